Background: an optimization exercise with open tools, aiming at small area, a short achievable clock period and few clock cycles. Do not read the settings as production practice.
Function was checked by simulation only, so behaviour that the tests miss may differ from the original.
The runs stand in the order in which they began. Some may have run side by side, so a run need not build on the results above it, and the first need not be the original design.
Some runs may be left out. An edit can pass the tests and still lose a function that they never use.
Power figures rest on the tool's default switching activity, not on a simulated workload.

===== flow/config.mk =====
export PLATFORM = sky130hd
export DESIGN_NAME = py8bit_core
export DESIGN_NICKNAME = py8bit_core
export VERILOG_FILES = /design/flow/design.v
export SDC_FILE = /design/flow/constraint.sdc
export NUM_CORES = 4
export LEC_CHECK = 0
export CAP_MARGIN = 20
export CORE_MARGIN = 2
export CORE_UTILIZATION = 40
export SLEW_MARGIN = 20

===== flow/constraint.sdc =====
create_clock -name core_clock -period 8.0 [get_ports {clk}]
set_input_delay 1.6000 -clock core_clock [delete_from_list [all_inputs] [get_ports {clk}]]
set_output_delay 1.6000 -clock core_clock [all_outputs]
set_load 0.01 [all_outputs]

===== flow/design.v =====
module py8bit_core (
    input  wire        clk,
    input  wire        rst,          
    input  wire        host_we,
    input  wire [7:0]  host_addr,
    input  wire [7:0]  host_wdata,
    output reg  [7:0]  host_rdata,   
    input  wire [2:0]  reg_sel,
    output reg  [7:0]  reg_rdata,    
    output wire [7:0]  pc,
    output wire [3:0]  flags,        
    output wire        halted
);
    localparam OP_NOP   = 4'd0;
    localparam OP_LOAD  = 4'd1;
    localparam OP_STORE = 4'd2;
    localparam OP_MOV   = 4'd3;
    localparam OP_ADD   = 4'd4;
    localparam OP_SUB   = 4'd5;
    localparam OP_AND   = 4'd6;
    localparam OP_OR    = 4'd7;
    localparam OP_XOR   = 4'd8;
    localparam OP_NOT   = 4'd9;
    localparam OP_SHL   = 4'd10;
    localparam OP_SHR   = 4'd11;
    localparam OP_JMP   = 4'd12;
    localparam OP_JZ    = 4'd13;
    localparam OP_JNZ   = 4'd14;
    localparam OP_HALT  = 4'd15;
    localparam PH_FETCH_LO = 2'd0;
    localparam PH_FETCH_HI = 2'd1;
    localparam PH_EXECUTE  = 2'd2;
    reg [7:0]  mem [0:255];
    reg [7:0]  regs [0:7];
    reg [7:0]  pc_q;
    reg [15:0] ir_q;
    reg        halted_q;
    reg [1:0]  phase_q;
    reg        flag_z, flag_c, flag_n, flag_v;
    wire [3:0] opcode = ir_q[15:12];
    wire [3:0] rd     = ir_q[11:8];
    wire [3:0] rs1    = ir_q[7:4];
    wire [3:0] rs2    = ir_q[3:0];
    wire [7:0] addr   = ir_q[7:0];
    wire [7:0] val_rs1 = rs1[3] ? 8'h00 : regs[rs1[2:0]];
    wire [7:0] val_rs2 = rs2[3] ? 8'h00 : regs[rs2[2:0]];
    wire [7:0] val_rd  = rd[3]  ? 8'h00 : regs[rd[2:0]];
    wire [7:0] pc_plus1 = pc_q + 8'd1;
    reg  [7:0] mem_raddr;
    always @(*) begin
        case (phase_q)
            PH_FETCH_LO: mem_raddr = pc_q;
            PH_FETCH_HI: mem_raddr = pc_plus1;
            default:     mem_raddr = addr;
        endcase
    end
    wire [7:0] mem_rdata = mem[mem_raddr];
    reg [7:0] alu_y;
    reg       alu_c, alu_v;
    reg [8:0] sum;
    always @(*) begin
        sum   = 9'd0;
        alu_y = val_rs1;
        alu_c = 1'b0;
        alu_v = 1'b0;
        case (opcode)
            OP_ADD: begin
                sum   = {1'b0, val_rs1} + {1'b0, val_rs2};
                alu_y = sum[7:0];
                alu_c = sum[8];
                alu_v = (val_rs1[7] == val_rs2[7]) && (sum[7] != val_rs1[7]);
            end
            OP_SUB: begin
                sum   = {1'b0, val_rs1} + {1'b0, ~val_rs2} + 9'd1;
                alu_y = sum[7:0];
                alu_c = ~sum[8];
                alu_v = (val_rs1[7] != val_rs2[7]) && (sum[7] != val_rs1[7]);
            end
            OP_AND: alu_y = val_rs1 & val_rs2;
            OP_OR:  alu_y = val_rs1 | val_rs2;
            OP_XOR: alu_y = val_rs1 ^ val_rs2;
            OP_NOT: alu_y = ~val_rs1;
            OP_SHL: begin
                alu_y = {val_rs1[6:0], 1'b0};
                alu_c = val_rs1[7];
            end
            OP_SHR: begin
                alu_y = {1'b0, val_rs1[7:1]};
                alu_c = val_rs1[0];
            end
            default: ;
        endcase
    end
    wire is_alu = (opcode >= OP_ADD) && (opcode <= OP_SHR);
    wire exec = (phase_q == PH_EXECUTE) && !halted_q && !rst;
    reg       reg_we;
    reg [7:0] reg_wdata;
    reg       mem_we;
    reg       pc_load;
    always @(*) begin
        reg_we    = 1'b0;
        reg_wdata = alu_y;
        mem_we    = 1'b0;
        pc_load   = 1'b0;
        case (opcode)
            OP_LOAD:  begin reg_we = 1'b1; reg_wdata = mem_rdata; end
            OP_STORE: mem_we = 1'b1;
            OP_MOV:   begin reg_we = 1'b1; reg_wdata = val_rs1; end
            OP_JMP:   pc_load = 1'b1;
            OP_JZ:    pc_load = flag_z;
            OP_JNZ:   pc_load = !flag_z;
            default:  if (is_alu) reg_we = 1'b1;
        endcase
    end
    always @(posedge clk) begin
        if (rst) begin
            pc_q     <= 8'h00;
            ir_q     <= 16'h0000;
            halted_q <= 1'b0;
            phase_q  <= PH_FETCH_LO;
        end else if (!halted_q) begin
            case (phase_q)
                PH_FETCH_LO: begin
                    ir_q[7:0] <= mem_rdata;
                    phase_q   <= PH_FETCH_HI;
                end
                PH_FETCH_HI: begin
                    ir_q[15:8] <= mem_rdata;
                    phase_q    <= PH_EXECUTE;
                end
                default: begin
                    phase_q <= PH_FETCH_LO;
                    if (opcode == OP_HALT)
                        halted_q <= 1'b1;
                    else if (pc_load)
                        pc_q <= addr;
                    else
                        pc_q <= pc_q + 8'd2;
                end
            endcase
        end
    end
    always @(posedge clk) begin
        if (exec) begin
            if (reg_we && !rd[3])
                regs[rd[2:0]] <= reg_wdata;
            if (is_alu) begin
                flag_z <= (alu_y == 8'h00);
                flag_c <= alu_c;
                flag_n <= alu_y[7];
                flag_v <= alu_v;
            end
        end
    end
    always @(posedge clk) begin
        if (host_we)
            mem[host_addr] <= host_wdata;
        else if (exec && mem_we)
            mem[addr] <= val_rd;
    end
    always @(posedge clk) begin
        host_rdata <= mem[host_addr];
        reg_rdata  <= regs[reg_sel];
    end
    assign pc         = pc_q;
    assign flags      = {flag_z, flag_c, flag_n, flag_v};
    assign halted     = halted_q;
endmodule

===== flow/run.sh =====
#!/bin/bash
# synth_recipe.tcl (not shown) runs the flow's synth.tcl, then flattens the netlist and writes it again
# the make line also repeats each setting of config.mk as NAME=value (left out here)
make -C /OpenROAD-flow-scripts/flow DESIGN_CONFIG=/design/flow/config.mk WORK_HOME=/design/flow/orfs CLKGATE_MAP_FILE= SYNTH_SCRIPT=/design/flow/synth_recipe.tcl finish

==> results of run 1 <==
==> state kept, by name, summed over array words and instances, names as in the netlist, named ones only <==
signal / flops
flag_c: 1
flag_n: 1
flag_v: 1
flag_z: 1
halted_q: 1
host_rdata: 8
ir_q: 16
mem: 2048
pc_q: 8
phase_q: 2
reg_rdata: 8
regs: 64
==> synthesized netlist by cell type (8+ instances only) <==
cell and number:
sky130_fd_sc_hd__a2111oi_0 19, sky130_fd_sc_hd__a211oi_1 21, sky130_fd_sc_hd__a21oi_1 157, sky130_fd_sc_hd__a22oi_1 10, sky130_fd_sc_hd__a311oi_1 9, sky130_fd_sc_hd__a31oi_1 27
sky130_fd_sc_hd__and2_1 12, sky130_fd_sc_hd__and3_1 31, sky130_fd_sc_hd__buf_1 78, sky130_fd_sc_hd__buf_2 101, sky130_fd_sc_hd__buf_4 58, sky130_fd_sc_hd__buf_6 30
sky130_fd_sc_hd__clkbuf_1 201, sky130_fd_sc_hd__dfxtp_1 52, sky130_fd_sc_hd__edfxtp_1 2116, sky130_fd_sc_hd__ha_1 29, sky130_fd_sc_hd__inv_1 33, sky130_fd_sc_hd__mux2_2 24
sky130_fd_sc_hd__mux2i_1 120, sky130_fd_sc_hd__mux4_2 1120, sky130_fd_sc_hd__nand2_1 611, sky130_fd_sc_hd__nand2b_1 38, sky130_fd_sc_hd__nand3_1 166, sky130_fd_sc_hd__nand3b_1 10
sky130_fd_sc_hd__nand4_1 24, sky130_fd_sc_hd__nor2_1 399, sky130_fd_sc_hd__nor2b_1 9, sky130_fd_sc_hd__nor3_1 35, sky130_fd_sc_hd__nor4_1 15, sky130_fd_sc_hd__o211ai_1 16
sky130_fd_sc_hd__o21ai_0 62, sky130_fd_sc_hd__o221ai_1 18, sky130_fd_sc_hd__o22ai_1 124, sky130_fd_sc_hd__o31ai_1 13, sky130_fd_sc_hd__o32ai_1 9, sky130_fd_sc_hd__or3_1 9
sky130_fd_sc_hd__or4_1 23, sky130_fd_sc_hd__xnor2_1 8
==> worst min-delay path by stage <==
stage / from / end / cells after the start
6_report: ir_q[14] / ir_q[14] / 2
5_1_grt: ir_q[14] / ir_q[14] / 2
4_1_cts: ir_q[11] / ir_q[11] / 2
3_5_place_dp: ir_q[11] / ir_q[11] / 2
3_3_place_gp: ir_q[11] / ir_q[11] / 2
2_1_floorplan: ir_q[11] / ir_q[11] / 2
==> through the flow <==
| step | setup slack [ns] | cells | util | total power (W) |
|---|---|---|---|---|
| finish | 1.29 | 9576 | 0.450 | 0.0281 |
| CTS | 1.65 | 9570 | 0.450 | 0.0281 |
| floorplan | -2.75 | 5948 | - | 0.0157 |
| global placement | 0.785 | 9147 | 0.420 | 0.0173 |
| global route | 1.34 | 9573 | 0.450 | 0.0288 |
| detailed placement | 1.68 | 9153 | 0.421 | 0.0173 |
==> area by class of cell <==
cell class / instances / area, sq um / area share
Antenna cell: 6 / 15.0 / 0.000129
Clock buffer: 262 / 5800 / 0.0497
Clock inverter: 155 / 1820 / 0.0156
Inverter: 33 / 124 / 0.00106
Multi-Input combinational cell: 3275 / 37300 / 0.319
Sequential cell: 2168 / 64600 / 0.553
Tap cell: 3402 / 4260 / 0.0365
Timing Repair Buffer: 275 / 2840 / 0.0244
==> layer usage <==
layer,GRT usage,up-vias,wire length [um]
met1,0.377,34300,136000
met2,0.407,4945,164000
met4,0.114,28,17700
met5,0,-,208
li1,-,24800,-
met3,0.0812,761,48500
==> cell families (layout without fill, tap and decap cells) <==
| group | Yosys count | after routing | share of synthesized area |
|---|---|---|---|
| flops | 2168 | 2168 | 0.620 |
| mux | 1266 | 1266 | 0.257 |
| xor+xnor | 13 | 13 | 0.00127 |
| fa+ha+maj | 31 | 31 | 0.00387 |
| other cells | 0 | 6 | 0 |
| compound gates | 566 | 566 | 0.0356 |
| buf+inv | 505 | 725 | 0.0242 |
| simple gates | 1399 | 1399 | 0.0581 |
==> report_power, final <==
group	leakage, nW	internal, W	switching [W]	total [W]
clock network	3.67	0.00629	0.00467	0.0110
registers	19.5	0.0126	0.0000957	0.0127
logic	13.2	0.00166	0.00285	0.00451
total	36.3	0.0205	0.00762	0.0281
==> worst register-to-register path, delay by kind of cell (launching register included) <==
kind,cells,cell delay (ns)
buffers and inverters,1,0.42
adder cells (fa/ha/maj),1,0.31
flip-flops,1,0.65
AND/OR/NAND/NOR,4,2.18
AO/OA/AOI/OAI,4,2.42
multiplexers,1,0.39
==> flow_results.org, run 1 <==
** GRT
- Total Routing Usage GR :: 0.274
- Global-route wire length before repair :: 510000 um
- The number of global-route vias before repair is 62400.
- Initial antenna violation count :: 33
- GR Overflow Total :: 0
- Entering global routing, the biggest net connects 130 pins.

** Worst setup path
- List of cells traversed by the critical path :: ha_1 > and4_1 > mux2i_2 > nand2_2 > nand3_2 > buf_4 > a21oi_1 > or4_1 > a2111oi_0 > o31ai_1 > o21ai_0
- Number of stages on the worst setup path :: 11
- The number of cells on the worst reg-to-reg path is 11.
- The slowest stage of the critical path is the sky130_fd_sc_hd__a2111oi_0 cell.
- Data on the critical path is required at its endpoint by 8.56 ns.
- Nature of the critical path endpoint :: register
- Largest stage delay on the critical path :: 1.01 ns
- Largest fanout of any net on the critical path :: 19
- Among cell families on the critical path, the largest total delay comes from compound AO/OA/AOI/OAI gates.
- Worst Setup SP :: pc_q[0]
- Crit path kind :: reg2reg
- Arr. time, crit path :: 7.27 ns
- Sort of element at the start of the critical path :: register
- Worst Path Buf+Inv :: 1
- The endpoint identified for the worst register-to-register timing path is regs[2][2].
- The critical path ends at regs[2][2].
- Reg2reg start :: pc_q[0]
- R2R setup slack :: 1.29 ns

** CTS
- The tree built by TritonCTS fans out to 2168 sinks.
- At the later pin of the worst-skew pair, clock insertion delay measures 0.91 ns.
- CTS placed an instance of sky130_fd_sc_hd__clkbuf_16 at the clock tree root.
- Counting the buffers created by CTS gives 225.
- Once the clock tree was built, the setup fixing pass inserted 0 buffers.
- Count of instances resized after the clock tree is built :: 0
- The number of hold buffers added after CTS was 0.
- CTS H-tree lvls :: 4
- Clk buf depth :: 3
- TritonCTS clock tree :: done
- Clock-pin slew was measured on the worst setup and hold paths at 0.07 ns.

** Die
- Floorplan die height :: 514 um
- Number of placement rows :: 187
- Overall die width :: 514 um
- The die covers 0.264 sq mm.
- The initial utilization of the core area, before any placement, comes to 0.402.
- Pin placement for this block handled 51 I/O pins.
- The region available for standard cell placement spans 0.259 sq mm.

** Place
- Detailed placement finished with a half-perimeter wire length of 243000 um.
- Total placed instance area :: 0.109 sq mm
- The congestion estimate from routability-driven global placement came to 0.963.
- Buffers added on ports :: 50

** Power and ir drop
- In this run the static leakage power is 36.3 nW.
- Power spread over the standard cell area amounts to 241 mW/mm^2.
- Maximum resistive drop on vdd :: 0.280 mV

** Timing
- Slew of the pin with the lowest slew margin :: 1.35 ns
- Setup violations remaining at the end of the flow were counted as 0.
- Setup repair after global routing left no endpoint under its margin.
- Count of endpoints failing hold in the final timing report :: 0
- Max frequency :: 149 MHz
- Skew final :: 0.0282 ns
- The smallest clock period supported by the final layout is computed as 6.71 ns.
- Final period utilization :: 0.838
- Tightest hold margin :: 0.530 ns
- Total negative setup slack :: 0 ns
- Max transition margin :: 0.0985
- The count of pins over their slew limit was 0.

** Route
- Drt drc :: 0
- The detailed router finished its first iteration with 11200 violations.
- Dividing the detail-routed wire length by the instance count gives 38.2 um.
- Total number of vias :: 64900
- Number of iterations in the first detailed-routing pass :: 7
- In this run the remaining antenna-violating nets after routing total 0.
- After detailed routing, the number of vias per cell comes to 6.77.
- The final layout contains routed wiring with a total length of 366000 um.

** Final layout
- Number of fillers in the final layout :: 22000
- Once layout is done, the placed cells without fillers occupy 0.117 sq mm.
- Area growth syn-to-layout :: 12.1%
- Net count of the finished layout :: 6031
- Of the cells placed in the final design, the portion with a size suffix greater than 1 is 0.291.
- Highest-count cells in the layout ignoring fill and taps :: sky130_fd_sc_hd__edfxtp_1 (2116), sky130_fd_sc_hd__mux4_2 (1120), sky130_fd_sc_hd__nand2_1 (595)
- Leaving out fill and tap cells, the most frequent cell in the layout is sky130_fd_sc_hd__edfxtp_1.

** Yosys
- For this run, the number of Yosys warnings is 1.
- For this run, asynchronously set or reset flops after synthesis account for 0.
- Of the synthesized area, sequential elements account for 0.620.
- Each instance of the synthesized netlist takes up on average 17.5 sq um.
- Synthesis produced 5948 cells.
- Cell taking the most area after synthesis :: sky130_fd_sc_hd__edfxtp_1
- Count of flip-flops with a built-in enable after synthesis :: 2116
- Post-Syn Area :: 0.104 sq mm
- After synthesis the netlist holds a flip-flop and latch count of 2168.
- Cell variety after synth :: 84
- Main area contributors after synthesis :: sky130_fd_sc_hd__edfxtp_1 (61%), sky130_fd_sc_hd__mux4_2 (24%), sky130_fd_sc_hd__nand2_1 (2.2%)
- Counting every net in the synthesized netlist gives 6001.
- Among all flip-flop cells after synthesis, the most frequent one is sky130_fd_sc_hd__edfxtp_1.
- Of the post-synthesis cell area, the dominant cell type holds 0.610.

** Job
- Max-cap violations in this run came to 0.

** Status
- The run finished with no timing, DRC or antenna violations.

** Min path
- Worst hold path type :: reg2reg
Testbench counts, summed over its fixed seeds: cycles 168,636.
==> run 2: changes to the inputs <==
==> flow/design.v (replaced) <==
module py8bit_core (
    input  wire        clk,
    input  wire        rst,          
    input  wire        host_we,
    input  wire [7:0]  host_addr,
    input  wire [7:0]  host_wdata,
    output reg  [7:0]  host_rdata,   
    input  wire [2:0]  reg_sel,
    output reg  [7:0]  reg_rdata,    
    output wire [7:0]  pc,
    output wire [3:0]  flags,        
    output wire        halted
);
    localparam OP_NOP   = 4'd0;
    localparam OP_LOAD  = 4'd1;
    localparam OP_STORE = 4'd2;
    localparam OP_MOV   = 4'd3;
    localparam OP_ADD   = 4'd4;
    localparam OP_SUB   = 4'd5;
    localparam OP_AND   = 4'd6;
    localparam OP_OR    = 4'd7;
    localparam OP_XOR   = 4'd8;
    localparam OP_NOT   = 4'd9;
    localparam OP_SHL   = 4'd10;
    localparam OP_SHR   = 4'd11;
    localparam OP_JMP   = 4'd12;
    localparam OP_JZ    = 4'd13;
    localparam OP_JNZ   = 4'd14;
    localparam OP_HALT  = 4'd15;
    reg [7:0]  mem_e [0:127];    
    reg [7:0]  mem_o [0:127];    
    reg [7:0]  regs [0:7];
    reg [7:0]  pc_q;             
    reg [6:0]  eidx_q;           
    reg        eok_q;            
    reg [15:0] ir_q;             
    reg        xv_q;             
    reg        halted_q;
    reg        flag_z, flag_c, flag_n, flag_v;
    wire [3:0] opcode = ir_q[15:12];
    wire [3:0] rd     = ir_q[11:8];
    wire [3:0] rs1    = ir_q[7:4];
    wire [3:0] rs2    = ir_q[3:0];
    wire [7:0] addr   = ir_q[7:0];
    wire x_load  = xv_q && (opcode == OP_LOAD);
    wire x_store = xv_q && (opcode == OP_STORE);
    wire is_alu  = (opcode >= OP_ADD) && (opcode <= OP_SHR);
    wire x_alu   = xv_q && is_alu;
    wire [7:0] val_rs1 = rs1[3] ? 8'h00 : regs[rs1[2:0]];
    wire [7:0] val_rs2 = rs2[3] ? 8'h00 : regs[rs2[2:0]];
    wire [7:0] val_rd  = rd[3]  ? 8'h00 : regs[rd[2:0]];
    wire       byte_rd = halted_q || x_load;
    wire [7:0] baddr   = halted_q ? host_addr : addr;
    wire [6:0] e_row   = byte_rd ? baddr[7:1] : eidx_q;
    wire [6:0] o_row   = byte_rd ? baddr[7:1] : pc_q[7:1];
    wire [7:0] e_out   = mem_e[e_row];
    wire [7:0] o_out   = mem_o[o_row];
    wire [7:0] rbyte   = baddr[0] ? o_out : e_out;
    wire [15:0] fword  = pc_q[0] ? {e_out, o_out} : {o_out, e_out};
    reg [7:0] alu_y;
    reg       alu_c, alu_v;
    reg [8:0] sum;
    always @(*) begin
        sum   = 9'd0;
        alu_y = val_rs1;
        alu_c = 1'b0;
        alu_v = 1'b0;
        case (opcode)
            OP_ADD: begin
                sum   = {1'b0, val_rs1} + {1'b0, val_rs2};
                alu_y = sum[7:0];
                alu_c = sum[8];
                alu_v = (val_rs1[7] == val_rs2[7]) && (sum[7] != val_rs1[7]);
            end
            OP_SUB: begin
                sum   = {1'b0, val_rs1} + {1'b0, ~val_rs2} + 9'd1;
                alu_y = sum[7:0];
                alu_c = ~sum[8];
                alu_v = (val_rs1[7] != val_rs2[7]) && (sum[7] != val_rs1[7]);
            end
            OP_AND: alu_y = val_rs1 & val_rs2;
            OP_OR:  alu_y = val_rs1 | val_rs2;
            OP_XOR: alu_y = val_rs1 ^ val_rs2;
            OP_NOT: alu_y = ~val_rs1;
            OP_SHL: begin
                alu_y = {val_rs1[6:0], 1'b0};
                alu_c = val_rs1[7];
            end
            OP_SHR: begin
                alu_y = {1'b0, val_rs1[7:1]};
                alu_c = val_rs1[0];
            end
            default: ;
        endcase
    end
    wire alu_zero = (alu_y == 8'h00);
    wire z_fwd = x_alu ? alu_zero : flag_z;
    wire [7:0] pc_plus1 = pc_q + 8'd1;
    wire store_hit = x_store && ((addr == pc_q) || (addr == pc_plus1));
    wire eok       = eok_q || !pc_q[0];
    wire f_ok      = !x_load && eok && !store_hit;
    wire [3:0] f_op = fword[15:12];
    wire f_taken = (f_op == OP_JMP) ||
                   ((f_op == OP_JZ)  &&  z_fwd) ||
                   ((f_op == OP_JNZ) && !z_fwd);
    wire f_halt  = (f_op == OP_HALT);
    wire f_xv    = (f_op >= OP_LOAD) && (f_op <= OP_SHR);
    always @(posedge clk) begin
        if (rst) begin
            pc_q     <= 8'h00;
            eidx_q   <= 7'd0;
            eok_q    <= 1'b1;
            xv_q     <= 1'b0;
            halted_q <= 1'b0;
        end else if (!halted_q) begin
            if (f_ok) begin
                ir_q <= fword;
                if (f_halt) begin
                    halted_q <= 1'b1;
                    xv_q     <= 1'b0;
                end else begin
                    xv_q <= f_xv;
                    if (f_taken) begin
                        pc_q   <= fword[7:0];
                        eidx_q <= fword[7:1];
                        eok_q  <= !fword[0];
                    end else begin
                        pc_q   <= pc_q + 8'd2;
                        eidx_q <= eidx_q + 7'd1;
                    end
                end
            end else begin
                xv_q <= 1'b0;
                if (!eok) begin
                    eidx_q <= eidx_q + 7'd1;
                    eok_q  <= 1'b1;
                end
            end
        end
    end
    wire reg_we = (x_alu || x_load || (xv_q && opcode == OP_MOV)) && !rd[3];
    wire [7:0] reg_wdata = x_load ? rbyte : alu_y;
    always @(posedge clk) begin
        if (!rst && !halted_q) begin
            if (reg_we)
                regs[rd[2:0]] <= reg_wdata;
            if (x_alu) begin
                flag_z <= alu_zero;
                flag_c <= alu_c;
                flag_n <= alu_y[7];
                flag_v <= alu_v;
            end
        end
    end
    wire       st_we = x_store && !rst && !halted_q;
    wire       m_we  = host_we || st_we;
    wire [7:0] m_wa  = host_we ? host_addr : addr;
    wire [7:0] m_wd  = host_we ? host_wdata : val_rd;
    always @(posedge clk) begin
        if (m_we && !m_wa[0])
            mem_e[m_wa[7:1]] <= m_wd;
        if (m_we && m_wa[0])
            mem_o[m_wa[7:1]] <= m_wd;
    end
    always @(posedge clk) begin
        host_rdata <= rbyte;
        reg_rdata  <= regs[reg_sel];
    end
    assign pc         = pc_q;
    assign flags      = {flag_z, flag_c, flag_n, flag_v};
    assign halted     = halted_q;
endmodule
==> run 2 against run 1 <==
Net effect:
- largest cell class unchanged
- critical path type unchanged
- first-iteration DRC count down 27%
- sequential cell count up 7
- global-route usage shrank 3.1 points
- combinational power rose to 3.0 times the previous value
- clock skew grew 0.032 ns
- utilization rose by 0.064 points
- via count decreased by 8.2%
==> flow_results.org, run 2 <==
** Yosys
- The number of flops mapped to enable cells by yosys was 2132 (+0.76%).
- Leading cell types by count after synthesis :: sky130_fd_sc_hd__edfxtp_1 (2132), sky130_fd_sc_hd__nand2_1 (1067), sky130_fd_sc_hd__nor2_1 (357), sky130_fd_sc_hd__nand3_1 (326), sky130_fd_sc_hd__a211oi_1 (297)
- Post-synthesis instance total :: 6458 (+8.6%)
- Yosys warning count :: 1 (unchanged)
- The share of async-settable or async-resettable flops after synthesis is 0 (unchanged).
- The flip-flop and latch count after synthesis came to 2175 (+0.32%).
- Synth Net Count :: 6512 (+8.5%)
- The part of the Yosys area used for sequential elements is 0.703 (+0.0822).
- Cell taking the most area after synthesis :: sky130_fd_sc_hd__edfxtp_1
- In the synthesized netlist the dominant register cell turns out to be sky130_fd_sc_hd__edfxtp_1.
- The mean cell area of the mapped netlist is 14.3 sq um (-18%).
- Ranked by total cell area, the synthesized netlist is headed by sky130_fd_sc_hd__edfxtp_1 (69%), sky130_fd_sc_hd__mux4_2 (4.7%), sky130_fd_sc_hd__nand2_1 (4.3%).
- The area of the mapped netlist was 0.0924 sq mm (-11%).
- Share of the synthesized area in the top cell type :: 0.693 (+0.0829)
- The unique cell type count in the Yosys netlist came to 102 (+21%).
- Library cell with the highest instance count after synthesis :: sky130_fd_sc_hd__edfxtp_1

** Worst setup path
- The worst setup path is launched from a register.
- The stage delay of the slowest cell on the critical path came to 0.88 ns (-0.13 ns).
- Arr. time, crit path :: 8.11 ns (+0.84 ns)
- Worst Path Buf+Inv :: 3 (+2)
- The required arrival time at the worst endpoint came to 8.80 ns (+0.24 ns).
- The critical path in this run is classified as reg2reg.
- Top cell family by delay on the critical path :: compound AO/OA/AOI/OAI gates
- Largest fanout of any net on the critical path :: 53 (+34)
- Max stage delay cell, worst path :: sky130_fd_sc_hd__edfxtp_1
- The critical path goes through and4b_4 > o21ai_4 > nand2_4 > buf_12 > buf_12 > a2111oi_0 > nor4_1 > and3_1 > nor4_1 > a22oi_1 > buf_4 > mux2i_1 > nor2_1 > a31oi_1 > nand2_1 > o2bb2ai_1.
- Nature of the critical path endpoint :: register

** Final layout
- Final design utilization :: 0.451 (+0.000636)
- In the layout the commonest cells are sky130_fd_sc_hd__edfxtp_1 (2132), sky130_fd_sc_hd__nand2_1 (1049), sky130_fd_sc_hd__nor2_1 (348).
- The final net count came to 6517 (+8.1%).
- The number of inserted filler cells in the final layout came to 20000 (-8.8%).
- Area growth syn-to-layout :: 12.1% (about the same)
- Commonest non-fill, non-tap cell in the layout :: sky130_fd_sc_hd__edfxtp_1
- The final instance area was 0.104 sq mm (-11%).
- The share of cells above drive strength 1 was 0.124 (-0.167).

** Die
- The core box area was 0.230 sq mm (-11%).
- Number of placement rows :: 176 (-5.9%)
- Area of the die :: 0.235 sq mm (-11%)
- The initial cell density of the core was 0.402 (+0.000484).
- The count of pins on the block boundary is 51 (unchanged).
- The die span in y came to 485 um (-5.8%).
- The die width was 485 um (-5.8%).

** Route
- The count of unresolved DRC violations after routing was 0 (unchanged).
- The number of violations reported at the end of detailed-routing iteration 0 came to 8216 (-27%).
- Post-route antenna net violation count :: 0 (unchanged)
- DR WL/cell :: 30.2 um (-21%)
- Number of iterations in the first detailed-routing pass :: 6 (-1)
- The via count came to 59500 (-8.2%).
- The detailed-route wire length is 293000 um (-20%).
- Via-to-Cell Ratio :: 6.15 (-9.2%)

** Status
- Result of the run :: timing/DRC/antenna clean

** CTS
- The hold-fix buffer count after cts is 0 (unchanged).
- The number of cells upsized or downsized after cts was 0 (unchanged).
- TritonCTS clock tree :: done
- The CTS sink count came to 2175 (+0.32%).
- TritonCTS buffer count :: 218 (-3.1%)
- Clock-pin slew reported for the worst setup and hold paths after clock tree synthesis :: 0.06 ns (about the same)
- Clk Latency, worst-skew pair :: 0.89 ns (-0.02 ns)
- Clk buf depth :: 3 (unchanged)
- Post-CTS Setup Repair Bufs :: 0 (unchanged)
- The number of H-tree levels is 4 (unchanged).
- Clock tree synthesis selected as its root buffer the cell sky130_fd_sc_hd__clkbuf_16.

** Power and ir drop
- Total power divided by cell area :: 365 mW/mm^2 (+52%)
- The highest ir drop seen on vdd was 0.306 mV (+9.3%).
- The static leakage is 34.0 nW (-6.4%).

** Timing
- The final count of hold timing violations was 0 (unchanged).
- The count of pins over their slew limit was 0 (unchanged).
- Setup repair after global routing left no endpoint under its margin.
- The headroom to the max-slew limit is 0.0382 (-0.0604).
- The fmax was 137 MHz (-8.2%).
- The transition time at the pin with the least slew margin is 1.44 ns (+0.0956 ns).
- Skew final :: 0.0603 ns (+0.0321 ns)
- Setup-failing EPs final :: 0 (unchanged)
- The share of the clock period used by the worst path was 0.913 (+0.0750).
- Minimum clock period :: 7.31 ns (+0.600 ns)

** Place
- Buffers added on ports :: 50 (unchanged)
- Total placed instance area :: 0.0966 sq mm (-11%)
- The final RePlAce weighted congestion came to 0.907 (-5.7%).
- The estimated wirelength of the detail-placed design was 182000 um (-25%).

** Job
- Max Cap Viol :: 0 (unchanged)

** GRT
- The first-pass GRT wire length was 418000 um (-18%).
- GR Overflow Total :: 0 (unchanged)
- Total Routing Usage GR :: 0.243 (-0.0312)
- Maximum number of pins on one net before global-route repair :: 217 (+67%)
- The initial antenna violation count was 15 (-55%).
- Vias in the first global route :: 56900 (-8.7%)

** Min path
- Worst hold path type :: reg2reg
-- run 2: cell types whose count changed in the layout (fill, tap and decap cells not counted), moves of 58 or more --
cell and change:
sky130_fd_sc_hd__a211oi_1 +276, sky130_fd_sc_hd__a21oi_1 -58, sky130_fd_sc_hd__a311oi_1 +106, sky130_fd_sc_hd__a31oi_1 +76, sky130_fd_sc_hd__and3_1 +223, sky130_fd_sc_hd__mux2i_1 +61, sky130_fd_sc_hd__mux4_2 -929, sky130_fd_sc_hd__nand2_1 +454
sky130_fd_sc_hd__nand3_1 +161, sky130_fd_sc_hd__o22ai_1 -107
-- run 2: tightest hold or removal path, cell delays in order, from the launching register on --
cell	delay, ns
sky130_fd_sc_hd__dfxtp_1	0.31
sky130_fd_sc_hd__nor2_1	0.09
sky130_fd_sc_hd__a21boi_1	0.06
-- run 2: final cells by class --
cell class / instances / area [sq um] / area share
tap: 3026 / 3790 / 0.0366
timing repair buffer: 258 / 2460 / 0.0238
multi-input combinational: 3749 / 25300 / 0.244
inverter: 61 / 229 / 0.00221
sequential: 2175 / 64900 / 0.626
clock inverter: 130 / 1200 / 0.0115
antenna: 7 / 17.5 / 0.000169
clock buffer: 272 / 5720 / 0.0552
-- run 2: stage by stage --
stage	power, W	TNS (ns)	std cells	worst slack (ns)	hold WS [ns]
after floorplan	0.0229	-4445.39	6458	-2.17	0.456
after CTS	0.0376	0	9670	0.890	0.503
after global routing	0.0391	0	9678	0.487	0.551
after detailed placement	0.0277	0	9268	0.338	0.494
final	0.0378	0	9678	0.693	0.502
after global placement	0.0276	0	9268	0.408	0.491
-- run 2: path summary, 6_finish.rpt --
check                           startpoint  depth (start not counted)  slack [ns]        end
worst max register to register    ir_q[13]                         16        0.69  eidx_q[6]
worst min-delay path                 eok_q                          2        0.50      eok_q
worst max-delay path              ir_q[13]                         16        0.69  eidx_q[6]
worst min register to register       eok_q                          2        0.50      eok_q
-- run 2: cell families (layout without fill, tap and decap cells) --
family | Yosys count | in the layout | synth area share
compound gates | 1027 | 1027 | 0.0823
simple gates | 2266 | 2266 | 0.111
buf+inv | 534 | 721 | 0.0273
xor+xnor | 19 | 19 | 0.00180
other cells | 0 | 7 | 0
fa+ha+maj | 32 | 32 | 0.00450
flops | 2175 | 2175 | 0.703
mux | 405 | 405 | 0.0704
-- run 2: layer usage --
layer / vias up / wire [um] / part of all wire / global-route usage
li1: 25100 / - / - / -
met1: 30400 / 116000 / 0.40 / 0.334
met2: 3396 / 132000 / 0.45 / 0.370
met3: 601 / 30700 / 0.10 / 0.0561
met4: 0 / 13400 / 0.046 / 0.104
met5: - / 0 / 0 / 0
-- run 2: where the power goes --
group          internal (W)  total, W  switching, W  leakage (nW)
logic               0.00419    0.0137       0.00952          10.9
clock network       0.00556    0.0100       0.00446          3.37
registers            0.0138    0.0141      0.000325          19.7
Testbench counts for the RTL of run 2, summed over its fixed seeds: cycles 67,100.
==> run 3: changes to the inputs <==
--- a/flow/design.v
+++ b/flow/design.v
@@ -33,6 +33,7 @@
     reg [7:0]  pc_q;             
     reg [6:0]  eidx_q;           
     reg        eok_q;            
+    reg [6:0]  erow_q, orow_q;   
     reg [15:0] ir_q;             
     reg        xv_q;             
     reg        halted_q;
@@ -49,13 +50,22 @@
     wire [7:0] val_rs1 = rs1[3] ? 8'h00 : regs[rs1[2:0]];
     wire [7:0] val_rs2 = rs2[3] ? 8'h00 : regs[rs2[2:0]];
     wire [7:0] val_rd  = rd[3]  ? 8'h00 : regs[rd[2:0]];
-    wire       byte_rd = halted_q || x_load;
-    wire [7:0] baddr   = halted_q ? host_addr : addr;
-    wire [6:0] e_row   = byte_rd ? baddr[7:1] : eidx_q;
-    wire [6:0] o_row   = byte_rd ? baddr[7:1] : pc_q[7:1];
-    wire [7:0] e_out   = mem_e[e_row];
-    wire [7:0] o_out   = mem_o[o_row];
-    wire [7:0] rbyte   = baddr[0] ? o_out : e_out;
+    wire [6:0] e_row   = halted_q ? host_addr[7:1] : erow_q;
+    wire [6:0] o_row   = halted_q ? host_addr[7:1] : orow_q;
+    wire [127:0] e_hot = 128'd1 << e_row;
+    wire [127:0] o_hot = 128'd1 << o_row;
+    reg  [7:0] e_out, o_out;
+    integer i;
+    always @(*) begin
+        e_out = 8'h00;
+        o_out = 8'h00;
+        for (i = 0; i < 128; i = i + 1) begin
+            e_out = e_out | (mem_e[i] & {8{e_hot[i]}});
+            o_out = o_out | (mem_o[i] & {8{o_hot[i]}});
+        end
+    end
+    wire       bsel    = halted_q ? host_addr[0] : addr[0];
+    wire [7:0] rbyte   = bsel ? o_out : e_out;
     wire [15:0] fword  = pc_q[0] ? {e_out, o_out} : {o_out, e_out};
     reg [7:0] alu_y;
     reg       alu_c, alu_v;
@@ -94,7 +104,21 @@
         endcase
     end
     wire alu_zero = (alu_y == 8'h00);
-    wire z_fwd = x_alu ? alu_zero : flag_z;
+    reg zq;
+    always @(*) begin
+        case (opcode)
+            OP_ADD:  zq = ((val_rs1 ^ val_rs2) == {val_rs1[6:0] | val_rs2[6:0], 1'b0});
+            OP_SUB:  zq = (val_rs1 == val_rs2);
+            OP_AND:  zq = ((val_rs1 & val_rs2) == 8'h00);
+            OP_OR:   zq = ((val_rs1 | val_rs2) == 8'h00);
+            OP_XOR:  zq = (val_rs1 == val_rs2);
+            OP_NOT:  zq = (val_rs1 == 8'hFF);
+            OP_SHL:  zq = (val_rs1[6:0] == 7'h00);
+            OP_SHR:  zq = (val_rs1[7:1] == 7'h00);
+            default: zq = (val_rs1 == 8'h00);
+        endcase
+    end
+    wire z_fwd = x_alu ? zq : flag_z;
     wire [7:0] pc_plus1 = pc_q + 8'd1;
     wire store_hit = x_store && ((addr == pc_q) || (addr == pc_plus1));
     wire eok       = eok_q || !pc_q[0];
@@ -105,37 +129,39 @@
                    ((f_op == OP_JNZ) && !z_fwd);
     wire f_halt  = (f_op == OP_HALT);
     wire f_xv    = (f_op >= OP_LOAD) && (f_op <= OP_SHR);
+    wire f_load = (f_op == OP_LOAD);
+    wire       nf_jump = f_ok && !f_halt && f_taken;
+    wire       nf_seq  = f_ok && !f_halt && !f_taken;
+    wire [7:0] npc     = nf_jump ? fword[7:0] : nf_seq ? pc_q + 8'd2 : pc_q;
+    wire [6:0] neidx   = nf_jump ? fword[7:1] :
+                         (nf_seq || !eok) ? eidx_q + 7'd1 : eidx_q;
     always @(posedge clk) begin
         if (rst) begin
             pc_q     <= 8'h00;
             eidx_q   <= 7'd0;
             eok_q    <= 1'b1;
+            erow_q   <= 7'd0;
+            orow_q   <= 7'd0;
             xv_q     <= 1'b0;
             halted_q <= 1'b0;
         end else if (!halted_q) begin
-            if (f_ok) begin
+            pc_q   <= npc;
+            eidx_q <= neidx;
+            if (nf_jump)
+                eok_q <= !fword[0];
+            else if (!eok)
+                eok_q <= 1'b1;
+            if (f_ok && f_load) begin
+                erow_q <= fword[7:1];
+                orow_q <= fword[7:1];
+            end else begin
+                erow_q <= neidx;
+                orow_q <= npc[7:1];
+            end
+            if (f_ok)
                 ir_q <= fword;
-                if (f_halt) begin
-                    halted_q <= 1'b1;
-                    xv_q     <= 1'b0;
-                end else begin
-                    xv_q <= f_xv;
-                    if (f_taken) begin
-                        pc_q   <= fword[7:0];
-                        eidx_q <= fword[7:1];
-                        eok_q  <= !fword[0];
-                    end else begin
-                        pc_q   <= pc_q + 8'd2;
-                        eidx_q <= eidx_q + 7'd1;
-                    end
-                end
-            end else begin
-                xv_q <= 1'b0;
-                if (!eok) begin
-                    eidx_q <= eidx_q + 7'd1;
-                    eok_q  <= 1'b1;
-                end
-            end
+            xv_q     <= f_ok && !f_halt && f_xv;
+            halted_q <= f_ok && f_halt;
         end
     end
     wire reg_we = (x_alu || x_load || (xv_q && opcode == OP_MOV)) && !rd[3];
--- a/flow/config.mk
+++ b/flow/config.mk
@@ -5,7 +5,9 @@
 export SDC_FILE = /design/flow/constraint.sdc
 export NUM_CORES = 4
 export LEC_CHECK = 0
+export ABC_CLOCK_PERIOD_IN_PS = 4000
 export CAP_MARGIN = 20
 export CORE_MARGIN = 2
 export CORE_UTILIZATION = 40
+export SETUP_SLACK_MARGIN = 3.5
 export SLEW_MARGIN = 20
==> run 3 against run 2 <==
Net effect:
- still clean on timing, DRC and antenna
- final area rose by 9.2%
- non-clock buffer count rose by 889
- combinational power rose by about 10%
- clock power rose by 9%
- register-to-register slack improved by 1.7 ns
- wire length rose by 70%
- final cell count rose by 3.4%
- critical path type unchanged
- highest routed layer is now met5
==> flow_results.org, run 3 <==
** Status
- The run finished with no timing, DRC or antenna violations.

** Place
- The final RePlAce weighted congestion was 1.08 (+19%).
- HPWL Detailed :: 342000 um (+88%)
- The placement-stage cell area is 0.0994 sq mm (+2.9%).
- The total placed cells including tap cells came to 9247 (-0.23%).
- Buffers added on ports :: 50 (unchanged)

** Yosys
- The adder-cell share of the synthesized area was 0.00464 (+0.000147).
- The gate count of the mapped netlist came to 5794 (-10%).
- Cell taking the most area after synthesis :: sky130_fd_sc_hd__edfxtp_1
- The share of async-settable or async-resettable flops after synthesis came to 0 (unchanged).
- The most used flip-flop cell after synthesis is sky130_fd_sc_hd__edfxtp_1.
- The synthesized-area fraction occupied by and/or/nand/nor cells is 0.0901 (-0.0210).
- Yosys warning count :: 1 (unchanged)
- The area of the mapped netlist was 0.0894 sq mm (-3.2%).
- Compound-cell area share of the yosys netlist :: 0.123 (+0.0406)
- The part of the Yosys area used for sequential elements came to 0.729 (+0.0260).
- Main area contributors after synthesis :: sky130_fd_sc_hd__edfxtp_1 (72%), sky130_fd_sc_hd__a22oi_1 (2.3%), sky130_fd_sc_hd__a221oi_1 (1.7%)
- Dominant combinational cell family by area after synthesis :: compound AO/OA/AOI/OAI gates
- Post-synthesis area per instance :: 15.4 sq um (+7.9%)
- Count of flip-flops with a built-in enable after synthesis :: 2132 (unchanged)
- The synthesized net count was 5848 (-10%).
- Sorting the synthesized cells by how often they occur yields sky130_fd_sc_hd__edfxtp_1 (2132), sky130_fd_sc_hd__nor2_1 (361), sky130_fd_sc_hd__nand2_1 (336), sky130_fd_sc_hd__clkbuf_1 (281), sky130_fd_sc_hd__a22oi_1 (270).
- The most common cell in the synthesized netlist is sky130_fd_sc_hd__edfxtp_1.
- Synthesized flop and latch total :: 2189 (+0.64%)
- Share of the synthesized area in the top cell type :: 0.716 (+0.0226)
- Fraction of synthesized area in multiplexers :: 0.0325 (-0.0378)
- The share of the synthesized netlist area taken by xor and xnor gates came to 0.00245 (+0.000646).
- The unique cell type count in the Yosys netlist is 92 (-9.8%).

** CTS
- The number of H-tree levels is 4 (unchanged).
- Clock root buffer master :: sky130_fd_sc_hd__clkbuf_16
- The clock latency reported for the late side of the worst-skew pair was 0.95 ns (+0.06 ns).
- Total number of clock tree sinks :: 2189 (+0.64%)
- Clock-pin slew reported for the worst setup and hold paths after clock tree synthesis :: 0.07 ns (about the same)
- TritonCTS clock tree :: done
- The buffer depth of the longest clock path was 3 (unchanged).
- The total CTS buffers came to 228 (+4.6%).
- Post-CTS Hold Fix Bufs :: 0 (unchanged)

** Power and ir drop
- Maximum resistive drop on vdd :: 0.241 mV (-21%)
- The internal power consumption is 0.0251 W (+6.7%).
- Leakage power of the design :: 37.7 nW (+11%)
- The switching fraction of total power came to 0.377 (-0.00144).
- Total power divided by cell area :: 356 mW/mm^2 (-2.5%)
- Combinational share of power :: 0.374 (+0.011)
- The part of the power in registers came to 0.357 (-0.016).
- Net switching component of the power :: 0.0152 W (+6.1%)
- The clock network power share came to 0.269 (+0.004).

** Timing
- Setup repair after global routing could not meet its margin everywhere.
- Max frequency :: 177 MHz (+29%)
- The post-route clock skew is 0.0529 ns (-0.00742 ns).
- Final period utilization :: 0.707 (-0.207)
- The transition time at the pin with the least slew margin is 1.32 ns (-0.118 ns).
- Setup-failing EPs final :: 0 (unchanged)
- The count of pins over their slew limit is 0 (unchanged).
- Count of endpoints failing hold in the final timing report :: 0 (unchanged)
- The headroom to the max-slew limit is 0.114 (+0.0759).
- Minimum clock period :: 5.65 ns (-1.65 ns)

** Route
- The number of detailed-route iterations in the first pass came to 12 (+6).
- The average wire per cell in the routed design is 49.6 um (+64%).
- Post-detailed-routing wire length :: 496000 um (+70%)
- Total number of vias :: 72500 (+22%)
- Drt drc :: 0 (unchanged)
- The count of antenna-violating nets left after detailed routing came to 0 (unchanged).
- The mean number of vias per cell was 7.24 (+18%).
- Starting DRT DRC Count :: 16200 (+97%)

** Die
- Top-Level Pins :: 51 (unchanged)
- The die span in y came to 477 um (-1.6%).
- The core box area is 0.222 sq mm (-3.2%).
- Area of the die :: 0.227 sq mm (-3.1%)
- Overall die width :: 477 um (-1.6%)
- Starting density of the core :: 0.402 (about the same)
- Number of placement rows :: 173 (-1.7%)

** Worst setup path
- Sort of element at the start of the critical path :: register
- The worst setup path is captured at a register.
- The required arrival time at the worst endpoint was 8.79 ns (about the same).
- Arr. time, crit path :: 6.45 ns (-1.66 ns)
- The setup path with the least slack is of type reg2reg.
- Largest fanout of any net on the critical path :: 28 (-47%)

** GRT
- Initial antenna violation count :: 50 (+35)
- GR Overflow Total :: 0 (unchanged)
- The routing usage on met2 was 0.565 (+0.195).
- The number of global-route vias before repair was 64800 (+14%).
- Total Routing Usage GR :: 0.423 (+0.180)
- The met1 track utilization from global routing is 0.550 (+0.216).
- The first-pass GRT wire length came to 636000 um (+52%).
- In this run the most used layer during global routing was met2.
- Global routing usage on met3 :: 0.216 (+0.159)
- The maximum number of pins on one net before global-route repair came to 168 (-23%).

** Final layout
- The final net count was 6856 (+5.2%).
- The combined flip-flop and latch cell area is 0.0652 sq mm (+0.47%).
- Total area of multi-input combinational cells :: 0.0258 sq mm (+2.1%)
- The number of inserted filler cells in the final layout is 18700 (-6.6%).
- The area growth from synthesis to layout is 26.4%.
- The library cell used most frequently in the layout, excluding fill and tap cells, is sky130_fd_sc_hd__edfxtp_1.
- The final standard cell utilization of the core was 0.509 (+0.0576).
- Fraction of final layout cells sized beyond drive strength 1 :: 0.310 (+0.186)
- Non-Filler Cell Area, Final :: 0.113 sq mm (+9.2%)
- In the layout the commonest cells are sky130_fd_sc_hd__edfxtp_1 (2132), sky130_fd_sc_hd__buf_4 (905), sky130_fd_sc_hd__nand2_1 (283).
- The final standard cell count with taps included and fillers excluded was 10000 (+3.4%).

** Min path
- Worst hold path type :: reg2reg

** Job
- Max Cap Viol :: 0 (unchanged)
-- run 3: path summary, 6_finish.rpt --
check | startpoint | to | slack, ns | depth (start not counted)
worst max register to register | halted_q | eidx_q[4] | 2.35 | 20
worst min register to register | ir_q[8] | register | 0.52 | 2
worst min-delay path | ir_q[8] | register | 0.52 | 2
worst max-delay path | halted_q | eidx_q[4] | 2.35 | 20
-- run 3: logic make-up (layout without fill, tap and decap cells) --
| kind of cell | count (synthesis) | in the layout |
|---|---|---|
| AO/OA/AOI/OAI | 1374 | 1375 |
| adder cells (fa/ha/maj) | 32 | 32 |
| other | 0 | 43 |
| multiplexers | 215 | 215 |
| XOR/XNOR | 25 | 25 |
| AND/OR/NAND/NOR | 1543 | 1544 |
| buffers and inverters | 416 | 1608 |
| flip-flops | 2189 | 2189 |
-- run 3: area by class of cell --
| cell class | count | area share |
|---|---|---|
| repair buffers | 1147 | 0.0938 |
| diodes | 43 | 0.000952 |
| well taps | 2975 | 0.0329 |
| inverters | 44 | 0.00153 |
| clock buffers | 264 | 0.0520 |
| clock inverters | 152 | 0.0138 |
| repair inverters | 1 | 0.0000664 |
| flip-flops and latches | 2189 | 0.577 |
| multi-input cells | 3191 | 0.228 |
-- run 3: critical path, stage by stage, from the launching register on --
cell and delay [ns]:
sky130_fd_sc_hd__dfxtp_4 0.46, sky130_fd_sc_hd__buf_4 0.24, sky130_fd_sc_hd__buf_12 0.21, sky130_fd_sc_hd__nand3b_1 0.33, sky130_fd_sc_hd__nand2_1 0.18, sky130_fd_sc_hd__nand2_1 0.64, sky130_fd_sc_hd__nor3_2 0.22, sky130_fd_sc_hd__a222oi_1 0.88
sky130_fd_sc_hd__and4b_1 0.31, sky130_fd_sc_hd__and3b_2 0.26, sky130_fd_sc_hd__buf_4 0.17, sky130_fd_sc_hd__a221oi_4 0.07, sky130_fd_sc_hd__a222oi_1 0.36, sky130_fd_sc_hd__buf_4 0.22, sky130_fd_sc_hd__o21ai_4 0.06, sky130_fd_sc_hd__buf_6 0.14
sky130_fd_sc_hd__buf_12 0.12, sky130_fd_sc_hd__buf_6 0.11, sky130_fd_sc_hd__buf_4 0.12, sky130_fd_sc_hd__nand3_1 0.05, sky130_fd_sc_hd__or3b_1 0.33
-- run 3: layer usage --
metal	wire (um)	part of all wire	vias to the layer above
li1	-	-	26100
met1	179000	0.36	37100
met4	36200	0.073	34
met3	86400	0.17	1661
met2	194000	0.39	7530
met5	531	0.0011	-
-- run 3: power by group through the flow --
stage          Sequential, W  Combinational [W]  Clock (W)
3_5_place_dp          0.0146             0.0117          0
3_3_place_gp          0.0146             0.0116          0
6_report              0.0144             0.0151     0.0109
4_1_cts               0.0143             0.0137     0.0108
5_1_grt               0.0144             0.0150     0.0112
2_1_floorplan         0.0144            0.00542          0
-- run 3: metrics by stage --
step           setup slack, ns  hold WS (ns)  power (W)  TNS (ns)
3_5_place_dp            -0.107         0.496     0.0263    -0.582
3_3_place_gp            -0.159         0.483     0.0263     -1.54
5_1_grt                   2.39         0.550     0.0406         0
6_report                  2.35         0.517     0.0403         0
4_1_cts                   2.60         0.515     0.0388         0
2_1_floorplan             2.38         0.456     0.0198         0
-- run 3: repair_timing --
action | CTS | global route
resized for setup | 563 | 192
pin swaps | 112 | 75
setup buffers | 199 | 78
gates cloned | 15 | 3
setup endpoints to repair | 390 | 351
Testbench counts for the RTL of run 3, summed over its fixed seeds: cycles 67,100.
==> run 4: changes to the inputs <==
==> flow/design.v (replaced) <==
module py8bit_core (
    input  wire        clk,
    input  wire        rst,          
    input  wire        host_we,
    input  wire [7:0]  host_addr,
    input  wire [7:0]  host_wdata,
    output reg  [7:0]  host_rdata,   
    input  wire [2:0]  reg_sel,
    output reg  [7:0]  reg_rdata,    
    output wire [7:0]  pc,
    output wire [3:0]  flags,        
    output wire        halted
);
    localparam OP_NOP   = 4'd0;
    localparam OP_LOAD  = 4'd1;
    localparam OP_STORE = 4'd2;
    localparam OP_MOV   = 4'd3;
    localparam OP_ADD   = 4'd4;
    localparam OP_SUB   = 4'd5;
    localparam OP_AND   = 4'd6;
    localparam OP_OR    = 4'd7;
    localparam OP_XOR   = 4'd8;
    localparam OP_NOT   = 4'd9;
    localparam OP_SHL   = 4'd10;
    localparam OP_SHR   = 4'd11;
    localparam OP_JMP   = 4'd12;
    localparam OP_JZ    = 4'd13;
    localparam OP_JNZ   = 4'd14;
    localparam OP_HALT  = 4'd15;
    localparam LB = 2;               
    localparam NB = 1 << LB;
    localparam RB = 8 - LB;          
    localparam NR = 1 << RB;         
    reg [7:0]    mem [0:255];        
    reg [7:0]    regs [0:7];
    reg [7:0]    pc_q;               
    reg [7:0]    fh_q [0:NB-1];      
    reg [7:0]    fl_q [0:NB-1];
    reg [7:0]    ih_q, il_q;         
    reg [15:0]   ir_q;               
    reg [7:0]    ipc_q;              
    reg          xv_q;               
    reg          d_load, d_store, d_mov, d_alu;
    reg          taken_q;            
    reg [NB-1:0] usel_q;             
    reg          halted_q;
    reg          flag_z, flag_c, flag_n, flag_v;
    wire [3:0] opcode = ir_q[15:12];
    wire [3:0] rd     = ir_q[11:8];
    wire [3:0] rs1    = ir_q[7:4];
    wire [3:0] rs2    = ir_q[3:0];
    wire [7:0] addr   = ir_q[7:0];
    wire x_load  = xv_q && d_load;
    wire x_store = xv_q && d_store;
    wire x_alu   = xv_q && d_alu;
    wire taken   = taken_q;
    wire [7:0] val_rs1 = rs1[3] ? 8'h00 : regs[rs1[2:0]];
    wire [7:0] val_rs2 = rs2[3] ? 8'h00 : regs[rs2[2:0]];
    wire [7:0] val_rd  = rd[3]  ? 8'h00 : regs[rd[2:0]];
    wire [7:0]    fa    = taken ? addr : pc_q;
    wire [LB-1:0] fab   = fa[LB-1:0];
    wire [LB-1:0] fab1  = fab + 1'b1;
    wire [LB-1:0] ldb   = addr[LB-1:0];
    wire [7:0]   hh = 8'd1 << host_addr[7:5];
    wire [7:0]   hl = 8'd1 << host_addr[4:2];
    reg [7:0]    bout [0:NB-1];
    reg [7:0]    bh, bl;
    integer b, r;
    always @(*) begin
        for (b = 0; b < NB; b = b + 1) begin
            if (halted_q) begin
                bh = hh; bl = hl;
            end else if (usel_q[b]) begin
                bh = ih_q; bl = il_q;
            end else begin
                bh = fh_q[b]; bl = fl_q[b];
            end
            bout[b] = 8'h00;
            for (r = 0; r < NR; r = r + 1)
                bout[b] = bout[b] | (mem[r * NB + b] & {8{bh[r / 8] & bl[r % 8]}});
        end
    end
    wire [15:0]   fword = {bout[fab1], bout[fab]};
    wire [LB-1:0] bsel  = halted_q ? host_addr[LB-1:0] : ldb;
    wire [7:0]    rbyte = bout[bsel];
    reg [7:0] alu_y;
    reg       alu_c, alu_v;
    reg [8:0] sum;
    always @(*) begin
        sum   = 9'd0;
        alu_y = val_rs1;
        alu_c = 1'b0;
        alu_v = 1'b0;
        case (opcode)
            OP_ADD: begin
                sum   = {1'b0, val_rs1} + {1'b0, val_rs2};
                alu_y = sum[7:0];
                alu_c = sum[8];
                alu_v = (val_rs1[7] == val_rs2[7]) && (sum[7] != val_rs1[7]);
            end
            OP_SUB: begin
                sum   = {1'b0, val_rs1} + {1'b0, ~val_rs2} + 9'd1;
                alu_y = sum[7:0];
                alu_c = ~sum[8];
                alu_v = (val_rs1[7] != val_rs2[7]) && (sum[7] != val_rs1[7]);
            end
            OP_AND: alu_y = val_rs1 & val_rs2;
            OP_OR:  alu_y = val_rs1 | val_rs2;
            OP_XOR: alu_y = val_rs1 ^ val_rs2;
            OP_NOT: alu_y = ~val_rs1;
            OP_SHL: begin
                alu_y = {val_rs1[6:0], 1'b0};
                alu_c = val_rs1[7];
            end
            OP_SHR: begin
                alu_y = {1'b0, val_rs1[7:1]};
                alu_c = val_rs1[0];
            end
            default: ;
        endcase
    end
    wire alu_zero = (alu_y == 8'h00);
    reg zq;
    always @(*) begin
        case (opcode)
            OP_ADD:  zq = ((val_rs1 ^ val_rs2) == {val_rs1[6:0] | val_rs2[6:0], 1'b0});
            OP_SUB:  zq = (val_rs1 == val_rs2);
            OP_AND:  zq = ((val_rs1 & val_rs2) == 8'h00);
            OP_OR:   zq = ((val_rs1 | val_rs2) == 8'h00);
            OP_XOR:  zq = (val_rs1 == val_rs2);
            OP_NOT:  zq = (val_rs1 == 8'hFF);
            OP_SHL:  zq = (val_rs1[6:0] == 7'h00);
            OP_SHR:  zq = (val_rs1[7:1] == 7'h00);
            default: zq = (val_rs1 == 8'h00);
        endcase
    end
    wire z_fwd = x_alu ? zq : flag_z;
    wire [7:0] pc_plus1 = pc_q + 8'd1;
    wire conflict  = x_load && ((ldb == pc_q[LB-1:0]) || (ldb == pc_q[LB-1:0] + 1'b1));
    wire fa_bad    = taken && (fab == {LB{1'b1}});
    wire store_hit = x_store && ((addr == pc_q) || (addr == pc_plus1));
    wire f_ok      = !conflict && !fa_bad && !store_hit;
    wire [3:0] f_op   = fword[15:12];
    wire       f_halt = (f_op == OP_HALT);
    wire       f_taken = (f_op == OP_JMP) ||
                         ((f_op == OP_JZ)  &&  z_fwd) ||
                         ((f_op == OP_JNZ) && !z_fwd);
    wire       f_load = (f_op == OP_LOAD);
    wire [7:0]    nfa    = f_ok ? fa + 8'd2 : fa;
    wire [RB-1:0] nfrow  = nfa[7:LB];
    wire [RB-1:0] nfrow0 = nfa[7:LB] + (nfa[LB-1:0] == {LB{1'b1}});
    integer k;
    always @(posedge clk) begin
        if (rst) begin
            pc_q     <= 8'h00;
            for (k = 0; k < NB; k = k + 1)
            begin
                fh_q[k] <= 8'd1;
                fl_q[k] <= 8'd1;
            end
            xv_q     <= 1'b0;
            taken_q  <= 1'b0;
            usel_q   <= {NB{1'b0}};
            halted_q <= 1'b0;
        end else if (!halted_q) begin
            pc_q <= nfa;
            for (k = 0; k < NB; k = k + 1)
            begin
                fh_q[k] <= 8'd1 << ((k == 0) ? nfrow0[5:3] : nfrow[5:3]);
                fl_q[k] <= 8'd1 << ((k == 0) ? nfrow0[2:0] : nfrow[2:0]);
            end
            xv_q     <= f_ok && !f_halt;
            taken_q  <= f_ok && f_taken;
            for (k = 0; k < NB; k = k + 1)
                usel_q[k] <= f_ok && (f_taken || (f_load && fword[LB-1:0] == k));
            halted_q <= f_ok && f_halt;
            if (f_ok) begin
                ir_q    <= fword;
                ih_q    <= 8'd1 << fword[7:5];
                il_q    <= 8'd1 << fword[4:2];
                ipc_q   <= fa;
                d_load  <= (f_op == OP_LOAD);
                d_store <= (f_op == OP_STORE);
                d_mov   <= (f_op == OP_MOV);
                d_alu   <= (f_op >= OP_ADD) && (f_op <= OP_SHR);
            end
        end
    end
    wire reg_we = (x_alu || x_load || (xv_q && d_mov)) && !rd[3];
    wire [7:0] reg_wdata = x_load ? rbyte : alu_y;
    always @(posedge clk) begin
        if (!rst && !halted_q) begin
            if (reg_we)
                regs[rd[2:0]] <= reg_wdata;
            if (x_alu) begin
                flag_z <= alu_zero;
                flag_c <= alu_c;
                flag_n <= alu_y[7];
                flag_v <= alu_v;
            end
        end
    end
    wire       st_we = x_store && !rst && !halted_q;
    wire       m_we  = host_we || st_we;
    wire [7:0] m_wa  = host_we ? host_addr : addr;
    wire [7:0] m_wd  = host_we ? host_wdata : val_rd;
    wire [255:0] w_hot = {255'd0, m_we} << m_wa;
    genvar g;
    generate
        for (g = 0; g < 256; g = g + 1) begin : g_mem
            always @(posedge clk)
                if (w_hot[g])
                    mem[g] <= m_wd;
        end
    endgenerate
    always @(posedge clk) begin
        host_rdata <= rbyte;
        reg_rdata  <= regs[reg_sel];
    end
    assign pc         = ipc_q;
    assign flags      = {flag_z, flag_c, flag_n, flag_v};
    assign halted     = halted_q;
endmodule
==> flow/config.mk (replaced) <==
export PLATFORM = sky130hd
export DESIGN_NAME = py8bit_core
export DESIGN_NICKNAME = py8bit_core
export VERILOG_FILES = /design/flow/design.v
export SDC_FILE = /design/flow/constraint.sdc
export NUM_CORES = 4
export LEC_CHECK = 0
export CAP_MARGIN = 20
export CORE_MARGIN = 2
export CORE_UTILIZATION = 40
export CTS_BUF_LIST = sky130_fd_sc_hd__clkbuf_8
export CTS_CLUSTER_SIZE = 25
export SETUP_SLACK_MARGIN = 4.5
export SLEW_MARGIN = 40
==> run 4 against run 3 <==
Net effect:
- still clean
- clock skew up 0.070 ns
- global-route usage shrank 8.4 points
- clock power down 13%
- clock-buffer cell count is 135 higher
- combinational power increased by 11%
- sequential share of layout area rose by 0.37 points
- via count down 5.5%
- die area is 1.6% higher
- total power rose by 2.1%
- final area increased by 1.1%
- non-clock buffer count decreased by 255
- critical path type is now in2reg
==> flow_results.org, run 4 <==
** Die
- Starting density of the core :: 0.403 (+0.000959)
- Area of the die :: 0.231 sq mm (+1.6%)
- The core box area is 0.225 sq mm (+1.4%).
- The site row count is 174 (+0.58%).
- Overall die width :: 481 um (+0.79%)
- Floorplan die height :: 481 um (+0.79%)
- The count of pins on the block boundary was 51 (unchanged).

** Power and ir drop
- The static leakage is 39.0 nW (+3.4%).
- The switching power was 0.0161 W (+6.3%).
- Maximum resistive drop on vdd :: 0.274 mV (+14%)
- Total power divided by cell area :: 360 mW/mm^2 (+0.94%)
- The internal power consumption came to 0.0250 W (-0.46%).
- The clock network power share was 0.230 (-0.039).
- The total power after layout came to 0.0411 W (+2.1%).
- The switching fraction of total power came to 0.392 (+0.0155).
- The part of the power in registers was 0.360 (+0.003).
- The combinational power share was 0.410 (+0.036).

** Worst setup path
- Nature of the critical path endpoint :: register
- The arrival time at the worst endpoint came to 5.52 ns (-0.93 ns).
- The startpoint identified for the worst register-to-register timing path is usel_q[1].
- Cell depth of the worst flop-to-flop path :: 16 (-20%)
- Crit path kind :: in2reg
- The critical-path maximum fanout is 7 (-75%).
- The required arrival time at the worst endpoint came to 9.00 ns (+0.21 ns).
- The endpoint identified for the worst register-to-register timing path is usel_q[0].
- Sort of element at the start of the critical path :: input port
- R2R setup slack :: 3.54 ns (+1.19 ns)

** GRT
- The first-pass GRT wire length was 537000 um (-16%).
- The maximum number of pins on one net before global-route repair is 162 (-3.6%).
- GR Overflow Total :: 0 (unchanged)
- Initial antenna violation count :: 17 (-66%)
- The number of global-route vias before repair came to 63300 (-2.4%).
- The overall track demand over capacity in global routing came to 0.339 (-0.0840).

** Final layout
- The combined flip-flop and latch cell area is 0.0663 sq mm (+1.8%).
- Highest-count cells in the layout ignoring fill and taps :: sky130_fd_sc_hd__edfxtp_1 (2160), sky130_fd_sc_hd__a22oi_1 (636), sky130_fd_sc_hd__buf_4 (623)
- Number of fillers in the final layout :: 18600 (-0.61%)
- Fraction of final layout cells sized beyond drive strength 1 :: 0.321 (+0.0114)
- The register with the most flip-flops in the layout has 2048 of them.
- Fin cells :: 10200 (+2.4%)
- Top reg by flops :: mem
- Net count of the finished layout :: 7017 (+2.3%)
- The library cell used most frequently in the layout, excluding fill and tap cells, is sky130_fd_sc_hd__edfxtp_1.
- Total area of multi-input combinational cells :: 0.0284 sq mm (+10%)
- Area growth syn-to-layout :: 25.8%

** Min path
- The worst hold path belongs to the class reg2reg.
- The number of cells on the worst hold path was 2 (unchanged).
- Hold Path Sink :: fh_q[0][0]
- Start point of the worst hold path :: fh_q[0][0]

** Yosys
- The gate count of the mapped netlist was 6006 (+3.7%).
- Leading cell types by count after synthesis :: sky130_fd_sc_hd__edfxtp_1 (2160), sky130_fd_sc_hd__a22oi_1 (698), sky130_fd_sc_hd__nor2_1 (475), sky130_fd_sc_hd__nand2_1 (324), sky130_fd_sc_hd__clkbuf_1 (255)
- The unique cell type count in the Yosys netlist was 89 (-3.3%).
- Synth Flop Type :: sky130_fd_sc_hd__edfxtp_1
- After synthesis, the cell types taking the most area are sky130_fd_sc_hd__edfxtp_1 (71%), sky130_fd_sc_hd__a22oi_1 (5.8%), sky130_fd_sc_hd__nor2_1 (2.0%).
- The flip-flop and latch count after synthesis was 2232 (+2.0%).
- The largest total area in the synthesized netlist belongs to sky130_fd_sc_hd__edfxtp_1.
- Count of flip-flops with a built-in enable after synthesis :: 2160 (+1.3%)
- The synthesized net count is 6060 (+3.6%).
- Share of the synthesized area in the top cell type :: 0.714 (-0.00204)
- Post-synthesis area per instance :: 15.1 sq um (-2.0%)
- Post-synthesis sequential area ratio :: 0.730 (+0.00106)
- The share of async-settable or async-resettable flops after synthesis was 0 (unchanged).
- Post-Syn Area :: 0.0909 sq mm (+1.6%)
- Library cell with the highest instance count after synthesis :: sky130_fd_sc_hd__edfxtp_1
- The Yosys warning count came to 5 (+4).

** Timing
- Number of pins with negative max-slew slack in the final report :: 0 (unchanged)
- Max transition margin :: 0.227 (+0.113)
- The post-route clock skew came to 0.122 ns (+0.0696 ns).
- Count of endpoints failing hold in the final timing report :: 0 (unchanged)
- The setup violation total in the final timing report is 0 (unchanged).
- The total negative slack came to 0 ns (unchanged).
- Unrepaired setup endpoints after global routing :: yes
- Minimum clock period :: 4.52 ns (-1.14 ns)
- Slew of the pin with the lowest slew margin :: 1.16 ns (-0.165 ns)
- Final period utilization :: 0.564 (-0.142)
- Tightest hold margin :: 0.487 ns (-0.0293 ns)
- Max frequency :: 221 MHz (+25%)

** Place
- The count of port buffers added during placement is 50 (unchanged).
- The total placed cells including tap cells is 9100 (-1.6%).
- The final RePlAce weighted congestion was 1.04 (-3.9%).
- The estimated wirelength of the detail-placed design came to 263000 um (-23%).

** CTS
- The buffer depth of the longest clock path was 4 (+1).
- CTS placed an instance of sky130_fd_sc_hd__clkbuf_8 at the clock tree root.
- The CTS sink count was 2232 (+2.0%).
- The clock latency reported for the late side of the worst-skew pair was 1.18 ns (+0.23 ns).
- TritonCTS buffer count :: 384 (+68%)
- The clock-pin slew on the worst setup and hold paths came to 0.06 ns (about the same).
- TritonCTS clock tree :: done
- The number of H-tree levels was 5 (+1).

** Route
- DR WL/cell :: 39.3 um (-21%)
- Drt drc :: 0 (unchanged)
- The mean number of vias per cell was 6.68 (-7.7%).
- Starting DRT DRC Count :: 12900 (-20%)
- Post-route antenna net violation count :: 0 (unchanged)
- The via count was 68500 (-5.5%).
- Number of iterations in the first detailed-routing pass :: 10 (-2)
- Post-detailed-routing wire length :: 403000 um (-19%)

** Job
- Max Cap Viol :: 0 (unchanged)

** Status
- The run finished with no timing, DRC or antenna violations.
## run 4: changes by cell type after synthesis, moves of 44 or more
cell,previous run,this run
sky130_fd_sc_hd__a221oi_1,172,48
sky130_fd_sc_hd__a222oi_1,106,33
sky130_fd_sc_hd__a22o_1,136,92
sky130_fd_sc_hd__a22oi_1,270,698
sky130_fd_sc_hd__a32o_1,88,8
sky130_fd_sc_hd__a32oi_1,140,42
sky130_fd_sc_hd__and3_1,63,135
sky130_fd_sc_hd__nand4_1,165,116
sky130_fd_sc_hd__nor2_1,361,475
sky130_fd_sc_hd__nor4_1,43,100
## run 4: how the worst max path moves through the flow
| stage | slack (ns) | from | endpoint | cells after the start |
|---|---|---|---|---|
| finish | 3.48 | host_addr[4] | usel_q[0] | 17 |
| global route | 3.51 | host_addr[4] | usel_q[0] | 20 |
| CTS | 3.76 | host_addr[4] | usel_q[1] | 17 |
| detailed placement | 0.79 | host_addr[7] | usel_q[2] | 16 |
| global placement | 0.72 | host_addr[7] | usel_q[0] | 17 |
| floorplan | 2.78 | host_we | mem[0][0] | 5 |
## run 4: per-stage QoR
step / utilization / setup slack (ns) / cell area [sq um]
2_1_floorplan: - / 2.78 / 91000
3_3_place_gp: 0.431 / 0.716 / 97200
3_5_place_dp: 0.435 / 0.794 / 97900
4_1_cts: 0.494 / 3.76 / 111000
5_1_grt: 0.507 / 3.51 / 114000
6_report: 0.507 / 3.48 / 114000
## run 4: power by group through the flow
| stage | Clock [W] | Sequential, W | Combinational, W |
|---|---|---|---|
| global placement | 0 | 0.0150 | 0.0118 |
| global route | 0.00996 | 0.0148 | 0.0171 |
| CTS | 0.00945 | 0.0148 | 0.0149 |
| floorplan | 0 | 0.0148 | 0.00628 |
| finish | 0.00946 | 0.0148 | 0.0168 |
| detailed placement | 0 | 0.0151 | 0.0120 |
## run 4: logic make-up after synthesis
kind of cell             synth area share
flip-flops                          0.730
AND/OR/NAND/NOR                    0.0979
AO/OA/AOI/OAI                       0.109
buffers and inverters              0.0172
multiplexers                       0.0373
XOR/XNOR                          0.00434
adder cells (fa/ha/maj)           0.00457
## run 4: cell type report
class	instances	share of cell area
sequential	2232	0.580
multi-input combinational	3387	0.248
timing repair buffer	892	0.0768
clock buffer	399	0.0480
tap	2992	0.0327
clock inverter	268	0.0107
inverter	63	0.00239
timing repair inverter	3	0.000416
antenna	11	0.000241
## run 4: worst max-delay path: stages
cell and delay, ns:
sky130_fd_sc_hd__buf_12 0.11, sky130_fd_sc_hd__buf_8 0.12, sky130_fd_sc_hd__and3b_2 0.24, sky130_fd_sc_hd__buf_6 0.14, sky130_fd_sc_hd__mux2_4 0.35, sky130_fd_sc_hd__a22o_1 0.25, sky130_fd_sc_hd__a222oi_1 0.65, sky130_fd_sc_hd__nand4_1 0.31
sky130_fd_sc_hd__a2111oi_4 0.29, sky130_fd_sc_hd__buf_6 0.22, sky130_fd_sc_hd__mux2i_2 0.09, sky130_fd_sc_hd__a21o_1 0.24, sky130_fd_sc_hd__inv_2 0.09, sky130_fd_sc_hd__ha_4 0.16, sky130_fd_sc_hd__nand3_4 0.12, sky130_fd_sc_hd__o41ai_4 0.38
sky130_fd_sc_hd__o21a_1 0.15
## run 4: timing repair
action | 4_1_cts | 5_1_grt
pin swaps | 184 | 94
setup buffers | 307 | 136
setup endpoints to repair | 2276 | 738
gates resized for setup | 1038 | 300
gates cloned | 17 | 6
hold buffers | 0 | 0
## run 4: metal layers
metal,wire length (um),vias up,GRT usage
met2,173000,6442,0.500
met1,141000,34400,0.446
met5,144,-,0.00269
met3,60000,1348,0.106
met4,27900,10,0.181
li1,-,26300,-
Testbench counts for the RTL of run 4, summed over its fixed seeds: cycles 61,609.
==> run 5: changes to the inputs <==
--- a/flow/design.v
+++ b/flow/design.v
@@ -33,18 +33,19 @@
     localparam NR = 1 << RB;         
     reg [7:0]    mem [0:255];        
     reg [7:0]    regs [0:7];
-    reg [7:0]    pc_q;               
-    reg [7:0]    fh_q [0:NB-1];      
-    reg [7:0]    fl_q [0:NB-1];
-    reg [7:0]    ih_q, il_q;         
+    reg          halted_q;
+    reg          flag_z, flag_c, flag_n, flag_v;
+    reg [7:0]    fa_q;               
+    reg          eok_q;              
+    reg [7:0]    rh_q [0:NB-1];      
+    reg [7:0]    rl_q [0:NB-1];
+    reg [7:0]    bq [0:NB-1];        
+    reg [7:0]    f2a_q;              
+    reg          f2v_q;              
     reg [15:0]   ir_q;               
     reg [7:0]    ipc_q;              
     reg          xv_q;               
     reg          d_load, d_store, d_mov, d_alu;
-    reg          taken_q;            
-    reg [NB-1:0] usel_q;             
-    reg          halted_q;
-    reg          flag_z, flag_c, flag_n, flag_v;
     wire [3:0] opcode = ir_q[15:12];
     wire [3:0] rd     = ir_q[11:8];
     wire [3:0] rs1    = ir_q[7:4];
@@ -53,14 +54,9 @@
     wire x_load  = xv_q && d_load;
     wire x_store = xv_q && d_store;
     wire x_alu   = xv_q && d_alu;
-    wire taken   = taken_q;
     wire [7:0] val_rs1 = rs1[3] ? 8'h00 : regs[rs1[2:0]];
     wire [7:0] val_rs2 = rs2[3] ? 8'h00 : regs[rs2[2:0]];
     wire [7:0] val_rd  = rd[3]  ? 8'h00 : regs[rd[2:0]];
-    wire [7:0]    fa    = taken ? addr : pc_q;
-    wire [LB-1:0] fab   = fa[LB-1:0];
-    wire [LB-1:0] fab1  = fab + 1'b1;
-    wire [LB-1:0] ldb   = addr[LB-1:0];
     wire [7:0]   hh = 8'd1 << host_addr[7:5];
     wire [7:0]   hl = 8'd1 << host_addr[4:2];
     reg [7:0]    bout [0:NB-1];
@@ -68,21 +64,21 @@
     integer b, r;
     always @(*) begin
         for (b = 0; b < NB; b = b + 1) begin
-            if (halted_q) begin
-                bh = hh; bl = hl;
-            end else if (usel_q[b]) begin
-                bh = ih_q; bl = il_q;
-            end else begin
-                bh = fh_q[b]; bl = fl_q[b];
-            end
+            bh = halted_q ? hh : rh_q[b];
+            bl = halted_q ? hl : rl_q[b];
             bout[b] = 8'h00;
             for (r = 0; r < NR; r = r + 1)
                 bout[b] = bout[b] | (mem[r * NB + b] & {8{bh[r / 8] & bl[r % 8]}});
         end
     end
-    wire [15:0]   fword = {bout[fab1], bout[fab]};
+    wire [LB-1:0] ldb   = addr[LB-1:0];
     wire [LB-1:0] bsel  = halted_q ? host_addr[LB-1:0] : ldb;
     wire [7:0]    rbyte = bout[bsel];
+    wire [LB-1:0] fab      = fa_q[LB-1:0];
+    wire [LB-1:0] fab1     = fab + 1'b1;
+    wire          conflict = x_load && ((ldb == fab) || (ldb == fab1));
+    wire          eok      = eok_q || (fab != {LB{1'b1}});
+    wire          f1_ok    = eok && !conflict;
     reg [7:0] alu_y;
     reg       alu_c, alu_v;
     reg [8:0] sum;
@@ -135,50 +131,55 @@
         endcase
     end
     wire z_fwd = x_alu ? zq : flag_z;
-    wire [7:0] pc_plus1 = pc_q + 8'd1;
-    wire conflict  = x_load && ((ldb == pc_q[LB-1:0]) || (ldb == pc_q[LB-1:0] + 1'b1));
-    wire fa_bad    = taken && (fab == {LB{1'b1}});
-    wire store_hit = x_store && ((addr == pc_q) || (addr == pc_plus1));
-    wire f_ok      = !conflict && !fa_bad && !store_hit;
-    wire [3:0] f_op   = fword[15:12];
-    wire       f_halt = (f_op == OP_HALT);
-    wire       f_taken = (f_op == OP_JMP) ||
-                         ((f_op == OP_JZ)  &&  z_fwd) ||
-                         ((f_op == OP_JNZ) && !z_fwd);
-    wire       f_load = (f_op == OP_LOAD);
-    wire [7:0]    nfa    = f_ok ? fa + 8'd2 : fa;
-    wire [RB-1:0] nfrow  = nfa[7:LB];
-    wire [RB-1:0] nfrow0 = nfa[7:LB] + (nfa[LB-1:0] == {LB{1'b1}});
+    wire [7:0] st_off = addr - ipc_q;
+    wire hazard = x_store && (st_off >= 8'd2) && (st_off <= 8'd5);
+    wire [LB-1:0] f2b   = f2a_q[LB-1:0];
+    wire [LB-1:0] f2b1  = f2b + 1'b1;
+    wire [15:0]   fword = {bq[f2b1], bq[f2b]};
+    wire [3:0]    f_op  = fword[15:12];
+    wire f2_ok    = f2v_q && !hazard;
+    wire f2_taken = f2_ok && ((f_op == OP_JMP) ||
+                              ((f_op == OP_JZ)  &&  z_fwd) ||
+                              ((f_op == OP_JNZ) && !z_fwd));
+    wire f2_halt  = f2_ok && (f_op == OP_HALT);
+    wire f2_load  = f2_ok && (f_op == OP_LOAD);
+    wire [7:0] nfa_r = hazard ? ipc_q + 8'd2 : f1_ok ? fa_q + 8'd2 : fa_q;
+    wire [7:0] nfa   = f2_taken ? fword[7:0] : nfa_r;
+    wire [RB-1:0] row_r  = nfa_r[7:LB];
+    wire [RB-1:0] row0_r = nfa_r[7:LB] + (nfa_r[LB-1:0] == {LB{1'b1}});
+    wire [7:0] wh = 8'd1 << fword[7:5];
+    wire [7:0] wl = 8'd1 << fword[4:2];
     integer k;
     always @(posedge clk) begin
         if (rst) begin
-            pc_q     <= 8'h00;
-            for (k = 0; k < NB; k = k + 1)
-            begin
-                fh_q[k] <= 8'd1;
-                fl_q[k] <= 8'd1;
-            end
+            fa_q     <= 8'h00;
+            eok_q    <= 1'b1;
+            for (k = 0; k < NB; k = k + 1) begin
+                rh_q[k] <= 8'd1;
+                rl_q[k] <= 8'd1;
+            end
+            f2v_q    <= 1'b0;
             xv_q     <= 1'b0;
-            taken_q  <= 1'b0;
-            usel_q   <= {NB{1'b0}};
             halted_q <= 1'b0;
         end else if (!halted_q) begin
-            pc_q <= nfa;
-            for (k = 0; k < NB; k = k + 1)
-            begin
-                fh_q[k] <= 8'd1 << ((k == 0) ? nfrow0[5:3] : nfrow[5:3]);
-                fl_q[k] <= 8'd1 << ((k == 0) ? nfrow0[2:0] : nfrow[2:0]);
-            end
-            xv_q     <= f_ok && !f_halt;
-            taken_q  <= f_ok && f_taken;
-            for (k = 0; k < NB; k = k + 1)
-                usel_q[k] <= f_ok && (f_taken || (f_load && fword[LB-1:0] == k));
-            halted_q <= f_ok && f_halt;
-            if (f_ok) begin
+            fa_q  <= nfa;
+            eok_q <= !(f2_taken && fword[LB-1:0] == {LB{1'b1}});
+            for (k = 0; k < NB; k = k + 1) begin
+                if (f2_taken || (f2_load && fword[LB-1:0] == k)) begin
+                    rh_q[k] <= wh;
+                    rl_q[k] <= wl;
+                end else begin
+                    rh_q[k] <= 8'd1 << ((k == 0) ? row0_r[5:3] : row_r[5:3]);
+                    rl_q[k] <= 8'd1 << ((k == 0) ? row0_r[2:0] : row_r[2:0]);
+                end
+            end
+            f2a_q <= fa_q;
+            f2v_q <= f1_ok && !hazard && !f2_taken && !f2_halt;
+            xv_q     <= f2_ok && !f2_halt;
+            halted_q <= f2_halt;
+            if (f2_ok) begin
                 ir_q    <= fword;
-                ih_q    <= 8'd1 << fword[7:5];
-                il_q    <= 8'd1 << fword[4:2];
-                ipc_q   <= fa;
+                ipc_q   <= f2a_q;
                 d_load  <= (f_op == OP_LOAD);
                 d_store <= (f_op == OP_STORE);
                 d_mov   <= (f_op == OP_MOV);
@@ -186,6 +187,9 @@
             end
         end
     end
+    always @(posedge clk)
+        for (k = 0; k < NB; k = k + 1)
+            bq[k] <= bout[k];
     wire reg_we = (x_alu || x_load || (xv_q && d_mov)) && !rd[3];
     wire [7:0] reg_wdata = x_load ? rbyte : alu_y;
     always @(posedge clk) begin
==> run 5 against run 4 <==
Net effect:
- hold slack worse by 0.067 ns
- highest routed layer unchanged
- synthesized cell count up 8.1%
- clock-buffer cell count grew 8
- wire length rose by 6.1%
- sequential share of layout area is 0.84 points lower
- total power is 5.0% lower
- sequential power about the same
- utilization shrank 0.56 points
==> flow_results.org, run 5 <==
** Status
- Result of the run :: timing/DRC/antenna clean

** Min path
- In this run the worst hold path is classified as reg2reg.

** Place
- The total placed cells including tap cells came to 9667 (+6.2%).
- Worst slack, placed :: 0.908 ns (+0.114 ns)
- HPWL Detailed :: 252000 um (-4.2%)
- The placement-stage cell area came to 0.101 sq mm (+3.1%).
- GPL Wtd Cong :: 0.980 (-5.4%)
- The count of port buffers added during placement was 50 (unchanged).

** Die
- The die footprint came to 0.239 sq mm (+3.5%).
- Number of placement rows :: 178 (+2.3%)
- Overall die width :: 489 um (+1.7%)
- The core box area is 0.235 sq mm (+4.1%).
- Starting density of the core :: 0.401 (-0.00202)
- Top-Level Pins :: 51 (unchanged)
- The die span in y is 489 um (+1.7%).

** Route
- DR WL/cell :: 39.1 um (-0.54%)
- The count of antenna-violating nets left after detailed routing is 0 (unchanged).
- Via-to-Cell Ratio :: 6.87 (+2.8%)
- The count of unresolved DRC violations after routing came to 0 (unchanged).
- Starting DRT DRC Count :: 15700 (+22%)
- Total number of vias :: 75100 (+9.6%)
- The detailed-route wire length came to 427000 um (+6.1%).
- The number of detailed-route iterations in the first pass was 8 (-2).

** Worst setup path
- Worst Path Buf+Inv :: 5 (unchanged)
- Crit path capture :: regs[0][3]
- Capturing point of the worst reg2reg path :: regs[0][3]
- List of cells traversed by the critical path :: buf_12 > buf_12 > nor2b_1 > buf_4 > or2_4 > buf_8 > a222oi_1 > a21oi_2 > or4_4 > nor4_4 > buf_4 > mux2i_1 > mux2_4 > mux2_4
- The cell depth of the worst setup path is 14 (-3).
- The reg-to-reg setup timing slack came to 3.51 ns (-0.03 ns).
- The critical-path maximum fanout came to 15 (+8).
- Largest stage delay on the critical path :: 0.58 ns (-0.07 ns)
- Crit path kind :: reg2reg
- STA classifies the critical path startpoint as a register.
- Nature of the critical path endpoint :: register
- Worst Setup SP :: halted_q
- Grouping stages by cell kind, the critical path spends the most delay in simple AND/OR/NAND/NOR gates.
- The arrival time at the worst endpoint came to 5.33 ns (-0.19 ns).
- Reg2reg start :: halted_q
- The worst reg2reg path depth is 14 (-2).
- The required arrival time at the worst endpoint came to 8.83 ns (-0.17 ns).
- Max stage delay cell, worst path :: sky130_fd_sc_hd__nor4_4

** Power and ir drop
- Combinational share of power :: 0.373 (-0.037)
- The internal power consumption was 0.0244 W (-2.3%).
- The clock network power share was 0.253 (+0.023).
- The highest ir drop seen on vdd came to 0.197 mV (-28%).
- The switching fraction of total power came to 0.375 (-0.0169).
- The switching power came to 0.0147 W (-9.1%).
- Sequential share of power :: 0.374 (+0.014)
- The power per unit of standard cell area came to 332 mW/mm^2 (-7.7%).
- Leakage power of the design :: 39.0 nW (about the same)

** Timing
- Final period utilization :: 0.562 (-0.00295)
- Minimum clock period :: 4.49 ns (-0.0236 ns)
- Final Worst Setup Slack :: 3.51 ns (+0.0236 ns)
- Number of pins with negative max-slew slack in the final report :: 0 (unchanged)
- Max frequency :: 223 MHz (+0.52%)
- The post-route clock skew came to 0.0719 ns (-0.0505 ns).
- The total negative slack came to 0 ns (unchanged).
- Setup-failing EPs final :: 0 (unchanged)
- Slew of the pin with the lowest slew margin :: 1.10 ns (-0.0552 ns)
- The post-route worst hold slack came to 0.421 ns (-0.0667 ns).
- Max transition margin :: 0.264 (+0.0368)
- Count of endpoints failing hold in the final timing report :: 0 (unchanged)
- Unrepaired setup endpoints after global routing :: yes

** CTS
- The hold-fix buffer count after cts came to 0 (unchanged).
- Clk buf depth :: 4 (unchanged)
- The total CTS buffers came to 391 (+1.8%).
- TritonCTS built the clock tree.
- Clock tree synthesis selected as its root buffer the cell sky130_fd_sc_hd__clkbuf_8.
- The clock latency reported for the late side of the worst-skew pair came to 1.15 ns (-0.03 ns).
- The clock-pin slew on the worst setup and hold paths is 0.06 ns (about the same).
- The CTS sink count is 2285 (+2.4%).
- The number of H-tree levels came to 5 (unchanged).

** Yosys
- The fraction of post-synthesis cell area in the top cell type by area was 0.687 (-0.0271).
- The commonest cells after synthesis are sky130_fd_sc_hd__edfxtp_1 (2152), sky130_fd_sc_hd__o21ai_0 (554), sky130_fd_sc_hd__nor2_1 (491), sky130_fd_sc_hd__clkbuf_1 (424), sky130_fd_sc_hd__a22oi_1 (367).
- Post-Syn Area :: 0.0941 sq mm (+3.6%)
- The share of async-settable or async-resettable flops after synthesis was 0 (unchanged).
- Among all flip-flop cells after synthesis, the most frequent one is sky130_fd_sc_hd__edfxtp_1.
- Library cell with the highest instance count after synthesis :: sky130_fd_sc_hd__edfxtp_1
- The mean cell area of the mapped netlist was 14.5 sq um (-4.2%).
- In the post-synthesis netlist, the biggest area contributors are sky130_fd_sc_hd__edfxtp_1 (69%), sky130_fd_sc_hd__o21ai_0 (2.9%), sky130_fd_sc_hd__a22oi_1 (2.9%).
- The unique cell type count in the Yosys netlist came to 91 (+2.2%).
- The synthesized net count came to 6558 (+8.2%).
- Cell taking the most area after synthesis :: sky130_fd_sc_hd__edfxtp_1
- The gate count of the mapped netlist was 6495 (+8.1%).
- Synthesized flop and latch total :: 2285 (+2.4%)
- The Yosys warning count was 6 (+1).
- Count of flip-flops with a built-in enable after synthesis :: 2152 (-0.37%)
- Post-synthesis sequential area ratio :: 0.715 (-0.0146)

** Final layout
- The final net count was 7533 (+7.4%).
- The final instance area is 0.118 sq mm (+2.9%).
- The library cell used most frequently in the layout, excluding fill and tap cells, is sky130_fd_sc_hd__edfxtp_1.
- Fin cells :: 10900 (+6.6%)
- Number of flip-flops under the largest register name :: 2048 (unchanged)
- The share of cells above drive strength 1 came to 0.300 (-0.0214).
- Highest-count cells in the layout ignoring fill and taps :: sky130_fd_sc_hd__edfxtp_1 (2152), sky130_fd_sc_hd__buf_4 (728), sky130_fd_sc_hd__o21ai_0 (513)
- Top reg by flops :: mem
- From synthesis to final layout, the design area changed by 25.0%.

** Job
- Max Cap Viol :: 0 (unchanged)

** GRT
- Maximum number of pins on one net before global-route repair :: 142 (-12%)
- GR Overflow Total :: 0 (unchanged)
- The initial antenna violation count was 26 (+9).
- The routing usage on met2 is 0.486 (-0.0145).
- met2 is the most crowded layer.
- The met3 usage was 0.121 (+0.0154).
- Vias in the first global route :: 69700 (+10%)
- The overall track demand over capacity in global routing came to 0.342 (+0.00341).
- The first-pass GRT wire length came to 569000 um (+6.0%).
- The met1 track utilization from global routing came to 0.447 (+0.00125).
## run 5: changes by cell type after synthesis, sizes merged, moves of 155 or more
cell and change:
and2 -155, nand2 -195, clkbuf +169, o221ai +180
o21ai +476, a22oi -326
## run 5: layout make-up
type / count / area [sq um]
flip-flops and latches: 2285 / 67300
fillers: 19600 / 117000
inverters: 93 / 375
well taps: 3150 / 3940
repair buffers: 1065 / 10600
multi-input cells: 3634 / 28500
clock buffers: 407 / 5600
clock inverters: 278 / 1400
diodes: 14 / 35.0
## run 5: worst min path at each step
stage                        start  endpoint  slack [ns]  cells past startpoint
after floorplan           f2a_q[2]  ipc_q[2]        0.40                      0
after global placement    f2a_q[6]  ipc_q[6]        0.40                      0
after detailed placement  f2a_q[2]  ipc_q[2]        0.40                      0
after CTS                 f2a_q[3]  ipc_q[3]        0.42                      0
after global routing      f2a_q[7]  ipc_q[7]        0.43                      0
final                     f2a_q[3]  ipc_q[3]        0.42                      0
## run 5: kinds of logic after synthesis
family          Yosys count  share of synthesized area
flops                  2285                      0.715
compound gates         2014                      0.151
simple gates           1338                     0.0721
buf+inv                 610                     0.0255
mux                     167                     0.0268
fa+ha+maj                41                    0.00569
xor+xnor                 40                    0.00372
## run 5: power groups by stage
stage,clock (W),combinational (W),sequential (W)
2_1_floorplan,0,0.00559,0.0148
4_1_cts,0.00987,0.0130,0.0146
5_1_grt,0.0104,0.0147,0.0146
6_report,0.00990,0.0146,0.0146
3_3_place_gp,0,0.0104,0.0149
3_5_place_dp,0,0.0105,0.0149
## run 5: layer usage
layer,part of all wire,vias to the layer above
met2,0.41,7662
li1,-,28500
met5,0.00059,-
met1,0.34,37000
met4,0.080,30
met3,0.17,1791
## run 5: what timing repair did
item                                    in CTS  in global routing
cloned                                      49                 13
hold endpoints to repair                     0                  0
endpoints found under the setup margin     923               1712
setup buffers                              366                128
gates resized for setup                    820                334
pin swaps                                  216                149
## run 5: metrics by stage
stage / total power, W / util
6_report: 0.0391 / 0.502
3_5_place_dp: 0.0254 / 0.431
2_1_floorplan: 0.0203 / -
5_1_grt: 0.0397 / 0.502
3_3_place_gp: 0.0253 / 0.429
4_1_cts: 0.0374 / 0.489
Testbench counts for the RTL of run 5, summed over its fixed seeds: cycles 68,636.
==> run 6: changes to the inputs <==
--- a/flow/design.v
+++ b/flow/design.v
@@ -27,25 +27,26 @@
     localparam OP_JZ    = 4'd13;
     localparam OP_JNZ   = 4'd14;
     localparam OP_HALT  = 4'd15;
-    localparam LB = 2;               
+    localparam LB = 4;               
     localparam NB = 1 << LB;
     localparam RB = 8 - LB;          
     localparam NR = 1 << RB;         
     reg [7:0]    mem [0:255];        
     reg [7:0]    regs [0:7];
-    reg          halted_q;
-    reg          flag_z, flag_c, flag_n, flag_v;
-    reg [7:0]    fa_q;               
-    reg          eok_q;              
-    reg [7:0]    rh_q [0:NB-1];      
-    reg [7:0]    rl_q [0:NB-1];
-    reg [7:0]    bq [0:NB-1];        
-    reg [7:0]    f2a_q;              
-    reg          f2v_q;              
+    reg [7:0]    pc_q;               
+    reg [3:0]    f0h_q;              
+    reg [3:0]    f0l_q;
+    reg [3:0]    fch_q;              
+    reg [3:0]    fcl_q;
+    reg [3:0]    ih_q;               
+    reg [3:0]    il_q;
     reg [15:0]   ir_q;               
     reg [7:0]    ipc_q;              
     reg          xv_q;               
     reg          d_load, d_store, d_mov, d_alu;
+    reg          taken_q;            
+    reg          halted_q;
+    reg          flag_z, flag_c, flag_n, flag_v;
     wire [3:0] opcode = ir_q[15:12];
     wire [3:0] rd     = ir_q[11:8];
     wire [3:0] rs1    = ir_q[7:4];
@@ -54,31 +55,38 @@
     wire x_load  = xv_q && d_load;
     wire x_store = xv_q && d_store;
     wire x_alu   = xv_q && d_alu;
+    wire taken   = taken_q;
     wire [7:0] val_rs1 = rs1[3] ? 8'h00 : regs[rs1[2:0]];
     wire [7:0] val_rs2 = rs2[3] ? 8'h00 : regs[rs2[2:0]];
     wire [7:0] val_rd  = rd[3]  ? 8'h00 : regs[rd[2:0]];
-    wire [7:0]   hh = 8'd1 << host_addr[7:5];
-    wire [7:0]   hl = 8'd1 << host_addr[4:2];
+    wire [7:0]    fa    = taken ? addr : pc_q;
+    wire [LB-1:0] fab   = fa[LB-1:0];
+    wire [LB-1:0] fab1  = fab + 1'b1;
+    wire [LB-1:0] ldb   = addr[LB-1:0];
+    wire [3:0]   hh = 4'd1 << host_addr[7:6];
+    wire [3:0]   hl = 4'd1 << host_addr[5:4];
     reg [7:0]    bout [0:NB-1];
-    reg [7:0]    bh, bl;
+    reg [3:0]    bh;
+    reg [3:0]    bl;
     integer b, r;
     always @(*) begin
         for (b = 0; b < NB; b = b + 1) begin
-            bh = halted_q ? hh : rh_q[b];
-            bl = halted_q ? hl : rl_q[b];
+            if (halted_q) begin
+                bh = hh; bl = hl;
+            end else if (taken_q || (x_load && addr[LB-1:0] == b)) begin
+                bh = ih_q; bl = il_q;
+            end else begin
+                bh = (b == 0) ? f0h_q : fch_q;
+                bl = (b == 0) ? f0l_q : fcl_q;
+            end
             bout[b] = 8'h00;
             for (r = 0; r < NR; r = r + 1)
-                bout[b] = bout[b] | (mem[r * NB + b] & {8{bh[r / 8] & bl[r % 8]}});
-        end
-    end
-    wire [LB-1:0] ldb   = addr[LB-1:0];
+                bout[b] = bout[b] | (mem[r * NB + b] & {8{bh[r / 4] & bl[r % 4]}});
+        end
+    end
+    wire [15:0]   fword = {bout[fab1], bout[fab]};
     wire [LB-1:0] bsel  = halted_q ? host_addr[LB-1:0] : ldb;
     wire [7:0]    rbyte = bout[bsel];
-    wire [LB-1:0] fab      = fa_q[LB-1:0];
-    wire [LB-1:0] fab1     = fab + 1'b1;
-    wire          conflict = x_load && ((ldb == fab) || (ldb == fab1));
-    wire          eok      = eok_q || (fab != {LB{1'b1}});
-    wire          f1_ok    = eok && !conflict;
     reg [7:0] alu_y;
     reg       alu_c, alu_v;
     reg [8:0] sum;
@@ -131,55 +139,45 @@
         endcase
     end
     wire z_fwd = x_alu ? zq : flag_z;
-    wire [7:0] st_off = addr - ipc_q;
-    wire hazard = x_store && (st_off >= 8'd2) && (st_off <= 8'd5);
-    wire [LB-1:0] f2b   = f2a_q[LB-1:0];
-    wire [LB-1:0] f2b1  = f2b + 1'b1;
-    wire [15:0]   fword = {bq[f2b1], bq[f2b]};
-    wire [3:0]    f_op  = fword[15:12];
-    wire f2_ok    = f2v_q && !hazard;
-    wire f2_taken = f2_ok && ((f_op == OP_JMP) ||
-                              ((f_op == OP_JZ)  &&  z_fwd) ||
-                              ((f_op == OP_JNZ) && !z_fwd));
-    wire f2_halt  = f2_ok && (f_op == OP_HALT);
-    wire f2_load  = f2_ok && (f_op == OP_LOAD);
-    wire [7:0] nfa_r = hazard ? ipc_q + 8'd2 : f1_ok ? fa_q + 8'd2 : fa_q;
-    wire [7:0] nfa   = f2_taken ? fword[7:0] : nfa_r;
-    wire [RB-1:0] row_r  = nfa_r[7:LB];
-    wire [RB-1:0] row0_r = nfa_r[7:LB] + (nfa_r[LB-1:0] == {LB{1'b1}});
-    wire [7:0] wh = 8'd1 << fword[7:5];
-    wire [7:0] wl = 8'd1 << fword[4:2];
+    wire [7:0] pc_plus1 = pc_q + 8'd1;
+    wire conflict  = x_load && ((ldb == pc_q[LB-1:0]) || (ldb == pc_q[LB-1:0] + 1'b1));
+    wire fa_bad    = taken && (fab == {LB{1'b1}});
+    wire store_hit = x_store && ((addr == pc_q) || (addr == pc_plus1));
+    wire f_ok      = !conflict && !fa_bad && !store_hit;
+    wire [3:0] f_op   = fword[15:12];
+    wire       f_halt = (f_op == OP_HALT);
+    wire       f_taken = (f_op == OP_JMP) ||
+                         ((f_op == OP_JZ)  &&  z_fwd) ||
+                         ((f_op == OP_JNZ) && !z_fwd);
+    wire       f_load = (f_op == OP_LOAD);
+    wire [7:0]    nfa    = f_ok ? fa + 8'd2 : fa;
+    wire [RB-1:0] nfrow  = nfa[7:LB];
+    wire [RB-1:0] nfrow0 = nfa[7:LB] + (nfa[LB-1:0] == {LB{1'b1}});
     integer k;
     always @(posedge clk) begin
         if (rst) begin
-            fa_q     <= 8'h00;
-            eok_q    <= 1'b1;
-            for (k = 0; k < NB; k = k + 1) begin
-                rh_q[k] <= 8'd1;
-                rl_q[k] <= 8'd1;
-            end
-            f2v_q    <= 1'b0;
+            pc_q     <= 8'h00;
+            f0h_q    <= 4'd1;
+            f0l_q    <= 4'd1;
+            fch_q    <= 4'd1;
+            fcl_q    <= 4'd1;
             xv_q     <= 1'b0;
+            taken_q  <= 1'b0;
             halted_q <= 1'b0;
         end else if (!halted_q) begin
-            fa_q  <= nfa;
-            eok_q <= !(f2_taken && fword[LB-1:0] == {LB{1'b1}});
-            for (k = 0; k < NB; k = k + 1) begin
-                if (f2_taken || (f2_load && fword[LB-1:0] == k)) begin
-                    rh_q[k] <= wh;
-                    rl_q[k] <= wl;
-                end else begin
-                    rh_q[k] <= 8'd1 << ((k == 0) ? row0_r[5:3] : row_r[5:3]);
-                    rl_q[k] <= 8'd1 << ((k == 0) ? row0_r[2:0] : row_r[2:0]);
-                end
-            end
-            f2a_q <= fa_q;
-            f2v_q <= f1_ok && !hazard && !f2_taken && !f2_halt;
-            xv_q     <= f2_ok && !f2_halt;
-            halted_q <= f2_halt;
-            if (f2_ok) begin
+            pc_q <= nfa;
+            f0h_q <= 4'd1 << nfrow0[3:2];
+            f0l_q <= 4'd1 << nfrow0[1:0];
+            fch_q <= 4'd1 << nfrow[3:2];
+            fcl_q <= 4'd1 << nfrow[1:0];
+            xv_q     <= f_ok && !f_halt;
+            taken_q  <= f_ok && f_taken;
+            halted_q <= f_ok && f_halt;
+            if (f_ok) begin
                 ir_q    <= fword;
-                ipc_q   <= f2a_q;
+                ih_q    <= 4'd1 << fword[7:6];
+                il_q    <= 4'd1 << fword[5:4];
+                ipc_q   <= fa;
                 d_load  <= (f_op == OP_LOAD);
                 d_store <= (f_op == OP_STORE);
                 d_mov   <= (f_op == OP_MOV);
@@ -187,9 +185,6 @@
             end
         end
     end
-    always @(posedge clk)
-        for (k = 0; k < NB; k = k + 1)
-            bq[k] <= bout[k];
     wire reg_we = (x_alu || x_load || (xv_q && d_mov)) && !rd[3];
     wire [7:0] reg_wdata = x_load ? rbyte : alu_y;
     always @(posedge clk) begin
--- a/flow/config.mk
+++ b/flow/config.mk
@@ -12,3 +12,4 @@
 export CTS_CLUSTER_SIZE = 25
 export SETUP_SLACK_MARGIN = 4.5
 export SLEW_MARGIN = 40
+export TNS_END_PERCENT = 10
==> run 6 against run 5 <==
Net effect:
- largest power group is now combinational cells
- sequential power is essentially flat
- first-iteration DRC count shrank 20%
- setup slack lost 0.21 ns
- total power grew 31%
- still clean on timing, DRC and antenna
- critical endpoint is now regs[7][2]
==> flow_results.org, run 6 <==
** Timing
- The fmax is 213 MHz (-4.5%).
- Number of pins with negative max-slew slack in the final report :: 0 (unchanged)
- The total negative slack was 0 ns (unchanged).
- Unrepaired setup endpoints after global routing :: yes
- Slew of the pin with the lowest slew margin :: 0.940 ns (-0.164 ns)
- Skew final :: 0.125 ns (+0.0530 ns)
- Setup-failing EPs final :: 0 (unchanged)
- The headroom to the max-slew limit is 0.367 (+0.103).
- The share of the clock period used by the worst path was 0.588 (+0.0264).
- The final count of hold timing violations was 0 (unchanged).
- The post-route minimum period was 4.70 ns (+0.211 ns).

** Worst setup path
- The most critical setup path has its startpoint at ir_q[3].
- The arrival time at the worst endpoint is 5.43 ns (+0.10 ns).
- Reg2reg start :: ir_q[3]
- The critical-path maximum fanout was 9 (-6).
- The worst setup path is launched from a register.
- R2R setup slack :: 3.30 ns (-0.21 ns)
- The worst reg2reg path depth came to 15 (+1).
- STA classifies the critical path endpoint as a register.
- Required arrival time at the worst endpoint :: 8.72 ns (-0.11 ns)
- In this run the critical register-to-register path is captured at regs[7][2].
- Crit path kind :: reg2reg

** Final layout
- The top cell types in the final layout, fill and taps aside, are sky130_fd_sc_hd__edfxtp_1 (2152), sky130_fd_sc_hd__buf_4 (664), sky130_fd_sc_hd__nand4_1 (380).
- Leaving out fill and tap cells, the most frequent cell in the layout is sky130_fd_sc_hd__edfxtp_1.
- The final net count came to 7589 (+0.74%).
- The share of cells above drive strength 1 was 0.307 (+0.00744).
- Number of flip-flops under the largest register name :: 2048 (unchanged)
- The final instance area is 0.117 sq mm (-0.43%).
- Top reg by flops :: mem
- The final standard cell count with taps included and fillers excluded is 10900 (+0.14%).
- Area growth syn-to-layout :: 25.0% (about the same)

** Yosys
- Share of the synthesized area in the top cell type :: 0.689 (+0.00274)
- Post-synthesis sequential area ratio :: 0.701 (-0.0144)
- Post-synthesis instance total :: 6609 (+1.8%)
- Cell taking the most area after synthesis :: sky130_fd_sc_hd__edfxtp_1
- Cell variety after synth :: 103 (+13%)
- The commonest cells after synthesis are sky130_fd_sc_hd__edfxtp_1 (2152), sky130_fd_sc_hd__nor2_1 (450), sky130_fd_sc_hd__nand4_1 (380), sky130_fd_sc_hd__nand3_1 (350), sky130_fd_sc_hd__clkbuf_1 (317).
- Synthesized flop and latch total :: 2204 (-3.5%)
- The synthesized net count is 6663 (+1.6%).
- Ranked by total cell area, the synthesized netlist is headed by sky130_fd_sc_hd__edfxtp_1 (69%), sky130_fd_sc_hd__nand4_1 (2.5%), sky130_fd_sc_hd__a22oi_1 (2.2%).
- The mean cell area of the mapped netlist was 14.2 sq um (-2.1%).
- Post-Syn Area :: 0.0937 sq mm (-0.40%)
- Count of flip-flops with a built-in enable after synthesis :: 2152 (unchanged)
- Share of async-settable or async-resettable flops after synthesis :: 0 (unchanged)
- Among all flip-flop cells after synthesis, the most frequent one is sky130_fd_sc_hd__edfxtp_1.
- Library cell with the highest instance count after synthesis :: sky130_fd_sc_hd__edfxtp_1
- The Yosys warning count came to 3 (-3).

** CTS
- The total CTS buffers was 370 (-5.4%).
- The CTS sink count came to 2204 (-3.5%).
- The clock-pin slew on the worst setup and hold paths came to 0.07 ns (about the same).
- The number of H-tree levels is 5 (unchanged).
- The hold-fix buffer count after cts is 0 (unchanged).
- TritonCTS clock tree :: done
- Clk buf depth :: 4 (unchanged)
- Clk Latency, worst-skew pair :: 1.12 ns (-0.03 ns)
- Clock tree synthesis selected as its root buffer the cell sky130_fd_sc_hd__clkbuf_8.

** Power and ir drop
- Maximum resistive drop on vdd :: 0.295 mV (+50%)
- Total power divided by cell area :: 436 mW/mm^2 (+31%)
- The part of the power in registers came to 0.285 (-0.089).
- The combinational power share came to 0.531 (+0.158).
- The static leakage came to 38.4 nW (-1.3%).
- The switching fraction of total power is 0.439 (+0.0640).
- The internal power consumption was 0.0287 W (+17%).
- The clock network power share was 0.184 (-0.069).
- Total Power :: 0.0511 W (+31%)
- Net switching component of the power :: 0.0225 W (+53%)

** Die
- Floorplan die height :: 488 um (-0.20%)
- The die footprint came to 0.238 sq mm (-0.39%).
- Top-Level Pins :: 51 (unchanged)
- Core area :: 0.233 sq mm (-0.75%)
- Overall die width :: 488 um (-0.20%)
- Starting density of the core :: 0.403 (+0.00143)
- Number of placement rows :: 177 (-0.56%)

** GRT
- The number of global-route vias before repair is 69600 (-0.11%).
- Total Routing Usage GR :: 0.318 (-0.0243)
- Global-route wire length before repair :: 538000 um (-5.6%)
- The total congestion overflow after global routing is 0 (unchanged).
- Initial antenna violation count :: 14 (-46%)
- The maximum number of pins on one net before global-route repair is 151 (+6.3%).

** Route
- Drt drc :: 0 (unchanged)
- The average wire per cell in the routed design was 35.7 um (-8.5%).
- Total number of vias :: 73000 (-2.8%)
- The number of violations reported at the end of detailed-routing iteration 0 is 12500 (-20%).
- The detailed-route wire length was 391000 um (-8.4%).
- The number of detailed-route iterations in the first pass is 13 (+5).
- Post-route antenna net violation count :: 0 (unchanged)
- The mean number of vias per cell was 6.67 (-2.9%).

** Place
- The final RePlAce weighted congestion came to 1.05 (+7.3%).
- The total placed cells including tap cells is 9677 (+0.10%).
- The estimated wirelength of the detail-placed design was 247000 um (-2.1%).
- The placement-stage cell area was 0.100 sq mm (-0.90%).
- Buffers added on ports :: 50 (unchanged)

** Min path
- Worst hold path type :: reg2reg
- For hold timing, the worst endpoint is f0l_q[0].
- The number of cells on the worst hold path came to 2 (+2).
- Start point of the worst hold path :: f0l_q[0]

** Job
- Max Cap Viol :: 0 (unchanged)

** Status
- Result of the run :: timing/DRC/antenna clean
## run 6: changes by cell type in the layout (fill, tap and decap cells not counted), sizes merged, moves of 84 or more
cell    change
a222oi     +93
a22o       +88
a22oi      -95
nand2     +146
nand3     +154
nand4     +272
o21ai     -336
o221ai    -163
or2        -84
## run 6: area by class of cell
| type | instances | area, sq um |
|---|---|---|
| clock inverters | 264 | 1520 |
| flip-flops and latches | 2204 | 65700 |
| well taps | 3132 | 3920 |
| clock buffers | 375 | 5160 |
| fillers | 19500 | 116000 |
| diodes | 7 | 17.5 |
| inverters | 122 | 477 |
| multi-input cells | 3840 | 30400 |
| repair buffers | 997 | 10000 |
## run 6: layer usage
| layer | track usage | wire (um) | vias up |
|---|---|---|---|
| li1 | - | - | 29300 |
| met1 | 0.411 | 143000 | 36700 |
| met2 | 0.470 | 168000 | 5804 |
| met3 | 0.102 | 52700 | 1151 |
| met4 | 0.183 | 27000 | 13 |
| met5 | 0 | 294 | - |
## run 6: metrics by stage
step	setup slack, ns	utilization	hold WS, ns
after floorplan	2.78	-	0.425
after global placement	1.10	0.427	0.459
after detailed placement	1.05	0.430	0.463
after CTS	3.47	0.493	0.475
after global routing	3.32	0.503	0.524
final	3.30	0.503	0.483
## run 6: worst max-delay path by stage
stage	cells after the start	end	slack, ns
6_report	15	regs[7][2]	3.30
5_1_grt	18	regs[3][3]	3.32
4_1_cts	15	regs[7][2]	3.47
3_5_place_dp	13	regs[7][2]	1.05
3_3_place_gp	13	regs[4][2]	1.10
2_1_floorplan	5	mem[0][0]	2.78
## run 6: repair_timing
item | CTS | global route
resized for setup | 907 | 240
setup endpoints to repair | 2050 | 2160
pin swaps | 215 | 128
gates cloned | 31 | 9
setup buffers | 456 | 118
hold endpoints to repair | 0 | 0
## run 6: logic make-up after synthesis
kind of cell,after synthesis,share of synthesized area
AO/OA/AOI/OAI,1791,0.143
XOR/XNOR,45,0.00420
multiplexers,114,0.0210
AND/OR/NAND/NOR,1839,0.101
buffers and inverters,584,0.0254
adder cells (fa/ha/maj),32,0.00443
flip-flops,2204,0.701
## run 6: power by group through the flow
stage	clock network, W	registers [W]	logic, W
final	0.00942	0.0145	0.0271
after CTS	0.00949	0.0145	0.0248
after global placement	0	0.0148	0.0196
after detailed placement	0	0.0148	0.0198
after global routing	0.00998	0.0145	0.0276
after floorplan	0	0.0146	0.0102
## run 6: critical path, cell delays in order, from the launching register on
cell	delay (ns)
sky130_fd_sc_hd__edfxtp_1	0.45
sky130_fd_sc_hd__buf_12	0.17
sky130_fd_sc_hd__and4bb_4	0.35
sky130_fd_sc_hd__buf_12	0.17
sky130_fd_sc_hd__buf_4	0.14
sky130_fd_sc_hd__a211oi_2	0.07
sky130_fd_sc_hd__buf_6	0.17
sky130_fd_sc_hd__and2_4	0.21
sky130_fd_sc_hd__a222oi_1	0.36
sky130_fd_sc_hd__o22ai_1	0.17
sky130_fd_sc_hd__or4_4	0.60
sky130_fd_sc_hd__a222oi_1	0.34
sky130_fd_sc_hd__nand4b_1	0.39
sky130_fd_sc_hd__nor3_4	0.39
sky130_fd_sc_hd__buf_6	0.16
sky130_fd_sc_hd__o22ai_4	0.12
Testbench counts for the RTL of run 6, summed over its fixed seeds: cycles 57,564.
==> run 7: changes to the inputs <==
==> flow/design.v: back to that of run 4 <==
==> run 7 against run 6 <==
Net effect:
- critical path depth up 2
- sequential share of layout area is 2.8 points higher
- largest cell class unchanged
- clock power is 0.5% higher
- final cell count shrank 6.7%
- sequential power about the same
- first-iteration DRC count grew 2.2%
- clock-buffer cell count up 24
- clock skew shrank 0.011 ns
- register-to-register slack better by 0.28 ns
- setup slack improved by 0.24 ns
- synthesized cell count decreased by 9.1%
==> flow_results.org, run 7 <==
** Power and ir drop
- Total power divided by cell area :: 364 mW/mm^2 (-17%)
- The switching fraction of total power came to 0.391 (-0.0483).
- Maximum resistive drop on vdd :: 0.262 mV (-11%)
- The switching power is 0.0161 W (-28%).
- Sequential share of power :: 0.359 (+0.074)
- The combinational power share came to 0.410 (-0.121).
- The clock network power share is 0.231 (+0.047).
- The static leakage is 38.4 nW (-0.18%).
- Internal power summed over all cells :: 0.0250 W (-13%)

** GRT
- The first-pass GRT wire length came to 534000 um (-0.62%).
- Total Routing Usage GR :: 0.337 (+0.0190)
- In this run the most used layer during global routing was met2.
- The met3 usage is 0.105 (+0.00286).
- Initial antenna violation count :: 15 (+1)
- The routing usage on met2 is 0.497 (+0.0278).
- The met1 track utilization from global routing is 0.443 (+0.0314).
- The number of global-route vias before repair was 62800 (-9.7%).
- The maximum number of pins on one net before global-route repair came to 162 (+7.3%).
- GR Overflow Total :: 0 (unchanged)

** Final layout
- Fin cells :: 10200 (-6.7%)
- From synthesis to final layout, the design area changed by 24.1%.
- The share of cells above drive strength 1 is 0.310 (+0.00287).
- Net count of the finished layout :: 6974 (-8.1%)
- The number of flip-flops under the largest register name is 2048 (unchanged).
- The register with the most flip-flops in the final layout is mem.
- The library cell used most frequently in the layout, excluding fill and tap cells, is sky130_fd_sc_hd__edfxtp_1.
- Highest-count cells in the layout ignoring fill and taps :: sky130_fd_sc_hd__edfxtp_1 (2160), sky130_fd_sc_hd__a22oi_1 (639), sky130_fd_sc_hd__buf_4 (634)

** Yosys
- In the synthesized netlist the dominant register cell turns out to be sky130_fd_sc_hd__edfxtp_1.
- The share of async-settable or async-resettable flops after synthesis came to 0 (unchanged).
- The unique cell type count in the Yosys netlist is 89 (-14%).
- After synthesis, the cell types taking the most area are sky130_fd_sc_hd__edfxtp_1 (71%), sky130_fd_sc_hd__a22oi_1 (5.8%), sky130_fd_sc_hd__nor2_1 (2.0%).
- The synthesized net count is 6060 (-9.0%).
- Count of flip-flops with a built-in enable after synthesis :: 2160 (+0.37%)
- The synthesized design spends more area on one cell type than any other, namely sky130_fd_sc_hd__edfxtp_1.
- The fraction of post-synthesis cell area in the top cell type by area was 0.714 (+0.0243).
- The flip-flop and latch count after synthesis was 2232 (+1.3%).
- The area of the mapped netlist is 0.0909 sq mm (-3.0%).
- The part of the Yosys area used for sequential elements came to 0.730 (+0.0291).
- Yosys warning count :: 5 (+2)
- Post-synthesis area per instance :: 15.1 sq um (+6.7%)
- In the post-synthesis netlist, the cell with the most instances is sky130_fd_sc_hd__edfxtp_1.
- The gate count of the mapped netlist is 6006 (-9.1%).
- Leading cell types by count after synthesis :: sky130_fd_sc_hd__edfxtp_1 (2160), sky130_fd_sc_hd__a22oi_1 (698), sky130_fd_sc_hd__nor2_1 (475), sky130_fd_sc_hd__nand2_1 (324), sky130_fd_sc_hd__clkbuf_1 (255)

** Timing
- Slew of the pin with the lowest slew margin :: 1.21 ns (+0.270 ns)
- Unrepaired setup endpoints after global routing :: yes
- The final count of hold timing violations is 0 (unchanged).
- The share of the clock period used by the worst path was 0.558 (-0.0304).
- The count of pins over their slew limit was 0 (unchanged).
- The fmax was 224 MHz (+5.5%).
- Minimum clock period :: 4.46 ns (-0.243 ns)
- The total negative slack came to 0 ns (unchanged).
- Skew final :: 0.114 ns (-0.0109 ns)
- Setup-failing EPs final :: 0 (unchanged)
- The headroom to the max-slew limit came to 0.193 (-0.173).

** Worst setup path
- The arrival time at the worst endpoint came to 5.49 ns (+0.06 ns).
- Required arrival time at the worst endpoint :: 9.03 ns (+0.31 ns)
- Largest stage delay on the critical path :: 0.64 ns (+0.04 ns)
- The critical path goes through buf_12 > buf_8 > and3b_2 > buf_6 > mux2_4 > a22o_1 > a222oi_1 > nand4_1 > a2111oi_4 > buf_6 > mux2i_4 > a21o_1 > inv_2 > ha_4 > nand3_4 > o41ai_4 > o21a_1.
- The number of buffers and inverters on the critical path came to 5 (unchanged).
- Sort of element at the start of the critical path :: input port
- Dominant cell type by count on the critical path :: sky130_fd_sc_hd__buf_6
- The critical-path maximum fanout is 7 (-2).
- The critical path is of the in2reg type.
- STA classifies the critical path endpoint as a register.
- Max stage delay cell, worst path :: sky130_fd_sc_hd__a222oi_1
- In this design, the largest share of critical-path delay is due to compound AO/OA/AOI/OAI gates.

** Route
- The count of unresolved DRC violations after routing was 0 (unchanged).
- DR WL/cell :: 39.4 um (+10%)
- The via count is 68100 (-6.6%).
- The count of antenna-violating nets left after detailed routing came to 0 (unchanged).
- Via-to-Cell Ratio :: 6.68 (+0.12%)
- The detailed-route wire length was 402000 um (+2.8%).
- The number of detailed-route iterations in the first pass was 7 (-6).
- The number of violations reported at the end of detailed-routing iteration 0 came to 12800 (+2.2%).

** Place
- The final RePlAce weighted congestion was 1.04 (-1.4%).
- Buffers added on ports :: 50 (unchanged)
- The total placed cells including tap cells was 9100 (-6.0%).
- The estimated wirelength of the detail-placed design was 263000 um (+6.7%).

** Min path
- Worst hold path type :: reg2reg

** CTS
- TritonCTS buffer count :: 384 (+3.8%)
- Clk Latency, worst-skew pair :: 1.19 ns (+0.07 ns)
- The buffer depth of the longest clock path came to 4 (unchanged).
- TritonCTS built the clock tree.
- Clock-pin slew reported for the worst setup and hold paths after clock tree synthesis :: 0.06 ns (about the same)
- Total number of clock tree sinks :: 2232 (+1.3%)
- CTS H-tree lvls :: 5 (unchanged)
- Clock root buffer master :: sky130_fd_sc_hd__clkbuf_8

** Die
- Core area :: 0.225 sq mm (-3.2%)
- The initial cell density of the core came to 0.403 (+0.000594).
- The die span in y is 481 um (-1.5%).
- The die footprint came to 0.231 sq mm (-3.0%).
- Top-Level Pins :: 51 (unchanged)
- The site row count is 174 (-1.7%).
- Overall die width :: 481 um (-1.5%)

** Job
- The reported max-cap violation count was 0 (unchanged).

** Status
- The flow ran to the end and the layout has no timing, DRC or antenna violations.
## run 7: cell types whose count changed in the layout (fill, tap and decap cells not counted), sizes merged, moves of 122 or more
cell,before,now
and2,37,159
nand3,353,169
a222oi,194,33
a22oi,277,698
buf,944,798
o21ai,222,82
nand4,380,116
## run 7: metrics by stage
| stage | setup slack, ns | hold WS (ns) | power, W | utilization | instance area [sq um] |
|---|---|---|---|---|---|
| finish | 3.54 | 0.491 | 0.0411 | 0.501 | 113000 |
| global route | 3.51 | 0.497 | 0.0418 | 0.501 | 113000 |
| CTS | 3.76 | 0.482 | 0.0390 | 0.488 | 110000 |
| detailed placement | 0.794 | 0.450 | 0.0271 | 0.435 | 97900 |
| global placement | 0.716 | 0.461 | 0.0269 | 0.431 | 97200 |
| floorplan | 2.78 | 0.436 | 0.0210 | - | 91000 |
## run 7: layer usage
layer	part of all wire	wire, um	vias up
met4	0.071	28500	18
li1	-	-	26200
met3	0.14	58200	1418
met2	0.43	173000	6246
met5	0.00055	223	-
met1	0.35	142000	34300
## run 7: kinds of logic (layout without fill, tap and decap cells)
kind of cell | after synthesis | after routing | synth area share
flops | 2232 | 2232 | 0.730
simple gates | 1744 | 1744 | 0.0979
compound gates | 1311 | 1312 | 0.109
buf+inv | 392 | 1583 | 0.0172
mux | 250 | 253 | 0.0373
xor+xnor | 45 | 45 | 0.00434
fa+ha+maj | 32 | 32 | 0.00457
other cells | 0 | 11 | 0
## run 7: final cells by class
cell class	count	area (sq um)
timing repair buffer	850	8000
clock buffer	399	5490
tap	2992	3740
antenna	11	27.5
timing repair inverter	3	38.8
fill	18800	113000
sequential	2232	66300
multi-input combinational	3386	27700
clock inverter	268	1220
inverter	63	270
## run 7: path summary, 6_finish.rpt
| check | cells after the start | end | slack (ns) | startpoint |
|---|---|---|---|---|
| max | 17 | usel_q[0] | 3.54 | host_addr[4] |
| min | 1 | fh_q[0][1] | 0.49 | fh_q[0][1] |
| max reg2reg | 17 | usel_q[0] | 3.58 | usel_q[1] |
| min reg2reg | 1 | fh_q[0][1] | 0.49 | fh_q[0][1] |
## run 7: power by group through the flow
stage | combinational (W) | clock [W] | sequential (W)
after detailed placement | 0.0120 | 0 | 0.0151
after global routing | 0.0171 | 0.00995 | 0.0148
after global placement | 0.0118 | 0 | 0.0150
after CTS | 0.0148 | 0.00945 | 0.0148
final | 0.0168 | 0.00947 | 0.0148
after floorplan | 0.00628 | 0 | 0.0148
## run 7: repair_timing
item / CTS / global route
setup buffers: 240 / 158
pin swaps: 146 / 91
hold buffers: 0 / 0
cloned: 16 / 9
gates resized for setup: 853 / 264
endpoints found under the setup margin: 2276 / 2122
Testbench counts for the RTL of run 7, summed over its fixed seeds: cycles 61,609.
==> run 8: changes to the inputs <==
--- a/flow/config.mk
+++ b/flow/config.mk
@@ -7,7 +7,7 @@
 export LEC_CHECK = 0
 export CAP_MARGIN = 20
 export CORE_MARGIN = 2
-export CORE_UTILIZATION = 40
+export CORE_UTILIZATION = 50
 export CTS_BUF_LIST = sky130_fd_sc_hd__clkbuf_8
 export CTS_CLUSTER_SIZE = 25
 export SETUP_SLACK_MARGIN = 4.5
==> run 8 against run 7 <==
Net effect:
- setup slack got worse by 0.18 ns
- total power grew 2.3%
- sequential share of layout area down 0.65 points
- critical path depth down 3
- global-route usage up 10 points
- wire length increased by 3.8%
- die area shrank 20%
- clock-buffer cell count down 20
- via count increased by 1.8%
- synthesized cell count did not move
==> flow_results.org, run 8 <==
** Status
- The run finished with no timing, DRC or antenna violations.

** CTS
- The CTS sink count came to 2232 (unchanged).
- The total CTS buffers came to 372 (-3.1%).
- The clock-pin slew on the worst setup and hold paths was 0.06 ns (about the same).
- Clock root buffer master :: sky130_fd_sc_hd__clkbuf_8
- TritonCTS built the clock tree.
- The clock latency reported for the late side of the worst-skew pair is 1.17 ns (-0.02 ns).
- The number of H-tree levels was 5 (unchanged).
- Clk buf depth :: 4 (unchanged)

** Die
- The die span in y came to 430 um (-10%).
- The die width came to 430 um (-10%).
- The initial cell density of the core came to 0.503 (+0.0995).
- Top-Level Pins :: 51 (unchanged)
- The core box area came to 0.181 sq mm (-20%).
- Area of the die :: 0.185 sq mm (-20%)
- The site row count was 156 (-10%).

** Route
- DR WL/cell :: 43.0 um (+9.2%)
- The mean number of vias per cell is 7.15 (+7.0%).
- Post-route antenna net violation count :: 0 (unchanged)
- Drt drc :: 0 (unchanged)
- Post-detailed-routing wire length :: 418000 um (+3.8%)
- The via count came to 69300 (+1.8%).
- Starting DRT DRC Count :: 13500 (+5.7%)
- Number of iterations in the first detailed-routing pass :: 10 (+3)

** GRT
- GR Overflow Total :: 0 (unchanged)
- Maximum number of pins on one net before global-route repair :: 166 (+2.5%)
- Initial antenna violation count :: 14 (-1)
- The number of global-route vias before repair came to 63300 (+0.72%).
- Total Routing Usage GR :: 0.439 (+0.102)
- The first-pass GRT wire length came to 548000 um (+2.7%).

** Yosys
- In the post-synthesis netlist, the biggest area contributors are sky130_fd_sc_hd__edfxtp_1 (71%), sky130_fd_sc_hd__a22oi_1 (5.8%), sky130_fd_sc_hd__nor2_1 (2.0%).
- The mean cell area of the mapped netlist was 15.1 sq um (unchanged).
- The synthesized-area fraction occupied by and/or/nand/nor cells was 0.0979 (unchanged).
- The fraction of post-synthesis cell area in the top cell type by area came to 0.714 (unchanged).
- Share of async-settable or async-resettable flops after synthesis :: 0 (unchanged)
- Leading cell types by count after synthesis :: sky130_fd_sc_hd__edfxtp_1 (2160), sky130_fd_sc_hd__a22oi_1 (698), sky130_fd_sc_hd__nor2_1 (475), sky130_fd_sc_hd__nand2_1 (324), sky130_fd_sc_hd__clkbuf_1 (255)
- The Yosys warning count is 5 (unchanged).
- Fraction of synthesized area in multiplexers :: 0.0373 (unchanged)
- The area of the mapped netlist was 0.0909 sq mm (unchanged).
- Compound-cell area share of the yosys netlist :: 0.109 (unchanged)
- Parity-gate share of the synthesized area counting xor and xnor cells :: 0.00434 (unchanged)
- Synth Flop Type :: sky130_fd_sc_hd__edfxtp_1
- The adder-cell share of the synthesized area came to 0.00457 (unchanged).
- The number of flops mapped to enable cells by yosys was 2160 (unchanged).
- The unique cell type count in the Yosys netlist came to 89 (unchanged).
- Synthesized flop and latch total :: 2232 (unchanged)
- The synthesized net count was 6060 (unchanged).
- Dominant combinational cell family by area after synthesis :: compound AO/OA/AOI/OAI gates
- Cell taking the most area after synthesis :: sky130_fd_sc_hd__edfxtp_1
- The part of the Yosys area used for sequential elements is 0.730 (unchanged).
- Library cell with the highest instance count after synthesis :: sky130_fd_sc_hd__edfxtp_1
- The gate count of the mapped netlist came to 6006 (unchanged).

** Final layout
- The number of flip-flops under the largest register name was 2048 (unchanged).
- In the layout the commonest cells are sky130_fd_sc_hd__edfxtp_1 (2160), sky130_fd_sc_hd__buf_4 (717), sky130_fd_sc_hd__a22oi_1 (608).
- Area growth syn-to-layout :: 25.5%
- The final instance area came to 0.114 sq mm (+1.1%).
- Number of fillers in the final layout :: 13400 (-28%)
- Fraction of final layout cells sized beyond drive strength 1 :: 0.331 (+0.0209)
- The library cell used most frequently in the layout, excluding fill and tap cells, is sky130_fd_sc_hd__edfxtp_1.
- Net count of the finished layout :: 7124 (+2.2%)
- Top reg by flops :: mem

** Worst setup path
- Largest stage delay on the critical path :: 0.62 ns (-0.02 ns)
- Sort of element at the start of the critical path :: register
- Broken down by cell family, the worst path's largest delay share belongs to compound AO/OA/AOI/OAI gates.
- The worst setup path is of the reg2reg kind.
- Arr. time, crit path :: 5.44 ns (-0.05 ns)
- The worst setup path is captured at a register.
- Worst Path Buf+Inv :: 3 (-2)
- Largest fanout of any net on the critical path :: 8 (+1)
- Dominant cell type by count on the critical path :: sky130_fd_sc_hd__buf_6
- Max stage delay cell, worst path :: sky130_fd_sc_hd__a222oi_1
- The required arrival time at the worst endpoint was 8.80 ns (-0.23 ns).
- The worst register-to-register path begins at usel_q[1].
- List of cells traversed by the critical path :: buf_12 > mux2i_4 > mux2_4 > nor2_1 > buf_6 > a222oi_1 > nand3_1 > a211oi_2 > nand4_1 > nor3_4 > buf_6 > a21oi_2 > a21o_1 > a31o_4
- Worst Setup SP :: usel_q[1]

** Job
- Max Cap Viol :: 0 (unchanged)

** Timing
- The post-route clock skew came to 0.132 ns (+0.0177 ns).
- Setup repair after global routing could not meet its margin everywhere.
- Max transition margin :: 0.329 (+0.136)
- Number of pins with negative max-slew slack in the final report :: 0 (unchanged)
- The transition time at the pin with the least slew margin is 1.01 ns (-0.204 ns).
- The share of the clock period used by the worst path is 0.580 (+0.0220).
- The total negative slack is 0 ns (unchanged).
- Max frequency :: 216 MHz (-3.8%)
- Minimum clock period :: 4.64 ns (+0.176 ns)
- The setup violation total in the final timing report came to 0 (unchanged).
- The final count of hold timing violations came to 0 (unchanged).

** Min path
- Start point of the worst hold path :: fh_q[0][2]
- Worst hold path type :: reg2reg

** Power and ir drop
- The highest ir drop seen on vdd is 0.329 mV (+25%).
- The static leakage came to 39.3 nW (+2.4%).
- The power per unit of standard cell area is 368 mW/mm^2 (+1.2%).

** Place
- The estimated wirelength of the detail-placed design came to 279000 um (+6.0%).
- GPL Wtd Cong :: 1.02 (-1.2%)
- The count of port buffers added during placement came to 50 (unchanged).
- The placement-stage cell area came to 0.0975 sq mm (-0.45%).
run 8: cell counts after synthesis:
No cell type changed its count.
run 8: repair_timing:
item / 4_1_cts / 5_1_grt
endpoints found under the hold margin: 0 / 0
setup buffers: 331 / 181
pin swaps: 148 / 153
resized for setup: 948 / 336
setup endpoints to repair: 2287 / 1918
hold buffers: 0 / 0
gates cloned: 19 / 12
run 8: final cells by class:
| cell class | instances | area [sq um] | area share |
|---|---|---|---|
| Multi-Input combinational cell | 3385 | 28100 | 0.246 |
| Tap cell | 2370 | 2970 | 0.0260 |
| Timing Repair Buffer | 1012 | 9730 | 0.0853 |
| Clock buffer | 379 | 5220 | 0.0457 |
| Timing Repair inverter | 4 | 63.8 | 0.000560 |
| Antenna cell | 3 | 7.51 | 0.0000658 |
| Clock inverter | 257 | 1370 | 0.0120 |
| Sequential cell | 2232 | 66300 | 0.582 |
| Inverter | 63 | 268 | 0.00235 |
run 8: final timing paths:
check               endpoint  slack (ns)  cells after the start
setup reg to reg  regs[4][3]        3.36                     14
setup / recovery  regs[4][3]        3.36                     14
hold / removal    fh_q[0][2]        0.49                      1
hold reg to reg   fh_q[0][2]        0.49                      1
run 8: cell families (layout without fill, tap and decap cells):
family	Yosys count	after routing
AOI/OAI and AO/OA	1311	1311
muxes	250	252
xor gates and xnor gates	45	45
buffers and inverters	392	1715
other	0	3
and+or+nand+nor	1744	1745
adders and majority gates	32	32
DFF	2232	2232
run 8: stage by stage:
step / total power, W / util / cells / hold slack (ns) / setup slack, ns
final: 0.0420 / 0.631 / 9705 / 0.492 / 3.36
after CTS: 0.0398 / 0.613 / 9505 / 0.493 / 3.53
after global routing: 0.0427 / 0.631 / 9703 / 0.509 / 3.39
after detailed placement: 0.0275 / 0.539 / 8519 / 0.461 / 0.457
after global placement: 0.0274 / 0.535 / 8512 / 0.470 / 0.422
after floorplan: 0.0210 / - / 6006 / 0.436 / 2.78
run 8: layer usage:
layer	global-route usage	share of wire
met1	0.588	0.35
met2	0.623	0.42
met3	0.145	0.15
met4	0.268	0.078
met5	0.00546	0.00073
run 8: worst reg2reg max path: cells and delay by family, from the launching register on:
family / cells / cell delay, ns
and+or+nand+nor: 4 / 1.22
buffers and inverters: 3 / 0.56
muxes: 2 / 0.70
DFF: 1 / 0.46
AOI/OAI and AO/OA: 5 / 1.44
run 8: where the power goes:
group	leakage, nW	total [W]	switching, W	internal (W)
Combinational	15.2	0.0178	0.0113	0.00648
Clock	3.80	0.00944	0.00468	0.00476
Sequential	20.2	0.0147	0.000475	0.0143
==> run 9: changes to the inputs <==
--- a/flow/config.mk
+++ b/flow/config.mk
@@ -7,9 +7,9 @@
 export LEC_CHECK = 0
 export CAP_MARGIN = 20
 export CORE_MARGIN = 2
-export CORE_UTILIZATION = 50
+export CORE_UTILIZATION = 40
 export CTS_BUF_LIST = sky130_fd_sc_hd__clkbuf_8
 export CTS_CLUSTER_SIZE = 25
 export SETUP_SLACK_MARGIN = 4.5
 export SLEW_MARGIN = 40
-export TNS_END_PERCENT = 10
+export TNS_END_PERCENT = 2
==> run 9 against run 8 <==
Net effect:
- critical path type is now in2reg
- via count shrank 2.5%
- synthesized area is the same
- final cell count increased by 4.1%
- still clean
- wire length shrank 4.5%
- hold slack gained 0.0029 ns
- clock-buffer cell count grew 20
- combinational power shrank about 10%
- critical endpoint is now usel_q[1]
==> flow_results.org, run 9 <==
** Timing
- Setup-failing EPs final :: 0 (unchanged)
- The headroom to the max-slew limit came to 0.314 (-0.0158).
- Number of pins with negative max-slew slack in the final report :: 0 (unchanged)
- The post-route minimum period was 4.53 ns (-0.107 ns).
- The transition time at the pin with the least slew margin came to 1.03 ns (+0.0237 ns).
- The final count of hold timing violations was 0 (unchanged).
- The share of the clock period used by the worst path came to 0.566 (-0.0133).
- Final Worst Setup Slack :: 3.47 ns (+0.107 ns)
- Total negative setup slack :: 0 ns (unchanged)
- Unrepaired setup endpoints after global routing :: yes
- Max frequency :: 221 MHz (+2.4%)
- The post-route clock skew came to 0.112 ns (-0.0202 ns).

** Die
- Core area :: 0.225 sq mm (+25%)
- Floorplan die height :: 481 um (+12%)
- Starting density of the core :: 0.403 (-0.0995)
- Area of the die :: 0.231 sq mm (+25%)
- Number of placement rows :: 174 (+12%)
- The count of pins on the block boundary was 51 (unchanged).
- Overall die width :: 481 um (+12%)

** Final layout
- Non-Filler Cell Area, Final :: 0.111 sq mm (-2.6%)
- The share of cells above drive strength 1 came to 0.290 (-0.0414).
- More flip-flops sit in one register than any other, and that register is mem.
- Commonest non-fill, non-tap cell in the layout :: sky130_fd_sc_hd__edfxtp_1
- Number of flip-flops under the largest register name :: 2048 (unchanged)
- The final net count came to 6876 (-3.5%).
- Final design utilization :: 0.493 (-0.138)
- From synthesis to final layout, the design area changed by 22.3%.
- Highest-count cells in the layout ignoring fill and taps :: sky130_fd_sc_hd__edfxtp_1 (2160), sky130_fd_sc_hd__a22oi_1 (650), sky130_fd_sc_hd__buf_4 (566)

** Yosys
- The post-synthesis compound-gate area fraction came to 0.109 (unchanged).
- Post-synthesis sequential area ratio :: 0.730 (unchanged)
- Post-Syn Area :: 0.0909 sq mm (unchanged)
- Yosys warning count :: 5 (unchanged)
- The multiplexer area fraction after synthesis came to 0.0373 (unchanged).
- Share of the synthesized area in the top cell type :: 0.714 (unchanged)
- The unique cell type count in the Yosys netlist was 89 (unchanged).
- The flip-flop and latch count after synthesis came to 2232 (unchanged).
- Post-synthesis area per instance :: 15.1 sq um (unchanged)
- The share of async-settable or async-resettable flops after synthesis was 0 (unchanged).
- Post-synthesis instance total :: 6006 (unchanged)
- Parity-gate share of the synthesized area counting xor and xnor cells :: 0.00434 (unchanged)
- Cell taking the most area after synthesis :: sky130_fd_sc_hd__edfxtp_1
- Among all flip-flop cells after synthesis, the most frequent one is sky130_fd_sc_hd__edfxtp_1.
- The adder-cell share of the synthesized area came to 0.00457 (unchanged).
- Leading cell types by count after synthesis :: sky130_fd_sc_hd__edfxtp_1 (2160), sky130_fd_sc_hd__a22oi_1 (698), sky130_fd_sc_hd__nor2_1 (475), sky130_fd_sc_hd__nand2_1 (324), sky130_fd_sc_hd__clkbuf_1 (255)
- Simple-gate share of the synthesized area :: 0.0979 (unchanged)
- By area, the combinational part of the netlist is dominated by compound AO/OA/AOI/OAI gates.
- Main area contributors after synthesis :: sky130_fd_sc_hd__edfxtp_1 (71%), sky130_fd_sc_hd__a22oi_1 (5.8%), sky130_fd_sc_hd__nor2_1 (2.0%)
- The number of flops mapped to enable cells by yosys is 2160 (unchanged).
- sky130_fd_sc_hd__edfxtp_1 is the most common cell in the netlist.
- Synth Net Count :: 6060 (unchanged)

** Worst setup path
- The number of buffers and inverters on the critical path is 5 (+2).
- Number of stages on the worst setup path :: 17 (+3)
- The reg-to-reg setup timing slack is 3.51 ns (+0.15 ns).
- The stage delay of the slowest cell on the critical path was 0.63 ns (about the same).
- Top cell family by delay on the critical path :: compound AO/OA/AOI/OAI gates
- The required arrival time at the worst endpoint came to 9.00 ns (+0.20 ns).
- Nature of the critical path endpoint :: register
- Sort of element at the start of the critical path :: input port
- Traced cell by cell, the critical path runs through buf_12 > buf_8 > and3b_2 > buf_6 > mux2_4 > a22o_1 > a222oi_1 > nand4_1 > a2111oi_4 > buf_6 > mux2i_4 > a21o_1 > inv_2 > ha_4 > nand3_4 > o41ai_4 > o21a_1.
- Arr. time, crit path :: 5.53 ns (+0.09 ns)
- The most numerous cell type found on the critical path is sky130_fd_sc_hd__buf_6.
- The largest individual stage delay along the critical path comes from the cell sky130_fd_sc_hd__a222oi_1.
- Crit path kind :: in2reg
- Cell depth of the worst flop-to-flop path :: 16 (+2)
- The worst register-to-register path ends at usel_q[1].
- The critical-path maximum fanout was 7 (-1).
- The startpoint identified for the worst register-to-register timing path is usel_q[1].

** CTS
- The total CTS buffers came to 384 (+3.2%).
- Total number of clock tree sinks :: 2232 (unchanged)
- CTS placed an instance of sky130_fd_sc_hd__clkbuf_8 at the clock tree root.
- CTS H-tree lvls :: 5 (unchanged)
- Clock-pin slew reported for the worst setup and hold paths after clock tree synthesis :: 0.06 ns (about the same)
- The buffer depth of the longest clock path came to 4 (unchanged).
- The clock latency reported for the late side of the worst-skew pair was 1.16 ns (about the same).
- TritonCTS built the clock tree.

** Place
- The estimated wirelength of the detail-placed design is 263000 um (-5.7%).
- Buffers added on ports :: 50 (unchanged)
- The worst setup timing slack at the placement stage was 0.794 ns (+0.337 ns).
- The final RePlAce weighted congestion came to 1.04 (+1.2%).
- Total placed instance area :: 0.0979 sq mm (+0.45%)

** Route
- Number of iterations in the first detailed-routing pass :: 10 (unchanged)
- Post-route antenna net violation count :: 0 (unchanged)
- The via count is 67600 (-2.5%).
- The count of unresolved DRC violations after routing came to 0 (unchanged).
- Post-detailed-routing wire length :: 399000 um (-4.5%)
- The mean number of vias per cell is 6.69 (-6.3%).
- Starting DRT DRC Count :: 12700 (-6.4%)
- DR WL/cell :: 39.5 um (-8.3%)

** GRT
- The routing usage on met2 was 0.494 (-0.129).
- GR Overflow Total :: 0 (unchanged)
- Total Routing Usage GR :: 0.336 (-0.104)
- The met3 usage was 0.104 (-0.0410).
- The met1 track utilization from global routing came to 0.443 (-0.145).
- Initial antenna violation count :: 15 (+1)
- The number of global-route vias before repair is 62400 (-1.3%).
- The maximum number of pins on one net before global-route repair is 162 (-2.4%).
- Most heavily used metal layer in global routing :: met2
- The first-pass GRT wire length was 532000 um (-2.9%).

** Power and ir drop
- The combinational power share was 0.398 (-0.026).
- The power per unit of standard cell area came to 363 mW/mm^2 (-1.6%).
- The static leakage came to 37.6 nW (-4.2%).
- The clock network power share is 0.235 (+0.010).
- The switching power came to 0.0157 W (-5.0%).
- Switching share of power :: 0.389 (-0.00362)
- The internal power consumption was 0.0246 W (-3.6%).
- Maximum resistive drop on vdd :: 0.235 mV (-29%)
- The part of the power in registers was 0.367 (+0.016).
- The total power after layout came to 0.0403 W (-4.1%).

** Job
- Max Cap Viol :: 0 (unchanged)

** Min path
- The number of cells on the worst hold path came to 1 (unchanged).
- Hold Path Sink :: fh_q[0][1]
- The startpoint identified for the worst hold timing path is fh_q[0][1].
- Worst hold path type :: reg2reg

** Status
- The run finished with no timing, DRC or antenna violations.
-- run 9: cell count changes in the layout (fill, tap and decap cells not counted), sizes merged --
| cell | delta |
|---|---|
| buf | -258 |
| clkbuf | +17 |
| inv | +13 |
| bufinv | -7 |
| diode | +6 |
| clkinv | +4 |
| bufbuf | +3 |
| a21o | +1 |
| clkdlybuf4s50 | -1 |
| clkinvlp | -1 |
| mux2i | +1 |
| nor3b | -1 |
-- run 9: layout make-up --
cell class | count | area [sq um]
Timing Repair inverter | 2 | 32.5
Clock inverter | 268 | 1220
Fill cell | 19000 | 114000
Inverter | 63 | 255
Tap cell | 2992 | 3740
Timing Repair Buffer | 753 | 6940
Multi-Input combinational cell | 3386 | 27000
Sequential cell | 2232 | 66300
Clock buffer | 399 | 5490
Antenna cell | 9 | 22.5
-- run 9: cell families after synthesis --
logic type | after synthesis
flip-flops | 2232
AND/OR/NAND/NOR | 1744
AO/OA/AOI/OAI | 1311
buffers and inverters | 392
multiplexers | 250
XOR/XNOR | 45
adder cells (fa/ha/maj) | 32
-- run 9: power by group through the flow --
stage	Clock, W	Combinational, W	Sequential (W)
2_1_floorplan	0	0.00628	0.0148
3_3_place_gp	0	0.0118	0.0150
3_5_place_dp	0	0.0120	0.0151
4_1_cts	0.00945	0.0143	0.0148
5_1_grt	0.00995	0.0164	0.0148
6_report	0.00945	0.0160	0.0148
-- run 9: per-layer routing --
metal / up-vias / wire (um)
met5: - / 92
li1: 26000 / -
met3: 1366 / 57600
met1: 34100 / 142000
met4: 14 / 27900
met2: 6166 / 171000
-- run 9: metrics by stage --
| stage | hold slack, ns | cells |
|---|---|---|
| 2_1_floorplan | 0.436 | 6006 |
| 3_3_place_gp | 0.461 | 9093 |
| 3_5_place_dp | 0.450 | 9100 |
| 4_1_cts | 0.482 | 9984 |
| 5_1_grt | 0.497 | 10100 |
| 6_report | 0.495 | 10100 |
-- run 9: how the worst max path moves through the flow --
| stage | start | to | slack (ns) |
|---|---|---|---|
| 2_1_floorplan | host_we | mem[0][0] | 2.78 |
| 3_3_place_gp | host_addr[7] | usel_q[0] | 0.72 |
| 3_5_place_dp | host_addr[7] | usel_q[2] | 0.79 |
| 4_1_cts | host_addr[4] | usel_q[1] | 3.76 |
| 5_1_grt | host_addr[4] | usel_q[1] | 3.47 |
| 6_report | host_addr[4] | usel_q[1] | 3.47 |
-- run 9: timing repair --
item                                    4_1_cts  5_1_grt
hold buffers                                  0        0
gates resized for setup                     750      188
gates cloned                                 15        3
endpoints found under the setup margin     2276     2227
setup buffers                               202      101
pin swaps                                   113       64

[what the ideal ports hide]
In the flow no input, the clock included, has a driving cell. The finished layouts below were timed again as built, in two steps.
Step 1 (the two cells are an assumption about what drives the block):
set clk [get_ports {clk}]
set_driving_cell -lib_cell sky130_fd_sc_hd__clkbuf_16 $clk
set_driving_cell -lib_cell sky130_fd_sc_hd__buf_2 [delete_from_list [all_inputs] $clk]
Step 2 times the ports against the registers' clock, not the clock port: input delays grow and output delays shrink by t, the midpoint of the rising clock arrivals with the driver on.
a / b / c = ideal ports / drivers / drivers and shift; a / b = the first two.
run	t, ns	slack for setup (ns)	worst setup path after step 2	clock arrival spread, ns	pins driven straight from the clock port
run 1	0.993	1.293 / 1.293 / 1.293	register to register	0.036 / 0.035	1
run 2	0.965	0.693 / 0.693 / -0.013	input to register	0.063 / 0.062	1
run 3	1.019	2.345 / 2.287 / 1.268	input to register	0.058 / 0.058	1
run 4	1.203	3.484 / 3.458 / 2.255	input to register	0.151 / 0.151	1
run 5	1.188	3.508 / 3.401 / 2.213	input to register	0.102 / 0.103	1
run 6	1.151	3.296 / 3.296 / 2.195	input to register	0.126 / 0.126	1
run 7	1.216	3.540 / 3.459 / 2.243	input to register	0.136 / 0.136	1
run 8	1.194	3.364 / 3.244 / 2.050	input to register	0.138 / 0.138	1
run 9	1.198	3.471 / 3.418 / 2.221	input to register	0.137 / 0.137	1
Met with ideal ports but missed after step 2: setup timing in run 2. The setup slack of run 8, which loses most, moves by -0.120 ns with the drivers and by -1.314 ns with both steps.
